Context: an optimization exercise on an open-source flow, tuned for small area, a short achievable clock period and few clock cycles. The choices shown serve that exercise and are no tape-out recipe.
RTL that was checked went through simulation tests only; none was proved equivalent to the original.
Order is by start time. A run may have started before the one above it ended, and the first run may already hold edits.
Not every run is shown, and edits may drop behaviour that the tests do not exercise.
The RTL of runs 3 to 5 was laid out without a check of its function.
Power and IR drop assume default switching activity.

[flow/design.v]
module redes_tx (
    input  wire        clk,
    input  wire        rst,             
    input  wire        cfg_we,
    input  wire [2:0]  cfg_addr,
    input  wire [31:0] cfg_wdata,
    input  wire        start,
    input  wire        start_alg,       
    input  wire [11:0] start_nbytes,    
    output wire        busy,
    input  wire        in_valid,
    output wire        in_ready,
    input  wire [7:0]  in_data,
    output wire        out_valid,
    input  wire        out_ready,
    output wire [7:0]  out_data,
    output wire        out_last
);
    localparam [31:0] POLY_RESET = 32'h04C11DB7;   
    localparam [5:0]  DEG_RESET  = 6'd32;
    localparam [31:0] SEED_ZERO  = 32'h6D2B79F5;   
    localparam [1:0] S_IDLE = 2'd0, S_HDR = 2'd1, S_BODY = 2'd2;
    reg [31:0] poly;         
    reg [5:0]  deg;          
    reg [6:0]  gen [0:3];    
    reg [2:0]  conv_k;       
    reg [16:0] prob;         
    reg [31:0] rng;          
    wire [31:0] poly_mask    = ~(32'hFFFFFFFF >> deg);
    wire [31:0] poly_aligned = poly & poly_mask;
    wire        cfg_gen_ok;
    wire [6:0]  wg0 = cfg_wdata[6:0];
    wire [6:0]  wg1 = cfg_wdata[13:7];
    wire [6:0]  wg2 = cfg_wdata[20:14];
    wire [6:0]  wg3 = cfg_wdata[27:21];
    wire [2:0]  wk  = cfg_wdata[30:28];
    assign cfg_gen_ok = (wk >= 3'd1) && (wk <= 3'd4) &&
                        ((wg0 != 7'd0) ||
                         (wk >= 3'd2 && wg1 != 7'd0) ||
                         (wk >= 3'd3 && wg2 != 7'd0) ||
                         (wk >= 3'd4 && wg3 != 7'd0));
    reg [1:0]  state;
    reg        alg;
    reg [31:0] nlen;         
    reg [1:0]  hcnt;         
    reg [16:0] bits_left;    
    reg [11:0] bytes_left;   
    reg [7:0]  ibuf;         
    reg [3:0]  ibits;        
    reg [1:0]  gsel;         
    reg [31:0] crc;          
    reg [5:0]  sr;           
    reg [7:0]  pk;           
    reg [3:0]  pcnt;         
    wire [14:0] start_bits = {start_nbytes, 3'b000};
    wire [16:0] start_n    = start_alg ? (start_bits * conv_k) : (start_bits + deg);
    wire [6:0] window  = {sr, ibuf[7]};
    wire [6:0] gcur    = gen[gsel];
    wire       conv_bit = ^(window & gcur);
    wire       msg_bit  = ibuf[7];
    wire       have_msg = (ibits != 4'd0);
    wire       fbit     = alg ? conv_bit : (have_msg ? msg_bit : crc[31]);
    wire [31:0] x1 = rng ^ (rng << 13);
    wire [31:0] x2 = x1 ^ (x1 >> 17);
    wire [31:0] x3 = x2 ^ (x2 << 5);
    wire        flip = ({1'b0, x3[31:16]} < prob);
    wire emit    = (state == S_BODY) && ((pcnt == 4'd8) || (pcnt != 4'd0 && bits_left == 17'd0));
    wire load    = (state == S_BODY) && !have_msg && (bytes_left != 12'd0);
    wire produce = (state == S_BODY) && (pcnt != 4'd8) && (bits_left != 17'd0) &&
                   (have_msg || (!alg && bytes_left == 12'd0));
    assign busy      = (state != S_IDLE);
    assign in_ready  = load;
    assign out_valid = (state == S_HDR) || emit;
    assign out_data  = (state == S_HDR) ? nlen[8'd31 - {hcnt, 3'b000} -: 8]
                                         : (pk << (4'd8 - pcnt));
    assign out_last  = (state == S_HDR) ? (hcnt == 2'd3 && nlen == 32'd0)
                                         : (bits_left == 17'd0);
    always @(posedge clk) begin
        if (rst) begin
            poly       <= POLY_RESET;
            deg        <= DEG_RESET;
            gen[0]     <= 7'b111;
            gen[1]     <= 7'b101;
            gen[2]     <= 7'd0;
            gen[3]     <= 7'd0;
            conv_k     <= 3'd2;
            prob       <= 17'd0;
            rng        <= SEED_ZERO;
            state      <= S_IDLE;
            alg        <= 1'b0;
            nlen       <= 32'd0;
            hcnt       <= 2'd0;
            bits_left  <= 17'd0;
            bytes_left <= 12'd0;
            ibuf       <= 8'd0;
            ibits      <= 4'd0;
            gsel       <= 2'd0;
            crc        <= 32'd0;
            sr         <= 6'd0;
            pk         <= 8'd0;
            pcnt       <= 4'd0;
        end else begin
            if (cfg_we) begin
                case (cfg_addr)
                    3'd0: poly <= cfg_wdata;
                    3'd1: if (cfg_wdata <= 32'd32) deg <= cfg_wdata[5:0];
                    3'd2: if (cfg_gen_ok) begin
                              gen[0] <= wg0;
                              gen[1] <= wg1;
                              gen[2] <= wg2;
                              gen[3] <= wg3;
                              conv_k <= wk;
                          end
                    3'd3: if (cfg_wdata <= 32'd65536) prob <= cfg_wdata[16:0];
                    3'd4: rng <= (cfg_wdata == 32'd0) ? SEED_ZERO : cfg_wdata;
                    default: ;
                endcase
            end
            case (state)
                S_IDLE: begin
                    if (start) begin
                        alg        <= start_alg;
                        nlen       <= {15'd0, start_n};
                        bits_left  <= start_n;
                        bytes_left <= start_nbytes;
                        hcnt       <= 2'd0;
                        ibits      <= 4'd0;
                        gsel       <= 2'd0;
                        crc        <= 32'd0;
                        sr         <= 6'd0;
                        pk         <= 8'd0;
                        pcnt       <= 4'd0;
                        state      <= S_HDR;
                    end
                end
                S_HDR: begin
                    if (out_ready) begin
                        hcnt <= hcnt + 2'd1;
                        if (hcnt == 2'd3)
                            state <= (nlen == 32'd0) ? S_IDLE : S_BODY;
                    end
                end
                S_BODY: begin
                    if (emit) begin
                        if (out_ready) begin
                            pcnt <= 4'd0;
                            pk   <= 8'd0;
                            if (bits_left == 17'd0)
                                state <= S_IDLE;
                        end
                    end else if (produce) begin
                        pk        <= {pk[6:0], fbit ^ flip};
                        pcnt      <= pcnt + 4'd1;
                        rng       <= x3;
                        bits_left <= bits_left - 17'd1;
                        if (alg) begin
                            if (gsel == conv_k[1:0] - 2'd1) begin
                                gsel  <= 2'd0;
                                sr    <= {sr[4:0], msg_bit};
                                ibuf  <= {ibuf[6:0], 1'b0};
                                ibits <= ibits - 4'd1;
                            end else begin
                                gsel <= gsel + 2'd1;
                            end
                        end else if (have_msg) begin
                            crc   <= {crc[30:0], 1'b0} ^
                                     ((msg_bit ^ crc[31]) ? poly_aligned : 32'd0);
                            ibuf  <= {ibuf[6:0], 1'b0};
                            ibits <= ibits - 4'd1;
                        end else begin
                            crc <= {crc[30:0], 1'b0};
                        end
                    end
                    if (load && in_valid) begin
                        bytes_left <= bytes_left - 12'd1;
                        ibuf       <= in_data;
                        ibits      <= 4'd8;
                    end
                end
                default: state <= S_IDLE;
            endcase
        end
    end
endmodule
[flow/constraint.sdc]
create_clock -name core_clock -period 10.0 [get_ports {clk}]
set_input_delay 2.0000 -clock core_clock [delete_from_list [all_inputs] [get_ports {clk}]]
set_output_delay 2.0000 -clock core_clock [all_outputs]
set_load 0.01 [all_outputs]
[flow/run.sh]
#!/bin/bash
# synth_recipe.tcl (not shown) runs the flow's synth.tcl, then flattens the netlist and writes it again
# the make line also repeats each setting of config.mk as NAME=value (left out here)
make -C /OpenROAD-flow-scripts/flow DESIGN_CONFIG=/design/flow/config.mk WORK_HOME=/design/flow/orfs CLKGATE_MAP_FILE= SYNTH_SCRIPT=/design/flow/synth_recipe.tcl finish
[flow/config.mk]
export PLATFORM = sky130hd
export DESIGN_NAME = redes_tx
export DESIGN_NICKNAME = redes_tx
export VERILOG_FILES = /design/flow/design.v
export SDC_FILE = /design/flow/constraint.sdc
export NUM_CORES = 4
export LEC_CHECK = 0
export CAP_MARGIN = 20
export CORE_MARGIN = 2
export CORE_UTILIZATION = 40
export PLACE_DENSITY = 0.6
export SLEW_MARGIN = 20
==> summary.txt, run 1 <==
- The flow ran to the end and the layout has no timing, DRC or antenna violations.
- Pin placement for this block handled 74 I/O pins.
- The first global-routing pass estimated 66800 um of wire.
- The launching instance or port of the critical path is pcnt[0]$_SDFFE_PP0P_.
- The final period utilization is 0.564.
- Across the run, the number of max-cap violations was 0.
- In this run, CTS created clock tree buffers numbering 29.
- The flip-flop and latch count after synthesis is 233.
- The detailed router finished its first iteration with 913 violations.
- After detailed routing, the total wire length is 42100 um.
- The number of cells on the worst reg-to-reg path is 11.
- The number of nets with antenna violations after routing is 0.
- The number of gates resized after CTS was 0.
- Setup repair after global routing left no endpoint under its margin.
- At the pin with the least slew margin, the transition time is 1.10 ns.
- Dividing the detail-routed via count by the number of cells gives 5.69.
- The layout net count is 1842.
- For this configuration, the core starts out at a cell density of 0.406.
- Setup slack on the worst reg-to-reg path comes out at 6.20 ns.
- The top-area cell type share of the netlist area is 0.341.
- The top achievable clock speed is 177 MHz.
- The min-delay analysis places its worst path in the category reg -> reg.
- Synthesis handed over a netlist of 1710 instances.
- Walking the worst path, the cells encountered are clkinv_1 > ha_1 > xor2_1 > mux4_2 > a21oi_1 > o22ai_1 > clkdlybuf4s50_1.
- Counting distinct cell types in the post-synthesis netlist gives 76.
- The final HPWL from detailed placement is 28900 um.
- The overall fraction of global-route tracks in use is 0.233.
- The startpoint identified for the worst register-to-register timing path is pcnt[0]$_SDFFE_PP0P_.
- The count of antenna diodes in the layout is 0.
- Entering global routing, the biggest net connects 103 pins.
- The power density over the cells is 184 nW/um^2.
- The die extent in y is 189 um.
- The buffer depth of the longest clock path is 3.
- The most frequently used flop master after synthesis is sky130_fd_sc_hd__dfxtp_1.
- The final count of pins violating max slew was 0.
- The required time of the worst setup path is 8.00 ns.
- The row count is 67.
- The post-detailed-route wirelength per cell is 19.2 um.
- The type of element capturing the critical path is an output port.
- The congestion estimate from routability-driven global placement came to 0.856.
- The clock insertion delay at the later pin of the skew report is 0.57 ns.
- In this run, post-CTS hold repair placed 0 buffers.
- The category of the critical setup timing path is reg -> out.
- Input and output buffers added on the ports amount to 73.
- The first TritonRoute pass finished after 5 iterations.
- The CTS tree is built.
- Clock tree synthesis found a total of 233 sinks.
- The core area is 33600 um^2.
- The initial antenna violation count came to 0.
- The share of the Yosys chip area taken by registers is 0.341.
- Before CTS, the worst setup slack after placement is 4.50 ns.
- The overall power is 2890 uW.
- Following the worst setup path forward leads to its endpoint at out_data[5].
- The tree is rooted in a sky130_fd_sc_hd__clkbuf_16.
- Once the clock tree was built, the setup fixing pass inserted 0 buffers.
- The global-route congestion overflow total is 0.
- The floorplan die width is 189 um.
- Counting flops with a built-in enable in the synthesized netlist gives 0.
- The relative max-transition margin is 0.264.
- The detailed-route via count is 12.5k.
- The number of H-tree levels is 1.
- The worst register-to-register path ends at crc[29]$_SDFFE_PP0P_.
- For this run, design rule violations remaining after detail routing come to 0.
- The worst setup margin is 4.36 ns.
- The top cell types in the final layout, fill and taps aside, are 233 x sky130_fd_sc_hd__dfxtp_1, 227 x sky130_fd_sc_hd__nand2_1, 181 x sky130_fd_sc_hd__nor2_1.
- The die area is 35600 um^2.
- For this run, asynchronously set or reset flops after synthesis account for 0.
- For the final database, setup skew stands at 0.0224 ns.
- Relative to the synthesized area, the layout overhead comes to 14.8%.
- The cell type of the slowest stage on the worst timing path is sky130_fd_sc_hd__dfxtp_1.
- The post-synthesis net count is 1828.
- In this run the worst path has a maximum fanout of 12.
- The peak per-stage delay on the critical path is 0.62 ns.
- The cell area after synthesis is 13700 um^2.
- STA classifies the critical path startpoint as a register.
- The number of global-route vias before repair is 11.9k.
- The final hold violation count is 0.
- The most area-hungry cell type in the Yosys netlist is sky130_fd_sc_hd__dfxtp_1.
- The post-synthesis average cell area is 7.99 um^2.
- By area the synthesized netlist is led by sky130_fd_sc_hd__dfxtp_1 34%, sky130_fd_sc_hd__mux2i_1 6.4%, sky130_fd_sc_hd__nand2_1 6.2%.
- The clock period minus worst slack is 5.64 ns.
- The share of layout cells above drive strength 1 is 0.0562.
- The worst IR drop on VDD is 0.138 mV.
- The data arrival time at the worst-slack endpoint is 3.64 ns.
- The library cell used most frequently in the layout, excluding fill and tap cells, is sky130_fd_sc_hd__dfxtp_1.
- Summed over all failing endpoints, the final setup total negative slack is 0 ns.
- The clock slew at the register clock pins of the worst setup and hold paths is 0.06 ns.
- Setup violations remaining at the end of the flow were counted as 0.
- Summed over all cells, the static leakage comes to 0.00566 uW.
- The yosys synthesis warning count is 2.
==> kinds of logic after synthesis <==
group,after synthesis,synth area share
and+or+nand+nor,645,0.213
DFF,233,0.341
buffers and inverters,175,0.0518
AOI/OAI and AO/OA,388,0.186
adders and majority gates,56,0.0579
xor gates and xnor gates,118,0.0767
muxes,95,0.0728
==> synthesized netlist by cell type (40+ instances only) <==
cell type                  instances
sky130_fd_sc_hd__xor2_1           40
sky130_fd_sc_hd__dfxtp_1         233
sky130_fd_sc_hd__nand3_1          83
sky130_fd_sc_hd__nor2_1          182
sky130_fd_sc_hd__o21ai_0          56
sky130_fd_sc_hd__inv_1            63
sky130_fd_sc_hd__nor3_1           42
sky130_fd_sc_hd__a21oi_1         122
sky130_fd_sc_hd__xnor2_1          77
sky130_fd_sc_hd__ha_1             44
sky130_fd_sc_hd__nand2_1         227
sky130_fd_sc_hd__mux2i_1          87
sky130_fd_sc_hd__clkbuf_1         90
==> through the flow <==
step	cell area [um^2]	cells	utilization	hold slack [ns]
2_1_floorplan	13700	1710	-	0.432
3_3_place_gp	14700	2141	0.437	0.443
3_5_place_dp	14700	2141	0.437	0.449
4_1_cts	15700	2193	0.467	0.459
5_1_grt	15700	2193	0.467	0.476
6_report	15700	2193	0.467	0.455
==> area by class of cell <==
type                    instances  area, um^2
clock buffers                  38         800
clock inverters                14         198
fillers                      3284       17900
inverters                      64         240
multi-input cells            1302        8340
flip-flops and latches        233        4660
well taps                     448         561
repair buffers                 94         890
==> metal layers <==
layer,wire [um],track usage
met2,19200,0.379
met3,2410,0.0318
met5,0,0
met4,1350,0.0745
met1,19200,0.320
==> worst min path at each step <==
stage          slack [ns]                    end                  start  depth (start not counted)
2_1_floorplan        0.43   poly[0]$_SDFFE_PP1P_   poly[0]$_SDFFE_PP1P_                          2
3_3_place_gp         0.44  poly[14]$_SDFFE_PP0P_  poly[14]$_SDFFE_PP0P_                          2
4_1_cts              0.46  poly[21]$_SDFFE_PP0P_  poly[21]$_SDFFE_PP0P_                          2
3_5_place_dp         0.45  poly[21]$_SDFFE_PP0P_  poly[21]$_SDFFE_PP0P_                          2
5_1_grt              0.48  poly[14]$_SDFFE_PP0P_  poly[14]$_SDFFE_PP0P_                          2
6_report             0.46  poly[21]$_SDFFE_PP0P_  poly[21]$_SDFFE_PP0P_                          2
==> sequential cells by signal (all words and copies together) (netlist names) <==
signal / cells
crc: 32
poly: 32
rng: 32
gen: 28
bits_left: 17
nlen: 17
prob: 17
bytes_left: 12
ibuf: 8
pk: 8
deg: 6
sr: 6
ibits: 4
pcnt: 4
conv_k: 3
gsel: 2
hcnt: 2
state: 2
alg: 1
==> report_power, final <==
group          switching, uW  total, uW  internal (uW)
Clock                    431       1100            668
Sequential              62.6       1050            983
Combinational            459        750            291
Total                    953       2890           1940
==> worst max-delay path: cells and delay by family, from the launching register on <==
kind,cells,cell delay (ns)
AO/OA/AOI/OAI,2,0.32
XOR/XNOR,1,0.56
adder cells (fa/ha/maj),1,0.32
flip-flops,1,0.62
multiplexers,1,0.40
buffers and inverters,2,0.85
Testbench counts, summed over its fixed seeds: cycles 96,076.
==> inputs of run 2 (changes only) <==
==> flow/design.v (replaced) <==
module redes_tx (
    input  wire        clk,
    input  wire        rst,             
    input  wire        cfg_we,
    input  wire [2:0]  cfg_addr,
    input  wire [31:0] cfg_wdata,
    input  wire        start,
    input  wire        start_alg,       
    input  wire [11:0] start_nbytes,    
    output wire        busy,
    input  wire        in_valid,
    output wire        in_ready,
    input  wire [7:0]  in_data,
    output wire        out_valid,
    input  wire        out_ready,
    output wire [7:0]  out_data,
    output wire        out_last
);
    localparam [31:0] POLY_RESET = 32'h04C11DB7;   
    localparam [5:0]  DEG_RESET  = 6'd32;
    localparam [31:0] SEED_ZERO  = 32'h6D2B79F5;   
    localparam [1:0] S_IDLE = 2'd0, S_HDR = 2'd1, S_BODY = 2'd2;
    reg [31:0] poly;         
    reg [5:0]  deg;          
    reg [6:0]  gen0, gen1, gen2, gen3;
    reg [2:0]  conv_k;       
    reg [16:0] prob;         
    reg [31:0] rng;          
    wire [31:0] poly_aligned = poly & ~(32'hFFFFFFFF >> deg);
    wire [6:0]  wg0 = cfg_wdata[6:0];
    wire [6:0]  wg1 = cfg_wdata[13:7];
    wire [6:0]  wg2 = cfg_wdata[20:14];
    wire [6:0]  wg3 = cfg_wdata[27:21];
    wire [2:0]  wk  = cfg_wdata[30:28];
    wire        cfg_gen_ok = (wk >= 3'd1) && (wk <= 3'd4) &&
                             ((wg0 != 7'd0) ||
                              (wk >= 3'd2 && wg1 != 7'd0) ||
                              (wk >= 3'd3 && wg2 != 7'd0) ||
                              (wk >= 3'd4 && wg3 != 7'd0));
    reg [1:0]  state;
    reg        alg;
    reg [11:0] nb;           
    reg [1:0]  hcnt;         
    reg        ninit;        
    reg [11:0] bytes_left;   
    reg [7:0]  head, skid;
    reg        hv, sv;
    reg [31:0] crc;          
    reg [5:0]  h;            
    reg [2:0]  bi;           
    reg [1:0]  gsel;         
    reg [7:0]  pk;           
    reg [3:0]  pcnt;         
    reg [13:0] nm;           
    reg [7:0]  fm;           
    reg        fm_v, fm_last;
    reg [2:0]  fsub;         
    reg [7:0]  od;
    reg        ov, olast;
    wire [13:0] nbk  = (conv_k[0] ? {2'b00, nb} : 14'd0) +
                       (conv_k[1] ? {1'b0, nb, 1'b0} : 14'd0) +
                       (conv_k[2] ? {nb, 2'b00} : 14'd0);
    wire [16:0] nlen = alg ? {nbk, 3'b000} : ({2'b00, nb, 3'b000} + {11'd0, deg});
    wire [13:0] npay = alg ? nbk : ({2'b00, nb} + {11'd0, deg[5:3]} + {13'd0, deg[2:0] != 3'd0});
    wire        npart = !alg && (deg[2:0] != 3'd0);
    function [31:0] xs32(input [31:0] x);
        reg [31:0] y;
        begin
            y = x ^ (x << 13);
            y = y ^ (y >> 17);
            xs32 = y ^ (y << 5);
        end
    endfunction
    wire [31:0] s1 = xs32(rng);
    wire [31:0] s2 = xs32(s1);
    wire [31:0] s3 = xs32(s2);
    wire [31:0] s4 = xs32(s3);
    wire [31:0] s5 = xs32(s4);
    wire [31:0] s6 = xs32(s5);
    wire [31:0] s7 = xs32(s6);
    wire [31:0] s8 = xs32(s7);
    wire [7:0]  flips = {({1'b0, s1[31:16]} < prob), ({1'b0, s2[31:16]} < prob),
                         ({1'b0, s3[31:16]} < prob), ({1'b0, s4[31:16]} < prob),
                         ({1'b0, s5[31:16]} < prob), ({1'b0, s6[31:16]} < prob),
                         ({1'b0, s7[31:16]} < prob), ({1'b0, s8[31:16]} < prob)};
    wire fast = (conv_k == 3'd2);
    reg  [6:0] gcur;
    always @(*) begin
        case (gsel)
            2'd0: gcur = gen0;
            2'd1: gcur = gen1;
            2'd2: gcur = gen2;
            default: gcur = gen3;
        endcase
    end
    wire [6:0] w0 = {h[5:0], head[7]};
    wire [6:0] w1 = {h[4:0], head[7], head[6]};
    wire [6:0] w2 = {h[3:0], head[7], head[6], head[5]};
    wire [6:0] w3 = {h[2:0], head[7], head[6], head[5], head[4]};
    wire       p0 = ^(w0 & gcur);
    wire [7:0] conv_byte = {p0,             ^(w0 & gen1),
                            ^(w1 & gen0),   ^(w1 & gen1),
                            ^(w2 & gen0),   ^(w2 & gen1),
                            ^(w3 & gen0),   ^(w3 & gen1)};
    reg [31:0] crc_next;
    integer j;
    always @(*) begin
        crc_next = crc;
        for (j = 7; j >= 0; j = j - 1)
            crc_next = {crc_next[30:0], 1'b0} ^
                       ((head[j] ^ crc_next[31]) ? poly_aligned : 32'd0);
    end
    wire in_body  = (state == S_BODY);
    wire crc_tail = !hv && (bytes_left == 12'd0);
    reg  [7:0] rd;
    reg        rd_ok;
    always @(*) begin
        if (!alg) begin
            rd    = hv ? head : crc[31:24];
            rd_ok = hv || crc_tail;
        end else if (fast) begin
            rd    = conv_byte;
            rd_ok = hv;
        end else begin
            rd    = pk;
            rd_ok = pcnt[3];
        end
    end
    wire out_free = !ov || out_ready;
    wire hdr_end  = (state == S_HDR) && (hcnt == 2'd3) && out_ready;
    wire pay_free = in_body ? out_free : (hdr_end && nlen != 17'd0);
    wire emit     = pay_free && rd_ok && fm_v;
    wire mk       = (nm != 14'd0) && (!fm_v || emit);
    wire mk_part  = (nm == 14'd1) && npart;
    wire serial   = (state != S_IDLE) && alg && !fast && hv && !pcnt[3];
    wire last_bit = (gsel == conv_k[1:0] - 2'd1);
    wire pop = alg ? (fast ? (emit && bi[2]) : (serial && last_bit && bi == 3'd7))
                   : (emit && hv);
    wire push = in_ready && in_valid;
    assign busy      = (state != S_IDLE);
    assign in_ready  = (state != S_IDLE) && (bytes_left != 12'd0) && !sv;
    assign out_valid = ov;
    assign out_data  = od;
    assign out_last  = olast;
    always @(posedge clk) begin
        if (rst) begin
            poly       <= POLY_RESET;
            deg        <= DEG_RESET;
            gen0       <= 7'b111;
            gen1       <= 7'b101;
            gen2       <= 7'd0;
            gen3       <= 7'd0;
            conv_k     <= 3'd2;
            prob       <= 17'd0;
            rng        <= SEED_ZERO;
            state      <= S_IDLE;
            bytes_left <= 12'd0;
            hv         <= 1'b0;
            sv         <= 1'b0;
            fm_v       <= 1'b0;
            nm         <= 14'd0;
            ov         <= 1'b0;
            pcnt       <= 4'd0;
            ninit      <= 1'b0;
        end else begin
            if (cfg_we) begin
                case (cfg_addr)
                    3'd0: poly <= cfg_wdata;
                    3'd1: if (cfg_wdata <= 32'd32) deg <= cfg_wdata[5:0];
                    3'd2: if (cfg_gen_ok) begin
                              gen0   <= wg0;
                              gen1   <= wg1;
                              gen2   <= wg2;
                              gen3   <= wg3;
                              conv_k <= wk;
                          end
                    3'd3: if (cfg_wdata <= 32'd65536) prob <= cfg_wdata[16:0];
                    3'd4: rng <= (cfg_wdata == 32'd0) ? SEED_ZERO : cfg_wdata;
                    default: ;
                endcase
            end
            case (state)
                S_IDLE: begin
                    if (start) begin
                        alg        <= start_alg;
                        nb         <= start_nbytes;
                        bytes_left <= start_nbytes;
                        hcnt       <= 2'd0;
                        ninit      <= 1'b1;
                        hv         <= 1'b0;
                        sv         <= 1'b0;
                        crc        <= 32'd0;
                        h          <= 6'd0;
                        bi         <= 3'd0;
                        gsel       <= 2'd0;
                        pcnt       <= 4'd0;
                        fm_v       <= 1'b0;
                        fsub       <= 3'd0;
                        od         <= 8'd0;
                        ov         <= 1'b1;
                        olast      <= 1'b0;
                        state      <= S_HDR;
                    end
                end
                S_HDR: begin
                    if (out_ready) begin
                        hcnt <= hcnt + 2'd1;
                        case (hcnt)
                            2'd0: od <= {7'd0, nlen[16]};
                            2'd1: od <= nlen[15:8];
                            default: od <= nlen[7:0];
                        endcase
                        olast <= (hcnt == 2'd2) && (nlen == 17'd0);
                        if (hcnt == 2'd3) begin
                            state <= (nlen == 17'd0) ? S_IDLE : S_BODY;
                            if (emit) begin
                                od    <= rd ^ fm;
                                olast <= fm_last;
                            end else begin
                                ov    <= 1'b0;
                            end
                        end
                    end
                end
                S_BODY: begin
                    if (emit) begin
                        od    <= rd ^ fm;
                        ov    <= 1'b1;
                        olast <= fm_last;
                    end else if (out_ready) begin
                        ov <= 1'b0;
                        if (olast && ov)
                            state <= S_IDLE;
                    end
                end
                default: state <= S_IDLE;
            endcase
            if (ninit) begin
                ninit <= 1'b0;
                nm    <= npay;
            end else if (state != S_IDLE) begin
                if (mk) begin
                    if (mk_part) begin
                        fm   <= {fm[6:0], (fsub < deg[2:0]) ? flips[7] : 1'b0};
                        if (fsub < deg[2:0])
                            rng <= s1;
                        fsub <= fsub + 3'd1;
                        if (fsub == 3'd7) begin
                            nm      <= 14'd0;
                            fm_v    <= 1'b1;
                            fm_last <= 1'b1;
                        end else if (emit) begin
                            fm_v <= 1'b0;
                        end
                    end else begin
                        fm      <= flips;
                        rng     <= s8;
                        nm      <= nm - 14'd1;
                        fm_v    <= 1'b1;
                        fm_last <= (nm == 14'd1);
                    end
                end else if (emit) begin
                    fm_v <= 1'b0;
                end
            end
            if (state != S_IDLE) begin
                if (push)
                    bytes_left <= bytes_left - 12'd1;
                if (pop) begin
                    if (sv) begin
                        head <= skid;
                        hv   <= 1'b1;
                        sv   <= push;
                        if (push) skid <= in_data;
                    end else begin
                        head <= in_data;
                        hv   <= push;
                    end
                end else begin
                    if (!hv) begin
                        head <= in_data;
                        hv   <= push;
                    end else if (push) begin
                        skid <= in_data;
                        sv   <= 1'b1;
                    end
                    if (alg && fast && emit)
                        head <= {head[3:0], 4'd0};
                    else if (serial && last_bit)
                        head <= {head[6:0], 1'b0};
                end
            end
            if (state != S_IDLE) begin
                if (!alg) begin
                    if (emit)
                        crc <= hv ? crc_next : {crc[23:0], 8'd0};
                end else if (fast) begin
                    if (emit) begin
                        h  <= {h[1:0], head[7:4]};
                        bi <= bi + 3'd4;
                    end
                end else begin
                    if (serial) begin
                        pk   <= {pk[6:0], p0};
                        pcnt <= pcnt + 4'd1;
                        if (last_bit) begin
                            gsel <= 2'd0;
                            h    <= {h[4:0], head[7]};
                            bi   <= bi + 3'd1;
                        end else begin
                            gsel <= gsel + 2'd1;
                        end
                    end else if (emit) begin
                        pcnt <= 4'd0;
                    end
                end
            end
        end
    end
endmodule
==> summary.txt, run 2 <==
- The flow ran to the end and the layout has no timing, DRC or antenna violations.
- The number of primary I/O pins is 74 (unchanged).
- The max-capacitance violation count came to 0 (unchanged).
- sky130_fd_sc_hd__xnor2_1 is the most common cell in the netlist.
- The starting utilization of the core area is 0.406 (-0.000534).
- The top achievable clock speed is 127 MHz (-28%).
- The post-CTS setup buffer count is 0 (unchanged).
- The flip-flop and latch count after synthesis is 258 (+11%).
- The post-synthesis net count came to 3631 (+99%).
- The required time of the worst setup path is 10.40 ns (+2.40 ns).
- The length of the first detailed-routing pass in iterations was 6 (+1).
- The clock sink total is 258 (+11%).
- The core area was 73200 um^2 (+120%).
- The number of endpoints failing setup at the final stage came to 0 (unchanged).
- The floorplan die width came to 277 um (+46%).
- The detailed-route via count is 24.5k (+96%).
- The largest driver fanout on the critical path is 9 (-3).
- The row count was 99 (+48%).
- The most used flip-flop cell after synthesis is sky130_fd_sc_hd__dfxtp_1.
- The pin count of the biggest net entering global routing is 82 (-20%).
- The number of nets with antenna violations after routing came to 0 (unchanged).
- The die extent in y is 277 um (+46%).
- The number of global-route vias before repair was 23.4k (+96%).
- The final count of pins violating max slew is 0 (unchanged).
- The number of H-tree levels came to 1 (unchanged).
- The final RePlAce weighted congestion came to 0.979 (+14%).
- The min-delay analysis places its worst path in the category reg -> reg.
- The sum of negative setup slack is 0 ns (unchanged).
- The initial antenna violation count came to 1 (+1).
- The relative max-transition margin is 0.226 (-0.0372).
- The root buffer cell chosen for the clock tree is sky130_fd_sc_hd__clkbuf_16.
- The commonest cells after synthesis are 620 x sky130_fd_sc_hd__xnor2_1, 441 x sky130_fd_sc_hd__nor2_1, 309 x sky130_fd_sc_hd__nand2_1.
- The cell count after synthesis is 3396 (+99%).
- The count of input and output buffers came to 73 (unchanged).
- The final core area utilization is 0.443 (-0.0235).
- The global-route congestion overflow total is 0 (unchanged).
- The highest metal layer with signal wires is met5.
- The slew at the pin closest to its max-slew limit is 1.15 ns (+0.0460 ns).
- The library cells used most frequently in the layout, excluding fill and tap cells, are 618 x sky130_fd_sc_hd__xnor2_1, 437 x sky130_fd_sc_hd__nor2_1, 309 x sky130_fd_sc_hd__nand2_1.
- The worst setup slack for register-to-register paths is 2.12 ns (-4.08 ns).
- The largest total area in the synthesized netlist belongs to sky130_fd_sc_hd__xnor2_1.
- The area after detailed placement is 31400 um^2 (+110%).
- The final hold violation count is 0 (unchanged).
- The cell area after synthesis is 29700 um^2 (+120%).
- The final cell area excluding filler cells is 32400 um^2 (+110%).
- The detail-routed via count per cell came to 5.63 (-1.1%).
- The largest clock skew in the final design is 0.0432 ns (+0.0208 ns).
- The DRC violations left is 0 (unchanged).
- Setup repair after global routing left no endpoint under its margin.
- The fraction of synthesis flops using an asynchronous set or reset pin was 0 (unchanged).
- STA classifies the critical path startpoint as a register.
- The overall fraction of global-route tracks in use is 0.255 (+0.0216).
- The number of gates resized after CTS is 0 (unchanged).
- The met1 layer wirelength in the final routing came to 42900 um (+120%).
- The number of enable-type register cells in the synthesized netlist is 103 (+103).
- The met3 routed wirelength was 6180 um (+160%).
- The number of hold buffers added after cts is 0 (unchanged).
- The most frequent standard cell in the layout excluding fill and tap cells is sky130_fd_sc_hd__xnor2_1.
- The met2 layer wire length in the routed design is 46500 um (+140%).
- The top-area cell type share of the netlist area is 0.183 (-0.159).
- The clock period minus worst slack is 7.88 ns (+2.24 ns).
- The die area is 76500 um^2 (+110%).
- The total CTS buffers is 29 (unchanged).
- The critical path is of the reg -> reg type.
- The largest registers in the layout are crc: 32 flops, poly: 32 flops, rng: 32 flops.
- The data arrival time at the worst-slack endpoint is 8.29 ns (+4.65 ns).
- The sequential share of the synthesized area is 0.209 (-0.133).
- The yosys synthesis warning count was 1 (-1).
- The wire length of the first global-routing pass was 151000 um (+130%).
- The overall routed net length is 100000 um (+140%).
- The final period utilization came to 0.788 (+0.224).
- By area the synthesized netlist is led by sky130_fd_sc_hd__xnor2_1 18%, sky130_fd_sc_hd__dfxtp_1 10%, sky130_fd_sc_hd__edfxtp_1 10%.
- The count of antenna diodes in the layout is 0 (unchanged).
- The share of layout cells above drive strength 1 came to 0.0608 (+0.00464).
- The final HPWL from detailed placement is 74800 um (+160%).
- The layout net count is 3600 (+95%).
- The clock slew at the register clock pins of the worst setup and hold paths is 0.06 ns (about the same).
- TritonCTS built the clock tree.
- The clock insertion delay at the later pin of the skew report came to 0.61 ns (+0.04 ns).
- The layout-stage area growth over the synthesis result is 9.21%.
- The type of element capturing the critical path is a register.
- The post-detailed-route wirelength per cell is 23.0 um (+20%).
- The post-synthesis average cell area is 8.75 um^2 (+9.5%).
- The number of distinct standard cells referenced by the synthesized netlist was 80 (+5.3%).
- The starting DRC count in detailed routing is 2310 (+150%).
- The buffer depth of the longest clock path is 3 (unchanged).
==> run 2: stage by stage <==
| step | setup slack (ns) | hold slack (ns) | instances |
|---|---|---|---|
| final | 2.12 | 0.457 | 4347 |
| after global placement | 2.40 | 0.431 | 4293 |
| after global routing | 1.60 | 0.457 | 4347 |
| after floorplan | 3.28 | 0.426 | 3396 |
| after CTS | 2.18 | 0.454 | 4347 |
| after detailed placement | 2.23 | 0.435 | 4293 |
==> run 2: routing by layer <==
metal	vias to the layer above	track usage
li1	11500	-
met1	11800	0.337
met2	940	0.421
met3	202	0.0300
met4	2	0.108
met5	-	0
==> run 2: layout make-up <==
class | instances | area, um^2
multi-input cells | 2867 | 22600
fillers | 7173 | 40800
flip-flops and latches | 258 | 6200
repair buffers | 117 | 1060
well taps | 959 | 1200
clock buffers | 41 | 863
clock inverters | 13 | 196
inverters | 92 | 347
==> run 2: path summary, 6_finish.rpt <==
| kind | startpoint | end | cells after the start |
|---|---|---|---|
| setup / recovery | rng[18]$_SDFF_PP0_ | fm[0]$_DFFE_PP_ | 25 |
| hold / removal | poly[29]$_SDFFE_PP0P_ | poly[29]$_SDFFE_PP0P_ | 2 |
| setup reg to reg | rng[18]$_SDFF_PP0_ | fm[0]$_DFFE_PP_ | 25 |
| hold reg to reg | poly[29]$_SDFFE_PP0P_ | poly[29]$_SDFFE_PP0P_ | 2 |
==> run 2: worst max-delay path: stages (launching register included) <==
cell and delay, ns:
sky130_fd_sc_hd__dfxtp_1 0.48, sky130_fd_sc_hd__xor2_1 0.39, sky130_fd_sc_hd__xnor3_1 0.70, sky130_fd_sc_hd__xnor3_1 0.49
sky130_fd_sc_hd__xnor3_1 0.84, sky130_fd_sc_hd__xor3_2 0.67, sky130_fd_sc_hd__xnor2_4 0.34, sky130_fd_sc_hd__xnor3_1 0.50
sky130_fd_sc_hd__xnor2_2 0.16, sky130_fd_sc_hd__xnor2_2 0.24, sky130_fd_sc_hd__xnor2_1 0.11, sky130_fd_sc_hd__xnor2_1 0.50
sky130_fd_sc_hd__xnor2_2 0.23, sky130_fd_sc_hd__xnor2_1 0.19, sky130_fd_sc_hd__xnor2_1 0.24, sky130_fd_sc_hd__ha_1 0.28
sky130_fd_sc_hd__nor2b_1 0.13, sky130_fd_sc_hd__o21ai_0 0.15, sky130_fd_sc_hd__nand2b_1 0.07, sky130_fd_sc_hd__a21oi_1 0.14
sky130_fd_sc_hd__nor2b_1 0.06, sky130_fd_sc_hd__o21ai_0 0.15, sky130_fd_sc_hd__nand2b_1 0.07, sky130_fd_sc_hd__a211oi_1 0.26
sky130_fd_sc_hd__nor4_1 0.10, sky130_fd_sc_hd__a221oi_2 0.18
==> run 2: logic make-up (layout without fill, tap and decap cells) <==
logic type | count (synthesis) | count (layout) | synth area share
AOI/OAI and AO/OA | 575 | 575 | 0.124
xor gates and xnor gates | 988 | 988 | 0.366
adders and majority gates | 173 | 173 | 0.0764
buffers and inverters | 271 | 263 | 0.0358
DFF | 258 | 258 | 0.209
muxes | 116 | 116 | 0.0392
and+or+nand+nor | 1015 | 1015 | 0.149
Testbench counts for the RTL of run 2, summed over its fixed seeds: cycles 11,692.
Power of run 2 is not shown: default switching activity piles up to over one toggle a cycle in this logic, so the estimate is an artifact.
==> inputs of run 3 (changes only) <==
--- a/flow/design.v
+++ b/flow/design.v
@@ -47,4 +47,5 @@
     reg        hv, sv;
     reg [31:0] crc;          
+    reg [6:0]  q;            
     reg [5:0]  h;            
     reg [2:0]  bi;           
@@ -53,4 +54,7 @@
     reg [3:0]  pcnt;         
     reg [13:0] nm;           
+    reg [31:0] s4r;          
+    reg [3:0]  flo;          
+    reg        v1, l1;
     reg [7:0]  fm;           
     reg        fm_v, fm_last;
@@ -62,4 +66,5 @@
                        (conv_k[2] ? {nb, 2'b00} : 14'd0);
     wire [16:0] nlen = alg ? {nbk, 3'b000} : ({2'b00, nb, 3'b000} + {11'd0, deg});
+    wire        nzero = (nb == 12'd0) && (alg || deg == 6'd0);
     wire [13:0] npay = alg ? nbk : ({2'b00, nb} + {11'd0, deg[5:3]} + {13'd0, deg[2:0] != 3'd0});
     wire        npart = !alg && (deg[2:0] != 3'd0);
@@ -72,16 +77,73 @@
         end
     endfunction
+    function lt(input [15:0] x, input [16:0] p);
+        reg [15:0] g, e;
+        reg [7:0]  g1, e1;
+        reg [3:0]  g2, e2;
+        reg [1:0]  g3, e3;
+        integer b;
+        begin
+            g = p[15:0] & ~x;
+            e = ~(p[15:0] ^ x);
+            for (b = 0; b < 8; b = b + 1) begin
+                g1[b] = g[2*b+1] | (e[2*b+1] & g[2*b]);
+                e1[b] = e[2*b+1] & e[2*b];
+            end
+            for (b = 0; b < 4; b = b + 1) begin
+                g2[b] = g1[2*b+1] | (e1[2*b+1] & g1[2*b]);
+                e2[b] = e1[2*b+1] & e1[2*b];
+            end
+            for (b = 0; b < 2; b = b + 1) begin
+                g3[b] = g2[2*b+1] | (e2[2*b+1] & g2[2*b]);
+                e3[b] = e2[2*b+1] & e2[2*b];
+            end
+            lt = p[16] | g3[1] | (e3[1] & g3[0]);
+        end
+    endfunction
+    wire [31:0] rng_a8;
+    assign rng_a8[0] = rng[2] ^ rng[3] ^ rng[4] ^ rng[5] ^ rng[6] ^ rng[9] ^ rng[11] ^ rng[13] ^ rng[16] ^ rng[17] ^ rng[18] ^ rng[19] ^ rng[20] ^ rng[24] ^ rng[30];
+    assign rng_a8[1] = rng[0] ^ rng[1] ^ rng[2] ^ rng[3] ^ rng[4] ^ rng[5] ^ rng[7] ^ rng[8] ^ rng[9] ^ rng[15] ^ rng[16] ^ rng[20] ^ rng[23] ^ rng[25] ^ rng[27] ^ rng[29] ^ rng[31];
+    assign rng_a8[2] = rng[1] ^ rng[3] ^ rng[5] ^ rng[7] ^ rng[8] ^ rng[9] ^ rng[12] ^ rng[13] ^ rng[14] ^ rng[18] ^ rng[20] ^ rng[23] ^ rng[24] ^ rng[25] ^ rng[27] ^ rng[30];
+    assign rng_a8[3] = rng[5] ^ rng[6] ^ rng[8] ^ rng[9] ^ rng[10] ^ rng[18] ^ rng[21] ^ rng[23] ^ rng[25];
+    assign rng_a8[4] = rng[0] ^ rng[1] ^ rng[2] ^ rng[3] ^ rng[4] ^ rng[6] ^ rng[7] ^ rng[8] ^ rng[9] ^ rng[10] ^ rng[14] ^ rng[16] ^ rng[18] ^ rng[19] ^ rng[25] ^ rng[26] ^ rng[27] ^ rng[29] ^ rng[30];
+    assign rng_a8[5] = rng[0] ^ rng[1] ^ rng[4] ^ rng[7] ^ rng[11] ^ rng[12] ^ rng[21] ^ rng[22] ^ rng[23] ^ rng[27] ^ rng[30];
+    assign rng_a8[6] = rng[2] ^ rng[3] ^ rng[5] ^ rng[7] ^ rng[8] ^ rng[9] ^ rng[10] ^ rng[11] ^ rng[12] ^ rng[13] ^ rng[14] ^ rng[16] ^ rng[19] ^ rng[23] ^ rng[24] ^ rng[25] ^ rng[28] ^ rng[30] ^ rng[31];
+    assign rng_a8[7] = rng[0] ^ rng[1] ^ rng[3] ^ rng[4] ^ rng[5] ^ rng[7] ^ rng[9] ^ rng[17] ^ rng[19] ^ rng[22] ^ rng[26] ^ rng[27] ^ rng[29] ^ rng[30] ^ rng[31];
+    assign rng_a8[8] = rng[1] ^ rng[3] ^ rng[8] ^ rng[12] ^ rng[13] ^ rng[16] ^ rng[17] ^ rng[24] ^ rng[25] ^ rng[26] ^ rng[28] ^ rng[29] ^ rng[30];
+    assign rng_a8[9] = rng[2] ^ rng[4] ^ rng[5] ^ rng[7] ^ rng[9] ^ rng[11] ^ rng[13] ^ rng[14] ^ rng[15] ^ rng[20] ^ rng[21] ^ rng[24] ^ rng[25] ^ rng[27] ^ rng[29] ^ rng[30];
+    assign rng_a8[10] = rng[0] ^ rng[2] ^ rng[3] ^ rng[4] ^ rng[5] ^ rng[6] ^ rng[7] ^ rng[10] ^ rng[11] ^ rng[12] ^ rng[16] ^ rng[19] ^ rng[20] ^ rng[21] ^ rng[24] ^ rng[26] ^ rng[27] ^ rng[28];
+    assign rng_a8[11] = rng[0] ^ rng[3] ^ rng[5] ^ rng[6] ^ rng[7] ^ rng[8] ^ rng[11] ^ rng[12] ^ rng[13] ^ rng[14] ^ rng[15] ^ rng[17] ^ rng[18] ^ rng[20] ^ rng[22] ^ rng[25] ^ rng[26] ^ rng[27] ^ rng[28] ^ rng[31];
+    assign rng_a8[12] = rng[0] ^ rng[3] ^ rng[6] ^ rng[7] ^ rng[8] ^ rng[12] ^ rng[14] ^ rng[17] ^ rng[19] ^ rng[23] ^ rng[27] ^ rng[29];
+    assign rng_a8[13] = rng[1] ^ rng[6] ^ rng[10] ^ rng[13] ^ rng[14] ^ rng[16] ^ rng[22] ^ rng[24] ^ rng[27] ^ rng[31];
+    assign rng_a8[14] = rng[1] ^ rng[2] ^ rng[3] ^ rng[4] ^ rng[5] ^ rng[7] ^ rng[8] ^ rng[9] ^ rng[13] ^ rng[16] ^ rng[18] ^ rng[19] ^ rng[20] ^ rng[25] ^ rng[27] ^ rng[29];
+    assign rng_a8[15] = rng[2] ^ rng[5] ^ rng[9] ^ rng[10] ^ rng[11] ^ rng[12] ^ rng[15] ^ rng[16] ^ rng[18] ^ rng[20] ^ rng[23] ^ rng[24] ^ rng[25] ^ rng[28] ^ rng[31];
+    assign rng_a8[16] = rng[0] ^ rng[1] ^ rng[2] ^ rng[6] ^ rng[7] ^ rng[10] ^ rng[11] ^ rng[12] ^ rng[14] ^ rng[16] ^ rng[17] ^ rng[19] ^ rng[21] ^ rng[23] ^ rng[24] ^ rng[25] ^ rng[26] ^ rng[29] ^ rng[31];
+    assign rng_a8[17] = rng[1] ^ rng[6] ^ rng[7] ^ rng[10] ^ rng[12] ^ rng[15] ^ rng[18] ^ rng[19] ^ rng[20] ^ rng[22] ^ rng[25] ^ rng[27] ^ rng[30] ^ rng[31];
+    assign rng_a8[18] = rng[1] ^ rng[2] ^ rng[7] ^ rng[12] ^ rng[16] ^ rng[18] ^ rng[20] ^ rng[21] ^ rng[22] ^ rng[23] ^ rng[25] ^ rng[28] ^ rng[30];
+    assign rng_a8[19] = rng[0] ^ rng[1] ^ rng[2] ^ rng[8] ^ rng[12] ^ rng[15] ^ rng[18] ^ rng[19] ^ rng[20] ^ rng[21] ^ rng[23] ^ rng[24] ^ rng[28] ^ rng[29] ^ rng[30];
+    assign rng_a8[20] = rng[0] ^ rng[3] ^ rng[4] ^ rng[5] ^ rng[7] ^ rng[9] ^ rng[14] ^ rng[16] ^ rng[17] ^ rng[19] ^ rng[21] ^ rng[22] ^ rng[23] ^ rng[25] ^ rng[29] ^ rng[31];
+    assign rng_a8[21] = rng[0] ^ rng[2] ^ rng[3] ^ rng[6] ^ rng[7] ^ rng[9] ^ rng[10] ^ rng[11] ^ rng[13] ^ rng[14] ^ rng[15] ^ rng[20] ^ rng[21] ^ rng[23] ^ rng[24] ^ rng[25] ^ rng[26] ^ rng[27] ^ rng[29];
+    assign rng_a8[22] = rng[0] ^ rng[3] ^ rng[4] ^ rng[6] ^ rng[8] ^ rng[9] ^ rng[14] ^ rng[15] ^ rng[18] ^ rng[20] ^ rng[23] ^ rng[26] ^ rng[27] ^ rng[28] ^ rng[29] ^ rng[31];
+    assign rng_a8[23] = rng[0] ^ rng[1] ^ rng[4] ^ rng[8] ^ rng[12] ^ rng[13] ^ rng[17] ^ rng[18] ^ rng[23] ^ rng[24] ^ rng[25] ^ rng[30] ^ rng[31];
+    assign rng_a8[24] = rng[0] ^ rng[1] ^ rng[2] ^ rng[3] ^ rng[4] ^ rng[6] ^ rng[8] ^ rng[9] ^ rng[10] ^ rng[14] ^ rng[16] ^ rng[17] ^ rng[19] ^ rng[22] ^ rng[23] ^ rng[24] ^ rng[26] ^ rng[28] ^ rng[30] ^ rng[31];
+    assign rng_a8[25] = rng[1] ^ rng[3] ^ rng[4] ^ rng[6] ^ rng[7] ^ rng[9] ^ rng[13] ^ rng[17] ^ rng[20] ^ rng[21] ^ rng[25] ^ rng[26] ^ rng[28] ^ rng[29];
+    assign rng_a8[26] = rng[2] ^ rng[4] ^ rng[6] ^ rng[9] ^ rng[10] ^ rng[13] ^ rng[14] ^ rng[15] ^ rng[16] ^ rng[21] ^ rng[22] ^ rng[24] ^ rng[25] ^ rng[26] ^ rng[29] ^ rng[30];
+    assign rng_a8[27] = rng[0] ^ rng[8] ^ rng[10] ^ rng[12] ^ rng[13] ^ rng[14] ^ rng[16] ^ rng[23] ^ rng[24] ^ rng[26] ^ rng[27] ^ rng[28];
+    assign rng_a8[28] = rng[0] ^ rng[1] ^ rng[3] ^ rng[5] ^ rng[6] ^ rng[7] ^ rng[10] ^ rng[11] ^ rng[14] ^ rng[16] ^ rng[18] ^ rng[19] ^ rng[20] ^ rng[25] ^ rng[26];
+    assign rng_a8[29] = rng[2] ^ rng[6] ^ rng[11] ^ rng[14] ^ rng[15] ^ rng[16] ^ rng[17] ^ rng[18] ^ rng[20] ^ rng[21] ^ rng[23] ^ rng[24] ^ rng[25] ^ rng[26];
+    assign rng_a8[30] = rng[1] ^ rng[2] ^ rng[3] ^ rng[4] ^ rng[6] ^ rng[7] ^ rng[8] ^ rng[11] ^ rng[13] ^ rng[14] ^ rng[20] ^ rng[21] ^ rng[22] ^ rng[27] ^ rng[28] ^ rng[29];
+    assign rng_a8[31] = rng[3] ^ rng[4] ^ rng[6] ^ rng[7] ^ rng[9] ^ rng[13] ^ rng[14] ^ rng[15] ^ rng[16] ^ rng[17] ^ rng[18] ^ rng[21] ^ rng[22] ^ rng[24] ^ rng[27] ^ rng[29] ^ rng[30] ^ rng[31];
     wire [31:0] s1 = xs32(rng);
     wire [31:0] s2 = xs32(s1);
     wire [31:0] s3 = xs32(s2);
     wire [31:0] s4 = xs32(s3);
-    wire [31:0] s5 = xs32(s4);
+    wire [31:0] s5 = xs32(s4r);
     wire [31:0] s6 = xs32(s5);
     wire [31:0] s7 = xs32(s6);
     wire [31:0] s8 = xs32(s7);
-    wire [7:0]  flips = {({1'b0, s1[31:16]} < prob), ({1'b0, s2[31:16]} < prob),
-                         ({1'b0, s3[31:16]} < prob), ({1'b0, s4[31:16]} < prob),
-                         ({1'b0, s5[31:16]} < prob), ({1'b0, s6[31:16]} < prob),
-                         ({1'b0, s7[31:16]} < prob), ({1'b0, s8[31:16]} < prob)};
+    wire [3:0]  flips_lo = {lt(s1[31:16], prob), lt(s2[31:16], prob),
+                            lt(s3[31:16], prob), lt(s4[31:16], prob)};
+    wire [3:0]  flips_hi = {lt(s5[31:16], prob), lt(s6[31:16], prob),
+                            lt(s7[31:16], prob), lt(s8[31:16], prob)};
     wire fast = (conv_k == 3'd2);
     reg  [6:0] gcur;
@@ -103,11 +165,26 @@
                             ^(w2 & gen0),   ^(w2 & gen1),
                             ^(w3 & gen0),   ^(w3 & gen1)};
+    reg [6:0]  q_next;
+    reg [7:0]  u, fb;
     reg [31:0] crc_next;
-    integer j;
+    integer j, k;
     always @(*) begin
-        crc_next = crc;
-        for (j = 7; j >= 0; j = j - 1)
-            crc_next = {crc_next[30:0], 1'b0} ^
-                       ((head[j] ^ crc_next[31]) ? poly_aligned : 32'd0);
+        for (k = 1; k <= 7; k = k + 1) begin
+            q_next[k-1] = poly_aligned[32-k];
+            for (j = 1; j < k; j = j + 1)
+                q_next[k-1] = q_next[k-1] ^ (poly_aligned[32-j] & q_next[k-j-1]);
+        end
+        for (j = 0; j < 8; j = j + 1)
+            u[j] = head[7-j] ^ crc[31-j];
+        for (k = 0; k < 8; k = k + 1) begin
+            fb[k] = u[k];
+            for (j = 0; j < k; j = j + 1)
+                fb[k] = fb[k] ^ (q[k-j-1] & u[j]);
+        end
+        crc_next = {crc[23:0], 8'd0};
+        for (k = 0; k < 32; k = k + 1)
+            for (j = 0; j < 8; j = j + 1)
+                if (k - 7 + j >= 0 && k - 7 + j <= 31)
+                    crc_next[k] = crc_next[k] ^ (fb[j] & poly_aligned[k-7+j]);
     end
     wire in_body  = (state == S_BODY);
@@ -129,8 +206,10 @@
     wire out_free = !ov || out_ready;
     wire hdr_end  = (state == S_HDR) && (hcnt == 2'd3) && out_ready;
-    wire pay_free = in_body ? out_free : (hdr_end && nlen != 17'd0);
+    wire pay_free = in_body ? out_free : (hdr_end && !nzero);
     wire emit     = pay_free && rd_ok && fm_v;
-    wire mk       = (nm != 14'd0) && (!fm_v || emit);
-    wire mk_part  = (nm == 14'd1) && npart;
+    wire pmode    = (nm == 14'd1) && npart;       
+    wire pser     = pmode && !v1 && !fm_v;        
+    wire adv      = !fm_v || emit;
+    wire iss      = (nm != 14'd0) && !pmode;
     wire serial   = (state != S_IDLE) && alg && !fast && hv && !pcnt[3];
     wire last_bit = (gsel == conv_k[1:0] - 2'd1);
@@ -144,4 +223,5 @@
     assign out_last  = olast;
     always @(posedge clk) begin
+        q <= q_next;
         if (rst) begin
             poly       <= POLY_RESET;
@@ -158,4 +238,5 @@
             hv         <= 1'b0;
             sv         <= 1'b0;
+            v1         <= 1'b0;
             fm_v       <= 1'b0;
             nm         <= 14'd0;
@@ -195,4 +276,5 @@
                         gsel       <= 2'd0;
                         pcnt       <= 4'd0;
+                        v1         <= 1'b0;
                         fm_v       <= 1'b0;
                         fsub       <= 3'd0;
@@ -211,7 +293,7 @@
                             default: od <= nlen[7:0];
                         endcase
-                        olast <= (hcnt == 2'd2) && (nlen == 17'd0);
+                        olast <= (hcnt == 2'd2) && nzero;
                         if (hcnt == 2'd3) begin
-                            state <= (nlen == 17'd0) ? S_IDLE : S_BODY;
+                            state <= nzero ? S_IDLE : S_BODY;
                             if (emit) begin
                                 od    <= rd ^ fm;
@@ -240,26 +322,26 @@
                 nm    <= npay;
             end else if (state != S_IDLE) begin
-                if (mk) begin
-                    if (mk_part) begin
-                        fm   <= {fm[6:0], (fsub < deg[2:0]) ? flips[7] : 1'b0};
-                        if (fsub < deg[2:0])
-                            rng <= s1;
-                        fsub <= fsub + 3'd1;
-                        if (fsub == 3'd7) begin
-                            nm      <= 14'd0;
-                            fm_v    <= 1'b1;
-                            fm_last <= 1'b1;
-                        end else if (emit) begin
-                            fm_v <= 1'b0;
-                        end
-                    end else begin
-                        fm      <= flips;
-                        rng     <= s8;
-                        nm      <= nm - 14'd1;
+                if (pser) begin
+                    fm   <= {fm[6:0], (fsub < deg[2:0]) ? flips_lo[3] : 1'b0};
+                    if (fsub < deg[2:0])
+                        rng <= s1;
+                    fsub <= fsub + 3'd1;
+                    if (fsub == 3'd7) begin
+                        nm      <= 14'd0;
                         fm_v    <= 1'b1;
-                        fm_last <= (nm == 14'd1);
+                        fm_last <= 1'b1;
+                    end
+                end else if (adv) begin
+                    fm      <= {flo, flips_hi};
+                    fm_v    <= v1;
+                    fm_last <= l1;
+                    s4r     <= s4;
+                    flo     <= flips_lo;
+                    v1      <= iss;
+                    l1      <= (nm == 14'd1);
+                    if (iss) begin
+                        rng <= rng_a8;
+                        nm  <= nm - 14'd1;
                     end
-                end else if (emit) begin
-                    fm_v <= 1'b0;
                 end
             end
==> summary.txt, run 3 <==
- The flow ran to the end and the layout has no timing, DRC or antenna violations.
- The most frequent standard cell in the layout excluding fill and tap cells is sky130_fd_sc_hd__xnor2_1.
- The type of element capturing the critical path is a register.
- The CTS tree is built.
- The filler cell count was 7631 (+6.4%).
- The die area was 79200 um^2 (+3.5%).
- The max-capacitance violation count came to 0 (unchanged).
- The relative max-transition margin was 0.278 (+0.0519).
- The length of the first detailed-routing pass in iterations is 6 (unchanged).
- For this design, the slowest cell found on the critical path is sky130_fd_sc_hd__nand2_1.
- The number of endpoints failing setup at the final stage is 0 (unchanged).
- Walking the worst path, the cells encountered are clkdlybuf4s50_1 > or4_1 > or4_1 > nor4b_1 > nor2b_1 > nand2_1 > nand2_1 > o22ai_1 > mux2_2 > o22ai_1 > a21oi_1 > o21ai_0.
- The top achievable clock speed is 188 MHz (+48%).
- The clock slew at the register clock pins of the worst setup and hold paths is 0.07 ns (about the same).
- The post-synthesis average cell area is 8.48 um^2 (-3.1%).
- The required time of the worst setup path is 10.48 ns (+0.08 ns).
- The detail-routed via count per cell is 5.54 (-1.6%).
- The launching instance or port of the critical path is cfg_wdata[17].
- The yosys synthesis warning count was 1 (unchanged).
- The post-synthesis net count is 3869 (+6.6%).
- The most frequent cell after synthesis is sky130_fd_sc_hd__xnor2_1.
- The final RePlAce weighted congestion is 0.981 (+0.18%).
- The number of primary I/O pins came to 74 (unchanged).
- The clock period minus worst slack is 5.33 ns (-2.55 ns).
- The largest driver fanout on the critical path is 20 (+11).
- The flip-flop and latch count after synthesis is 303 (+17%).
- The cell total after placement is 4594 (+7.0%).
- The number of H-tree levels is 2 (+1).
- The root buffer cell chosen for the clock tree is sky130_fd_sc_hd__clkbuf_16.
- The die extent in y was 281 um (+1.8%).
- The largest clock skew in the final design was 0.0253 ns (-0.0179 ns).
- The post-detailed-route wirelength per cell came to 21.8 um (-5.3%).
- The wire length of the first global-routing pass was 154000 um (+2.2%).
- The buffer depth of the longest clock path is 3 (unchanged).
- The slew at the pin closest to its max-slew limit came to 1.07 ns (-0.0758 ns).
- The final HPWL from detailed placement was 76000 um (+1.6%).
- The share of layout cells above drive strength 1 was 0.0529 (-0.00794).
- The critical hold path startpoint is pk[6]$_DFFE_PP_.
- The worst register-to-register path begins at s4r[16]$_DFFE_PP_.
- The most frequently used flop master after synthesis is sky130_fd_sc_hd__dfxtp_1.
- The detailed-route via count is 25.8k (+5.6%).
- The sum of negative setup slack was 0 ns (unchanged).
- Setup repair after global routing left no endpoint under its margin.
- The number of hold buffers added after cts is 0 (unchanged).
- The number of distinct standard cells referenced by the synthesized netlist came to 78 (-2.5%).
- The final count of pins violating max slew was 0 (unchanged).
- The sequential share of the synthesized area is 0.243 (+0.0341).
- The critical path startpoint category is a primary input.
- The number of enable-type register cells in the synthesized netlist is 140 (+36%).
- The row count came to 101 (+2.0%).
- The final period utilization is 0.533 (-0.255).
- The pin count of the biggest net entering global routing came to 70 (-15%).
- In the post-synthesis netlist, the biggest area contributors are sky130_fd_sc_hd__xnor2_1 22%, sky130_fd_sc_hd__edfxtp_1 14%, sky130_fd_sc_hd__dfxtp_1 11%.
- The tightest min-delay check is of the reg -> reg type.
- The total CTS buffers is 37 (+28%).
- The number of global-route vias before repair was 24.3k (+4.2%).
- The overall fraction of global-route tracks in use was 0.255 (-0.000574).
- The final cell count without fillers is 4664 (+7.3%).
- The category of the critical setup timing path is in -> reg.
- The data arrival time at the worst-slack endpoint came to 5.82 ns (-2.47 ns).
- The overall routed net length is 102000 um (+1.6%).
- The count of input and output buffers is 73 (unchanged).
- The top-area cell type share of the netlist area is 0.216 (+0.0335).
- The floorplan die width is 281 um (+1.8%).
- The area taken by multi-input logic gates is 22300 um^2 (-1.4%).
- The starting DRC count in detailed routing is 2651 (+15%).
- The peak per-stage delay on the critical path was 0.67 ns (-0.17 ns).
- The cell area after synthesis came to 30800 um^2 (+3.6%).
- The final hold violation count is 0 (unchanged).
- The fraction of synthesis flops using an asynchronous set or reset pin is 0 (unchanged).
- The number of gates resized after CTS is 0 (unchanged).
- The post-CTS setup buffer count is 0 (unchanged).
- The DRC violations left is 0 (unchanged).
- The top cell types in the final layout, fill and taps aside, are 755 x sky130_fd_sc_hd__xnor2_1, 438 x sky130_fd_sc_hd__nor2_1, 372 x sky130_fd_sc_hd__nand2_1.
- The clock sink total is 303 (+17%).
- The layout net count is 3841 (+6.7%).
- The sequential cell area was 7470 um^2 (+21%).
- Compared with the post-synthesis result, the final layout area differs by 9.39%.
- The cell count after synthesis is 3631 (+6.9%).
- The global-route congestion overflow total is 0 (unchanged).
- The initial antenna violation count is 2 (+1).
- The commonest cells after synthesis are 760 x sky130_fd_sc_hd__xnor2_1, 440 x sky130_fd_sc_hd__nor2_1, 372 x sky130_fd_sc_hd__nand2_1.
- The number of nets with antenna violations after routing was 0 (unchanged).
- The clock insertion delay at the later pin of the skew report is 0.57 ns (-0.04 ns).
- The core area is 76100 um^2 (+3.9%).
- The most area-hungry cell type in the Yosys netlist is sky130_fd_sc_hd__xnor2_1.
- The starting utilization of the core area is 0.405 (-0.00126).
run 3: worst paths after layout:
path | to | slack (ns) | depth (start not counted)
max | rng[19]$_SDFF_PP1_ | 4.67 | 12
min | pk[7]$_DFFE_PP_ | 0.45 | 0
max reg2reg | fm[0]$_DFFE_PP_ | 4.84 | 18
min reg2reg | pk[7]$_DFFE_PP_ | 0.45 | 0
run 3: cell families after synthesis:
logic type / after synthesis / synth area share
adder cells (fa/ha/maj): 176 / 0.0750
XOR/XNOR: 1104 / 0.340
flip-flops: 303 / 0.243
AND/OR/NAND/NOR: 1064 / 0.148
buffers and inverters: 279 / 0.0371
AO/OA/AOI/OAI: 600 / 0.124
multiplexers: 105 / 0.0344
run 3: worst max-delay path: cells and delay by family:
kind            cells  cell delay, ns
simple gates        6            2.41
compound gates      4            0.59
buf+inv             1            0.50
mux                 1            0.32
run 3: layer usage:
layer / GRT usage / wire length, um / vias to the layer above
li1: - / - / 12200
met1: 0.362 / 45900 / 12300
met2: 0.387 / 44000 / 1059
met3: 0.0375 / 7760 / 210
met4: 0.100 / 4150 / 0
met5: 0 / 0 / -
run 3: layout make-up:
cell class / instances / share of cell area
flip-flops and latches: 303 / 0.222
well taps: 1030 / 0.0383
diodes: 2 / 0.000149
multi-input cells: 3049 / 0.661
repair buffers: 127 / 0.0337
inverters: 85 / 0.00951
clock inverters: 17 / 0.00394
clock buffers: 51 / 0.0312
run 3: through the flow:
step	util	hold WS [ns]	area, um^2	setup WS [ns]
after CTS	0.442	0.445	33700	4.78
after detailed placement	0.427	0.434	32500	4.21
after floorplan	-	0.426	30800	4.35
after global placement	0.427	0.430	32500	4.20
final	0.443	0.450	33700	4.67
after global routing	0.443	0.468	33700	4.35
Power of run 3 is left out for the same reason.
==> inputs of run 4 (changes only) <==
--- a/flow/design.v
+++ b/flow/design.v
@@ -60,6 +60,6 @@
     reg        fm_v, fm_last;
     reg [2:0]  fsub;         
-    reg [7:0]  od;
-    reg        ov, olast;
+    reg [7:0]  od, os;
+    reg        ov, olast, os_v, os_last;
     wire [13:0] nbk  = (conv_k[0] ? {2'b00, nb} : 14'd0) +
                        (conv_k[1] ? {1'b0, nb, 1'b0} : 14'd0) +
@@ -204,8 +204,18 @@
         end
     end
-    wire out_free = !ov || out_ready;
-    wire hdr_end  = (state == S_HDR) && (hcnt == 2'd3) && out_ready;
-    wire pay_free = in_body ? out_free : (hdr_end && !nzero);
-    wire emit     = pay_free && rd_ok && fm_v;
+    wire emit     = in_body && !os_v && rd_ok && fm_v;
+    wire hdr_wr   = (state == S_HDR) && !os_v;
+    wire wr       = emit || hdr_wr;
+    reg  [7:0] wbyte;
+    always @(*) begin
+        case (hcnt)
+            2'd1: wbyte = {7'd0, nlen[16]};
+            2'd2: wbyte = nlen[15:8];
+            default: wbyte = nlen[7:0];
+        endcase
+        if (in_body) wbyte = rd ^ fm;
+    end
+    wire wlast = in_body ? fm_last : (hcnt == 2'd3 && nzero);
+    wire xfer  = ov && out_ready;
     wire pmode    = (nm == 14'd1) && npart;       
     wire pser     = pmode && !v1 && !fm_v;        
@@ -242,4 +252,5 @@
             nm         <= 14'd0;
             ov         <= 1'b0;
+            os_v       <= 1'b0;
             pcnt       <= 4'd0;
             ninit      <= 1'b0;
@@ -267,5 +278,5 @@
                         nb         <= start_nbytes;
                         bytes_left <= start_nbytes;
-                        hcnt       <= 2'd0;
+                        hcnt       <= 2'd1;
                         ninit      <= 1'b1;
                         hv         <= 1'b0;
@@ -279,43 +290,44 @@
                         fm_v       <= 1'b0;
                         fsub       <= 3'd0;
-                        od         <= 8'd0;
-                        ov         <= 1'b1;
-                        olast      <= 1'b0;
                         state      <= S_HDR;
                     end
                 end
                 S_HDR: begin
-                    if (out_ready) begin
+                    if (hdr_wr) begin
                         hcnt <= hcnt + 2'd1;
-                        case (hcnt)
-                            2'd0: od <= {7'd0, nlen[16]};
-                            2'd1: od <= nlen[15:8];
-                            default: od <= nlen[7:0];
-                        endcase
-                        olast <= (hcnt == 2'd2) && nzero;
-                        if (hcnt == 2'd3) begin
-                            state <= nzero ? S_IDLE : S_BODY;
-                            if (emit) begin
-                                od    <= rd ^ fm;
-                                olast <= fm_last;
-                            end else begin
-                                ov    <= 1'b0;
-                            end
-                        end
+                        if (hcnt == 2'd3)
+                            state <= S_BODY;
                     end
                 end
                 S_BODY: begin
-                    if (emit) begin
-                        od    <= rd ^ fm;
-                        ov    <= 1'b1;
-                        olast <= fm_last;
-                    end else if (out_ready) begin
-                        ov <= 1'b0;
-                        if (olast && ov)
-                            state <= S_IDLE;
-                    end
+                    if (xfer && olast)
+                        state <= S_IDLE;
                 end
                 default: state <= S_IDLE;
             endcase
+            if (state == S_IDLE) begin
+                if (start) begin
+                    od    <= 8'd0;
+                    ov    <= 1'b1;
+                    olast <= 1'b0;
+                end
+            end else if (!ov || out_ready) begin
+                if (os_v) begin
+                    od      <= os;
+                    olast   <= os_last;
+                    ov      <= 1'b1;
+                    os_v    <= 1'b0;
+                end else if (wr) begin
+                    od    <= wbyte;
+                    olast <= wlast;
+                    ov    <= 1'b1;
+                end else begin
+                    ov    <= 1'b0;
+                end
+            end else if (wr) begin
+                os      <= wbyte;
+                os_last <= wlast;
+                os_v    <= 1'b1;
+            end
             if (ninit) begin
                 ninit <= 1'b0;
==> summary.txt, run 4 <==
- The post-synthesis average cell area is 8.72 um^2 (+2.9%).
- The clock insertion delay at the later pin of the skew report is 0.58 ns (about the same).
- Setup repair after global routing left no endpoint under its margin.
- The global-route congestion overflow total is 0 (unchanged).
- Sorting the synthesized cells by how often they occur yields 775 x sky130_fd_sc_hd__xnor2_1, 424 x sky130_fd_sc_hd__nor2_1, 304 x sky130_fd_sc_hd__nand2_1.
- The clock slew at the register clock pins of the worst setup and hold paths came to 0.06 ns (about the same).
- The pin count of the biggest net entering global routing is 66 (-5.7%).
- The yosys synthesis warning count came to 1 (unchanged).
- The row count is 102 (+0.99%).
- The final hold violation count is 0 (unchanged).
- The worst setup slack for register-to-register paths is 4.78 ns (-0.06 ns).
- The flow ran to the end and the layout has no timing, DRC or antenna violations.
- The top-area cell type share of the netlist area is 0.217 (+0.00102).
- The startpoint identified for the worst hold timing path is pk[1]$_DFFE_PP_.
- The length of the first detailed-routing pass in iterations came to 6 (unchanged).
- The number of global-route vias before repair came to 24.0k (-1.2%).
- The number of cells on the worst reg-to-reg path is 16 (-2).
- The count of antenna diodes in the layout is 0 (-2).
- The required time of the worst setup path came to 10.40 ns (-0.08 ns).
- The most used flip-flop cell after synthesis is sky130_fd_sc_hd__dfxtp_1.
- The endpoint identified for the worst register-to-register timing path is flo[0]$_DFFE_PP_.
- The number of endpoints failing setup at the final stage is 0 (unchanged).
- The number of hold buffers added after cts is 0 (unchanged).
- The DRC violations left is 0 (unchanged).
- The top achievable clock speed is 191 MHz (+2.1%).
- The relative max-transition margin is 0.208 (-0.0704).
- The number of enable-type register cells in the synthesized netlist is 149 (+6.4%).
- The share of layout cells above drive strength 1 is 0.0593 (+0.00640).
- The overall fraction of global-route tracks in use is 0.245 (-0.00990).
- The core area came to 77300 um^2 (+1.7%).
- The tree is rooted in a sky130_fd_sc_hd__clkbuf_16.
- The largest driver fanout on the critical path is 9 (-55%).
- The starting utilization of the core area was 0.404 (-0.000657).
- Yosys attributes the largest share of cell area to sky130_fd_sc_hd__xnor2_1 22%, sky130_fd_sc_hd__edfxtp_1 14%, sky130_fd_sc_hd__dfxtp_1 11%.
- The most frequent standard cell in the layout excluding fill and tap cells is sky130_fd_sc_hd__xnor2_1.
- The die extent in y was 283 um (+0.73%).
- The count of input and output buffers is 73 (unchanged).
- The kind of path behind the tightest hold check is reg -> reg.
- The most area-hungry cell type in the Yosys netlist is sky130_fd_sc_hd__xnor2_1.
- The flip-flop and latch count after synthesis is 313 (+3.3%).
- The overall routed net length is 101000 um (-0.84%).
- The path with the worst hold slack has its endpoint at pk[2]$_DFFE_PP_.
- The cell area after synthesis came to 31200 um^2 (+1.5%).
- The post-CTS setup buffer count is 0 (unchanged).
- The layout-stage area growth over the synthesis result is 9.45% (about the same).
- The worst setup path is launched from a register.
- STA classifies the critical path endpoint as a register.
- The slew at the pin closest to its max-slew limit was 1.19 ns (+0.113 ns).
- The detail-routed via count per cell is 5.53 (about the same).
- The number of primary I/O pins came to 74 (unchanged).
- The number of gates resized after CTS is 0 (unchanged).
- The number of nets with antenna violations after routing is 0 (unchanged).
- The sequential share of the synthesized area is 0.248 (+0.00572).
- The clock sink total came to 313 (+3.3%).
- The largest clock skew in the final design came to 0.0390 ns (+0.0136 ns).
- The worst register-to-register path begins at rng[27]$_SDFF_PP1_.
- The most frequent cell after synthesis is sky130_fd_sc_hd__xnor2_1.
- The post-synthesis net count is 3815 (-1.4%).
- The total CTS buffers is 38 (+2.7%).
- The fraction of synthesis flops using an asynchronous set or reset pin is 0 (unchanged).
- The final HPWL from detailed placement is 75800 um (-0.32%).
- The floorplan die width is 283 um (+0.73%).
- The library cells used most frequently in the layout, excluding fill and tap cells, are 771 x sky130_fd_sc_hd__xnor2_1, 419 x sky130_fd_sc_hd__nor2_1, 303 x sky130_fd_sc_hd__nand2_1.
- The die area was 80300 um^2 (+1.5%).
- The post-detailed-route wirelength per cell is 21.9 um (+0.17%).
- The final period utilization came to 0.522 (-0.0110).
- The final RePlAce weighted congestion is 0.958 (-2.3%).
- The sum of negative setup slack came to 0 ns (unchanged).
- The starting DRC count in detailed routing was 2517 (-5.1%).
- The number of distinct standard cells referenced by the synthesized netlist is 86 (+10%).
- The initial antenna violation count is 0 (-2).
- The number of H-tree levels was 2 (unchanged).
- The cell count after synthesis was 3582 (-1.3%).
- TritonCTS built the clock tree.
- The buffer depth of the longest clock path was 3 (unchanged).
- The data arrival time at the worst-slack endpoint came to 5.62 ns (-0.20 ns).
- The layout net count is 3782 (-1.5%).
- The wire length of the first global-routing pass is 153000 um (-0.54%).
- The category of the critical setup timing path is reg -> reg.
- The detailed-route via count is 25.6k (-1.0%).
- The instance count along the most critical hold path is 0 (unchanged).
- The final count of pins violating max slew is 0 (unchanged).
- The max-capacitance violation count is 0 (unchanged).
- The clock period minus worst slack is 5.22 ns (-0.110 ns).
run 4: changes by cell type after synthesis, moves of 13 or more:
cell,delta
sky130_fd_sc_hd__a21oi_1,-26
sky130_fd_sc_hd__a22o_1,-16
sky130_fd_sc_hd__mux2i_1,+25
sky130_fd_sc_hd__nand2_1,-68
sky130_fd_sc_hd__nand3_1,+47
sky130_fd_sc_hd__nor2_1,-16
sky130_fd_sc_hd__nor2b_1,-13
sky130_fd_sc_hd__o21ai_0,-26
sky130_fd_sc_hd__xnor2_1,+15
sky130_fd_sc_hd__xnor2_2,+18
sky130_fd_sc_hd__xor2_1,-34
run 4: worst max-delay path by stage:
stage	from	endpoint	slack, ns	cells after the start
final	rng[27]$_SDFF_PP1_	flo[0]$_DFFE_PP_	4.78	16
after CTS	rng[27]$_SDFF_PP1_	flo[0]$_DFFE_PP_	4.78	16
after floorplan	rst	flo[0]$_DFFE_PP_	5.28	3
after global routing	rng[11]$_SDFF_PP1_	flo[0]$_DFFE_PP_	4.53	16
after detailed placement	cfg_wdata[25]	deg[3]$_SDFFE_PP0P_	4.50	7
after global placement	cfg_wdata[25]	deg[4]$_SDFFE_PP0P_	4.55	7
run 4: metal layers:
metal | part of all wire | track usage
met4 | 0.032 | 0.0765
met3 | 0.068 | 0.0263
met1 | 0.46 | 0.357
met2 | 0.44 | 0.378
met5 | 0 | 0
run 4: critical path: stages (launching register included):
cell,delay [ns]
sky130_fd_sc_hd__dfxtp_1,0.76
sky130_fd_sc_hd__xor2_4,0.39
sky130_fd_sc_hd__xnor2_2,0.21
sky130_fd_sc_hd__xnor2_1,0.82
sky130_fd_sc_hd__xnor2_1,0.16
sky130_fd_sc_hd__xnor2_1,0.17
sky130_fd_sc_hd__xnor2_1,0.39
sky130_fd_sc_hd__xor2_1,0.41
sky130_fd_sc_hd__xnor2_1,0.19
sky130_fd_sc_hd__xnor2_1,0.19
sky130_fd_sc_hd__ha_1,0.29
sky130_fd_sc_hd__nand4_1,0.10
sky130_fd_sc_hd__or3_1,0.37
sky130_fd_sc_hd__nor3_1,0.27
sky130_fd_sc_hd__a21oi_1,0.12
sky130_fd_sc_hd__o221a_2,0.13
sky130_fd_sc_hd__o21ai_1,0.08
run 4: area by class of cell:
| class | instances | area [um^2] |
|---|---|---|
| Multi-Input combinational cell | 2977 | 22400 |
| Fill cell | 7682 | 43200 |
| Sequential cell | 313 | 7760 |
| Inverter | 99 | 373 |
| Clock buffer | 50 | 1070 |
| Clock inverter | 18 | 211 |
| Tap cell | 1040 | 1300 |
| Timing Repair Buffer | 120 | 1090 |
run 4: kinds of logic after synthesis:
group                      synth area share
adders and majority gates            0.0719
muxes                                0.0401
xor gates and xnor gates              0.345
AOI/OAI and AO/OA                     0.115
and+or+nand+nor                       0.141
DFF                                   0.248
buffers and inverters                0.0382
run 4: per-stage QoR:
stage	area (um^2)	util	worst slack [ns]	cells	hold WS (ns)
floorplan	31200	-	5.28	3582	0.426
global placement	32900	0.425	4.55	4548	0.432
detailed placement	32900	0.425	4.50	4548	0.437
CTS	34200	0.442	4.78	4616	0.446
global route	34200	0.442	4.53	4617	0.452
finish	34200	0.442	4.78	4617	0.451
Power of run 4 is left out for the same reason.
==> inputs of run 5 (changes only) <==
--- a/flow/design.v
+++ b/flow/design.v
@@ -28,9 +28,12 @@
     reg [31:0] rng;          
     wire [31:0] poly_aligned = poly & ~(32'hFFFFFFFF >> deg);
-    wire [6:0]  wg0 = cfg_wdata[6:0];
-    wire [6:0]  wg1 = cfg_wdata[13:7];
-    wire [6:0]  wg2 = cfg_wdata[20:14];
-    wire [6:0]  wg3 = cfg_wdata[27:21];
-    wire [2:0]  wk  = cfg_wdata[30:28];
+    reg         cw_we;
+    reg  [2:0]  cw_addr;
+    reg  [31:0] cw_data;
+    wire [6:0]  wg0 = cw_data[6:0];
+    wire [6:0]  wg1 = cw_data[13:7];
+    wire [6:0]  wg2 = cw_data[20:14];
+    wire [6:0]  wg3 = cw_data[27:21];
+    wire [2:0]  wk  = cw_data[30:28];
     wire        cfg_gen_ok = (wk >= 3'd1) && (wk <= 3'd4) &&
                              ((wg0 != 7'd0) ||
@@ -54,7 +57,8 @@
     reg [3:0]  pcnt;         
     reg [13:0] nm;           
-    reg [31:0] s4r;          
-    reg [3:0]  flo;          
-    reg        v1, l1;
+    reg [31:0] s3r, s6r;     
+    reg [2:0]  f3;           
+    reg [5:0]  f6;           
+    reg        v1, l1, v2, l2;
     reg [7:0]  fm;           
     reg        fm_v, fm_last;
@@ -137,13 +141,12 @@
     wire [31:0] s2 = xs32(s1);
     wire [31:0] s3 = xs32(s2);
-    wire [31:0] s4 = xs32(s3);
-    wire [31:0] s5 = xs32(s4r);
+    wire [31:0] s4 = xs32(s3r);
+    wire [31:0] s5 = xs32(s4);
     wire [31:0] s6 = xs32(s5);
-    wire [31:0] s7 = xs32(s6);
+    wire [31:0] s7 = xs32(s6r);
     wire [31:0] s8 = xs32(s7);
-    wire [3:0]  flips_lo = {lt(s1[31:16], prob), lt(s2[31:16], prob),
-                            lt(s3[31:16], prob), lt(s4[31:16], prob)};
-    wire [3:0]  flips_hi = {lt(s5[31:16], prob), lt(s6[31:16], prob),
-                            lt(s7[31:16], prob), lt(s8[31:16], prob)};
+    wire [2:0]  flips_a = {lt(s1[31:16], prob), lt(s2[31:16], prob), lt(s3[31:16], prob)};
+    wire [2:0]  flips_b = {lt(s4[31:16], prob), lt(s5[31:16], prob), lt(s6[31:16], prob)};
+    wire [1:0]  flips_c = {lt(s7[31:16], prob), lt(s8[31:16], prob)};
     wire fast = (conv_k == 3'd2);
     reg  [6:0] gcur;
@@ -219,7 +222,10 @@
     wire xfer  = ov && out_ready;
     wire pmode    = (nm == 14'd1) && npart;       
-    wire pser     = pmode && !v1 && !fm_v;        
+    wire pser     = pmode && !v1 && !v2 && !fm_v;  
     wire adv      = !fm_v || emit;
     wire iss      = (nm != 14'd0) && !pmode;
+    wire iss0     = (nb != 12'd0) || (!alg && deg[5:3] != 3'd0);
+    wire last0    = alg ? (nb == 12'd1 && conv_k == 3'd1)
+                        : ((nb == 12'd1 && deg == 6'd0) || (nb == 12'd0 && deg == 6'd8));
     wire serial   = (state != S_IDLE) && alg && !fast && hv && !pcnt[3];
     wire last_bit = (gsel == conv_k[1:0] - 2'd1);
@@ -233,5 +239,8 @@
     assign out_last  = olast;
     always @(posedge clk) begin
-        q <= q_next;
+        q       <= q_next;
+        cw_we   <= cfg_we && !rst;
+        cw_addr <= cfg_addr;
+        cw_data <= cfg_wdata;
         if (rst) begin
             poly       <= POLY_RESET;
@@ -249,4 +258,5 @@
             sv         <= 1'b0;
             v1         <= 1'b0;
+            v2         <= 1'b0;
             fm_v       <= 1'b0;
             nm         <= 14'd0;
@@ -256,8 +266,8 @@
             ninit      <= 1'b0;
         end else begin
-            if (cfg_we) begin
-                case (cfg_addr)
-                    3'd0: poly <= cfg_wdata;
-                    3'd1: if (cfg_wdata <= 32'd32) deg <= cfg_wdata[5:0];
+            if (cw_we) begin
+                case (cw_addr)
+                    3'd0: poly <= cw_data;
+                    3'd1: if (cw_data <= 32'd32) deg <= cw_data[5:0];
                     3'd2: if (cfg_gen_ok) begin
                               gen0   <= wg0;
@@ -267,6 +277,6 @@
                               conv_k <= wk;
                           end
-                    3'd3: if (cfg_wdata <= 32'd65536) prob <= cfg_wdata[16:0];
-                    3'd4: rng <= (cfg_wdata == 32'd0) ? SEED_ZERO : cfg_wdata;
+                    3'd3: if (cw_data <= 32'd65536) prob <= cw_data[16:0];
+                    3'd4: rng <= (cw_data == 32'd0) ? SEED_ZERO : cw_data;
                     default: ;
                 endcase
@@ -288,4 +298,5 @@
                         pcnt       <= 4'd0;
                         v1         <= 1'b0;
+            v2         <= 1'b0;
                         fm_v       <= 1'b0;
                         fsub       <= 3'd0;
@@ -332,8 +343,14 @@
             if (ninit) begin
                 ninit <= 1'b0;
-                nm    <= npay;
+                nm    <= npay - {13'd0, iss0};
+                v1    <= iss0;
+                l1    <= last0;
+                s3r   <= s3;
+                f3    <= flips_a;
+                if (iss0)
+                    rng <= rng_a8;
             end else if (state != S_IDLE) begin
                 if (pser) begin
-                    fm   <= {fm[6:0], (fsub < deg[2:0]) ? flips_lo[3] : 1'b0};
+                    fm   <= {fm[6:0], (fsub < deg[2:0]) ? flips_a[2] : 1'b0};
                     if (fsub < deg[2:0])
                         rng <= s1;
@@ -345,9 +362,13 @@
                     end
                 end else if (adv) begin
-                    fm      <= {flo, flips_hi};
-                    fm_v    <= v1;
-                    fm_last <= l1;
-                    s4r     <= s4;
-                    flo     <= flips_lo;
+                    fm      <= {f6, flips_c};
+                    fm_v    <= v2;
+                    fm_last <= l2;
+                    s6r     <= s6;
+                    f6      <= {f3, flips_b};
+                    v2      <= v1;
+                    l2      <= l1;
+                    s3r     <= s3;
+                    f3      <= flips_a;
                     v1      <= iss;
                     l1      <= (nm == 14'd1);
--- a/flow/config.mk
+++ b/flow/config.mk
@@ -10,3 +10,4 @@
 export CORE_UTILIZATION = 40
 export PLACE_DENSITY = 0.6
+export SETUP_SLACK_MARGIN = 5
 export SLEW_MARGIN = 20
==> summary.txt, run 5 <==
- The count of antenna diodes in the layout is 0 (unchanged).
- The count of input and output buffers was 73 (unchanged).
- The number of endpoints failing setup at the final stage came to 0 (unchanged).
- The starting utilization of the core area was 0.403 (-0.00111).
- The overall routed net length came to 104000 um (+3.4%).
- The detail-routed via count per cell is 5.59 (+0.94%).
- The library cells used most frequently in the layout, excluding fill and tap cells, are 692 x sky130_fd_sc_hd__xnor2_1, 427 x sky130_fd_sc_hd__nor2_1, 339 x sky130_fd_sc_hd__nand2_1.
- The wire length of the first global-routing pass was 159000 um (+3.7%).
- The overall fraction of global-route tracks in use is 0.238 (-0.00640).
- Yosys instantiated no cell more often than sky130_fd_sc_hd__xnor2_1.
- The clock slew at the register clock pins of the worst setup and hold paths came to 0.06 ns (about the same).
- The number of hold buffers added after cts is 0 (unchanged).
- The post-CTS setup buffer count is 0 (unchanged).
- The slew at the pin closest to its max-slew limit is 1.14 ns (-0.0516 ns).
- The row count was 106 (+3.9%).
- The cell area after synthesis was 33500 um^2 (+7.4%).
- The data arrival time at the worst-slack endpoint is 2.81 ns (-2.81 ns).
- The floorplan die width is 294 um (+3.6%).
- The number of cells on the worst reg-to-reg path is 13 (-3).
- The cell count after synthesis is 3759 (+4.9%).
- The top-area cell type share of the netlist area is 0.182 (-0.0353).
- The total CTS buffers was 45 (+18%).
- The global-route congestion overflow total was 0 (unchanged).
- Setup repair after global routing left no endpoint under its margin.
- The filler cell count is 8110 (+5.6%).
- The pin count of the biggest net entering global routing was 82 (+24%).
- The largest driver fanout on the critical path is 6 (-3).
- The number of nets with antenna violations after routing was 0 (unchanged).
- The number of distinct standard cells referenced by the synthesized netlist came to 94 (+9.3%).
- The layout net count is 3970 (+5.0%).
- The number of buffers and inverters on the critical path is 2 (+2).
- STA classifies the critical path startpoint as a register.
- The clock period minus worst slack is 4.81 ns (-0.416 ns).
- The starting DRC count in detailed routing was 2982 (+18%).
- TritonCTS built the clock tree.
- The flip-flop and latch count after synthesis is 388 (+24%).
- The yosys synthesis warning count was 1 (unchanged).
- The detailed-route via count is 27.1k (+6.1%).
- The largest clock skew in the final design is 0.0413 ns (+0.00231 ns).
- The final HPWL from detailed placement was 77000 um (+1.6%).
- The critical path depth is 6 (-10).
- Ranked by total cell area, the synthesized netlist is headed by sky130_fd_sc_hd__xnor2_1 18%, sky130_fd_sc_hd__edfxtp_1 17%, sky130_fd_sc_hd__dfxtp_1 12%.
- The required time of the worst setup path was 8.00 ns (-2.40 ns).
- The number of primary I/O pins is 74 (unchanged).
- The number of global-route vias before repair is 26.0k (+8.3%).
- Compared with the post-synthesis result, the final layout area differs by 10.3%.
- The most frequently used flop master after synthesis is sky130_fd_sc_hd__dfxtp_1.
- Sorting the synthesized cells by how often they occur yields 697 x sky130_fd_sc_hd__xnor2_1, 431 x sky130_fd_sc_hd__nor2_1, 340 x sky130_fd_sc_hd__nand2_1.
- The post-detailed-route wirelength per cell is 21.5 um (-1.6%).
- Among cell families on the critical path, the largest total delay comes from simple AND/OR/NAND/NOR gates.
- The relative max-transition margin is 0.242 (+0.0344).
- The die area is 86200 um^2 (+7.3%).
- The DRC violations left is 0 (unchanged).
- The tightest min-delay check is of the reg -> reg type.
- The most frequent standard cell in the layout excluding fill and tap cells is sky130_fd_sc_hd__xnor2_1.
- The final period utilization is 0.481 (-0.0416).
- The length of the first detailed-routing pass in iterations came to 7 (+1).
- The final hold violation count is 0 (unchanged).
- The max-capacitance violation count is 0 (unchanged).
- The post-synthesis average cell area is 8.92 um^2 (+2.3%).
- The most area-hungry cell type in the Yosys netlist is sky130_fd_sc_hd__xnor2_1.
- The share of layout cells above drive strength 1 is 0.0628 (+0.00358).
- The cell at the root of the clock tree is sky130_fd_sc_hd__clkbuf_16.
- The core area came to 83300 um^2 (+7.7%).
- Walking the worst path, the cells encountered are inv_1 > ha_1 > nor4b_1 > and2_0 > a311oi_1 > clkdlybuf4s50_1.
- The die extent in y is 294 um (+3.6%).
- The buffer depth of the longest clock path was 3 (unchanged).
- The instance count along the most critical hold path came to 0 (unchanged).
- The clock insertion delay at the later pin of the skew report is 0.62 ns (+0.04 ns).
- The peak per-stage delay on the critical path is 0.54 ns (-0.28 ns).
- The number of H-tree levels came to 2 (unchanged).
- The category of the critical setup timing path is reg -> out.
- The post-synthesis net count is 3995 (+4.7%).
- The fraction of synthesis flops using an asynchronous set or reset pin is 0 (unchanged).
- The clock sink total is 388 (+24%).
- The top achievable clock speed came to 208 MHz (+8.6%).
- The sequential share of the synthesized area is 0.287 (+0.0390).
- The sum of negative setup slack is 0 ns (unchanged).
- The type of element capturing the critical path is an output port.
- The final count of pins violating max slew is 0 (unchanged).
- The flow ran to the end and the layout has no timing, DRC or antenna violations.
- The final RePlAce weighted congestion is 0.949 (-0.95%).
- The initial antenna violation count is 1 (+1).
- The number of enable-type register cells in the synthesized netlist is 187 (+26%).
- The largest individual stage delay along the critical path comes from the cell sky130_fd_sc_hd__clkdlybuf4s50_1.
- The number of gates resized after CTS is 0 (unchanged).
==> run 5: cell count changes in the layout (fill, tap and decap cells not counted), moves of 16 or more <==
| cell | before | now |
|---|---|---|
| sky130_fd_sc_hd__mux2i_1 | 124 | 87 |
| sky130_fd_sc_hd__dfxtp_1 | 163 | 200 |
| sky130_fd_sc_hd__nand3_1 | 92 | 68 |
| sky130_fd_sc_hd__inv_1 | 95 | 111 |
| sky130_fd_sc_hd__o21ai_1 | 25 | 65 |
| sky130_fd_sc_hd__a31oi_1 | 16 | 34 |
| sky130_fd_sc_hd__nand2_1 | 303 | 339 |
| sky130_fd_sc_hd__edfxtp_1 | 149 | 187 |
| sky130_fd_sc_hd__and3_1 | 14 | 39 |
| sky130_fd_sc_hd__xnor2_1 | 771 | 692 |
| sky130_fd_sc_hd__xnor3_1 | 18 | 53 |
==> run 5: routing by layer <==
layer	vias to the layer above	routed length, um	GRT usage
li1	12800	-	-
met1	13000	45600	0.325
met2	1084	47100	0.381
met3	239	7630	0.0350
met4	0	3920	0.0882
met5	-	0	0
==> run 5: path summary, 6_finish.rpt <==
path | start | endpoint | slack, ns
worst max register to register | deg[3]$_SDFFE_PP0P_ | nm[12]$_SDFFE_PP0P_ | 5.32
worst min register to register | f3[2]$_DFFE_PP_ | f6[5]$_DFFE_PP_ | 0.45
worst min-delay path | f3[2]$_DFFE_PP_ | f6[5]$_DFFE_PP_ | 0.45
worst max-delay path | bytes_left[0]$_SDFF_PP0_ | in_ready | 5.19
==> run 5: cell type report <==
type / count / area (um^2) / area share
Multi-Input combinational cell: 3054 / 22700 / 0.615
Sequential cell: 388 / 9640 / 0.261
Tap cell: 1080 / 1350 / 0.0365
Clock buffer: 60 / 1340 / 0.0362
Timing Repair Buffer: 129 / 1180 / 0.0320
Inverter: 116 / 437 / 0.0118
Clock inverter: 24 / 308 / 0.00832
==> run 5: metrics by stage <==
step,area (um^2),setup slack (ns),cells,hold WS (ns),util
final,37000,5.19,4851,0.447,0.444
after global routing,37000,5.05,4851,0.458,0.444
after CTS,36900,5.03,4848,0.443,0.444
after detailed placement,35300,5.07,4764,0.427,0.424
after global placement,35300,5.16,4764,0.401,0.424
after floorplan,33500,5.20,3759,0.400,-
==> run 5: kinds of logic (layout without fill, tap and decap cells) <==
logic type      Yosys count  count (layout)  share of synthesized area
compound gates          654             654                      0.126
xor+xnor               1055            1055                      0.312
fa+ha+maj               174             174                     0.0680
buf+inv                 317             329                     0.0382
flops                   388             388                      0.287
mux                      93              93                     0.0280
simple gates           1078            1078                      0.141
Power of run 5 is left out for the same reason.
==> inputs of run 6 (changes only) <==
--- a/flow/design.v
+++ b/flow/design.v
@@ -28,7 +28,7 @@
     reg [31:0] rng;          
     wire [31:0] poly_aligned = poly & ~(32'hFFFFFFFF >> deg);
-    reg         cw_we;
-    reg  [2:0]  cw_addr;
-    reg  [31:0] cw_data;
+    wire        cw_we   = cfg_we;
+    wire [2:0]  cw_addr = cfg_addr;
+    wire [31:0] cw_data = cfg_wdata;
     wire [6:0]  wg0 = cw_data[6:0];
     wire [6:0]  wg1 = cw_data[13:7];
@@ -50,4 +50,5 @@
     reg        hv, sv;
     reg [31:0] crc;          
+    reg [6:0]  pm7;          
     reg [6:0]  q;            
     reg [5:0]  h;            
@@ -57,7 +58,9 @@
     reg [3:0]  pcnt;         
     reg [13:0] nm;           
-    reg [31:0] s3r, s6r;     
-    reg [2:0]  f3;           
-    reg [5:0]  f6;           
+    reg        owe;          
+    reg        pend;         
+    reg [31:0] s2r, s5r;     
+    reg [1:0]  f2;           
+    reg [4:0]  f5;           
     reg        v1, l1, v2, l2;
     reg [7:0]  fm;           
@@ -66,10 +69,17 @@
     reg [7:0]  od, os;
     reg        ov, olast, os_v, os_last;
-    wire [13:0] nbk  = (conv_k[0] ? {2'b00, nb} : 14'd0) +
-                       (conv_k[1] ? {1'b0, nb, 1'b0} : 14'd0) +
-                       (conv_k[2] ? {nb, 2'b00} : 14'd0);
-    wire [16:0] nlen = alg ? {nbk, 3'b000} : ({2'b00, nb, 3'b000} + {11'd0, deg});
+    wire [13:0] nb3  = {2'b00, nb} + {1'b0, nb, 1'b0};
+    reg  [13:0] nbk;
+    always @(*) begin
+        case (conv_k[1:0])
+            2'd1: nbk = {2'b00, nb};
+            2'd2: nbk = {1'b0, nb, 1'b0};
+            2'd3: nbk = nb3;
+            default: nbk = {nb, 2'b00};
+        endcase
+    end
+    wire [13:0] nfull = alg ? nbk : ({2'b00, nb} + {11'd0, deg[5:3]});
+    wire [16:0] nlen  = {nfull, alg ? 3'd0 : deg[2:0]};
     wire        nzero = (nb == 12'd0) && (alg || deg == 6'd0);
-    wire [13:0] npay = alg ? nbk : ({2'b00, nb} + {11'd0, deg[5:3]} + {13'd0, deg[2:0] != 3'd0});
     wire        npart = !alg && (deg[2:0] != 3'd0);
     function [31:0] xs32(input [31:0] x);
@@ -140,13 +150,13 @@
     wire [31:0] s1 = xs32(rng);
     wire [31:0] s2 = xs32(s1);
-    wire [31:0] s3 = xs32(s2);
-    wire [31:0] s4 = xs32(s3r);
+    wire [31:0] s3 = xs32(s2r);
+    wire [31:0] s4 = xs32(s3);
     wire [31:0] s5 = xs32(s4);
-    wire [31:0] s6 = xs32(s5);
-    wire [31:0] s7 = xs32(s6r);
+    wire [31:0] s6 = xs32(s5r);
+    wire [31:0] s7 = xs32(s6);
     wire [31:0] s8 = xs32(s7);
-    wire [2:0]  flips_a = {lt(s1[31:16], prob), lt(s2[31:16], prob), lt(s3[31:16], prob)};
-    wire [2:0]  flips_b = {lt(s4[31:16], prob), lt(s5[31:16], prob), lt(s6[31:16], prob)};
-    wire [1:0]  flips_c = {lt(s7[31:16], prob), lt(s8[31:16], prob)};
+    wire [1:0]  flips_a = {lt(s1[31:16], prob), lt(s2[31:16], prob)};
+    wire [2:0]  flips_b = {lt(s3[31:16], prob), lt(s4[31:16], prob), lt(s5[31:16], prob)};
+    wire [2:0]  flips_c = {lt(s6[31:16], prob), lt(s7[31:16], prob), lt(s8[31:16], prob)};
     wire fast = (conv_k == 3'd2);
     reg  [6:0] gcur;
@@ -174,7 +184,7 @@
     always @(*) begin
         for (k = 1; k <= 7; k = k + 1) begin
-            q_next[k-1] = poly_aligned[32-k];
+            q_next[k-1] = pm7[7-k];
             for (j = 1; j < k; j = j + 1)
-                q_next[k-1] = q_next[k-1] ^ (poly_aligned[32-j] & q_next[k-j-1]);
+                q_next[k-1] = q_next[k-1] ^ (pm7[7-j] & q_next[k-j-1]);
         end
         for (j = 0; j < 8; j = j + 1)
@@ -221,11 +231,15 @@
     wire wlast = in_body ? fm_last : (hcnt == 2'd3 && nzero);
     wire xfer  = ov && out_ready;
-    wire pmode    = (nm == 14'd1) && npart;       
-    wire pser     = pmode && !v1 && !v2 && !fm_v;  
+    wire nm_hi0   = (nm[13:1] == 13'd0);
+    wire iss      = !(nm_hi0 && nm[0] == owe);    
+    wire more1    = owe ? (nm == 14'd2) : (nm == 14'd1);
+    wire [13:0] nm_m1 = nm - 14'd1;
+    wire [13:0] nm_m2 = nm - 14'd2;
+    wire pser     = pend && !iss && !v1 && !v2 && !fm_v;
     wire adv      = !fm_v || emit;
-    wire iss      = (nm != 14'd0) && !pmode;
     wire iss0     = (nb != 12'd0) || (!alg && deg[5:3] != 3'd0);
-    wire last0    = alg ? (nb == 12'd1 && conv_k == 3'd1)
-                        : ((nb == 12'd1 && deg == 6'd0) || (nb == 12'd0 && deg == 6'd8));
+    wire last0    = !npart && (alg ? (nb == 12'd1 && conv_k == 3'd1)
+                                   : ((nb == 12'd1 && deg[5:3] == 3'd0) ||
+                                      (nb == 12'd0 && deg[5:3] == 3'd1)));
     wire serial   = (state != S_IDLE) && alg && !fast && hv && !pcnt[3];
     wire last_bit = (gsel == conv_k[1:0] - 2'd1);
@@ -233,15 +247,18 @@
                    : (emit && hv);
     wire push = in_ready && in_valid;
-    assign busy      = (state != S_IDLE);
-    assign in_ready  = (state != S_IDLE) && (bytes_left != 12'd0) && !sv;
+    reg  busy_r, ir;
+    wire sv_n = pop ? (sv && push) : (sv || (hv && push));
+    wire bl_n = push ? (bytes_left != 12'd1) : (bytes_left != 12'd0);
+    assign busy      = busy_r;
+    assign in_ready  = ir;
     assign out_valid = ov;
     assign out_data  = od;
     assign out_last  = olast;
     always @(posedge clk) begin
+        pm7     <= poly_aligned[31:25];
         q       <= q_next;
-        cw_we   <= cfg_we && !rst;
-        cw_addr <= cfg_addr;
-        cw_data <= cfg_wdata;
         if (rst) begin
+            busy_r     <= 1'b0;
+            ir         <= 1'b0;
             poly       <= POLY_RESET;
             deg        <= DEG_RESET;
@@ -261,4 +278,6 @@
             fm_v       <= 1'b0;
             nm         <= 14'd0;
+            owe        <= 1'b0;
+            pend       <= 1'b0;
             ov         <= 1'b0;
             os_v       <= 1'b0;
@@ -282,4 +301,12 @@
                 endcase
             end
+            if (state == S_IDLE) begin
+                busy_r <= start;
+                ir     <= start && (start_nbytes != 12'd0);
+            end else begin
+                if (state == S_BODY && xfer && olast)
+                    busy_r <= 1'b0;
+                ir <= bl_n && !sv_n;
+            end
             case (state)
                 S_IDLE: begin
@@ -343,38 +370,43 @@
             if (ninit) begin
                 ninit <= 1'b0;
-                nm    <= npay - {13'd0, iss0};
+                nm    <= nfull;
+                owe   <= iss0;
+                pend  <= npart;
                 v1    <= iss0;
                 l1    <= last0;
-                s3r   <= s3;
-                f3    <= flips_a;
+                s2r   <= s2;
+                f2    <= flips_a;
                 if (iss0)
                     rng <= rng_a8;
             end else if (state != S_IDLE) begin
                 if (pser) begin
-                    fm   <= {fm[6:0], (fsub < deg[2:0]) ? flips_a[2] : 1'b0};
+                    fm   <= {fm[6:0], (fsub < deg[2:0]) ? flips_a[1] : 1'b0};
                     if (fsub < deg[2:0])
                         rng <= s1;
                     fsub <= fsub + 3'd1;
                     if (fsub == 3'd7) begin
-                        nm      <= 14'd0;
+                        pend    <= 1'b0;
                         fm_v    <= 1'b1;
                         fm_last <= 1'b1;
                     end
                 end else if (adv) begin
-                    fm      <= {f6, flips_c};
+                    fm      <= {f5, flips_c};
                     fm_v    <= v2;
                     fm_last <= l2;
-                    s6r     <= s6;
-                    f6      <= {f3, flips_b};
+                    s5r     <= s5;
+                    f5      <= {f2, flips_b};
                     v2      <= v1;
                     l2      <= l1;
-                    s3r     <= s3;
-                    f3      <= flips_a;
+                    s2r     <= s2;
+                    f2      <= flips_a;
                     v1      <= iss;
-                    l1      <= (nm == 14'd1);
-                    if (iss) begin
+                    l1      <= more1 && !pend;
+                    owe     <= 1'b0;
+                    if (iss && owe)
+                        nm <= nm_m2;
+                    else if (iss || owe)
+                        nm <= nm_m1;
+                    if (iss)
                         rng <= rng_a8;
-                        nm  <= nm - 14'd1;
-                    end
                 end
             end
==> flow/flow/run.sh (new file) <==
#!/bin/bash
# The standard layout (standard.sh: the standard synthesis and the
# ORFS steps) with one change: the resizer's repair_timing aims for 6 ns of
# setup slack at the design's 10 ns clock, so it keeps sizing and buffering
# paths well past the point where they merely meet the clock.
set -euo pipefail
cp config.mk config_margin.mk
printf '\nexport SETUP_SLACK_MARGIN = 6\n' >> config_margin.mk
sed -E "s#DESIGN_CONFIG=('?)([^ ']*)config\.mk#DESIGN_CONFIG=\1\2config_margin.mk#" standard.sh > standard_margin.sh
grep -q 'config_margin.mk' standard_margin.sh
bash standard_margin.sh > flow.log 2>&1
==> flow/standard.sh (new file) <==
#!/bin/bash
# synth_recipe.tcl (not shown) runs the flow's synth.tcl, then flattens the netlist and writes it again
# the make line also repeats each setting of config.mk as NAME=value (left out here)
make -C /OpenROAD-flow-scripts/flow DESIGN_CONFIG=/design/flow/config.mk WORK_HOME=/design/flow/orfs CLKGATE_MAP_FILE= SYNTH_SCRIPT=/design/flow/synth_recipe.tcl "${@:-finish}"
--- a/flow/config.mk
+++ b/flow/config.mk
@@ -10,4 +10,3 @@
 export CORE_UTILIZATION = 40
 export PLACE_DENSITY = 0.6
-export SETUP_SLACK_MARGIN = 5
 export SLEW_MARGIN = 20
removed: flow/run.sh
==> summary.txt, run 6 <==
- The flow ran to the end and the layout has no timing, DRC or antenna violations.
- The clock sink total was 361 (-7.0%).
- The die area is 81600 um^2 (-5.3%).
- The row count is 103 (-2.8%).
- The clock slew at the register clock pins of the worst setup and hold paths was 0.06 ns (about the same).
- The signal on the critical path passes through xnor2_2 > xor2_1 > xnor2_1 > xnor2_1 > xnor2_2 > xor2_1 > ha_1 > a21o_1 > a21o_1 > a21o_1 > a21oi_2 > nor2b_1 > o21ai_1 > nand2b_1 > a2111oi_2 > o21ai_1.
- The worst setup margin is 5.94 ns (+0.752 ns).
- Setup repair after global routing could not meet its margin everywhere.
- The detail-routed via count per cell is 5.57 (-0.21%).
- The floorplan die width is 286 um (-2.7%).
- The most frequently used flop master after synthesis is sky130_fd_sc_hd__edfxtp_1.
- The kind of path behind the tightest hold check is reg -> reg.
- The overall routed net length is 104000 um (-0.51%).
- The die extent in y is 286 um (-2.7%).
- The worst hold path begins at l1$_DFFE_PP_.
- The count of input and output buffers is 73 (unchanged).
- The total CTS buffers is 45 (unchanged).
- The required time of the worst setup path is 10.29 ns (+2.29 ns).
- The simple-gate area share of the yosys netlist is 0.140 (-0.000644).
- The instance count along the most critical hold path came to 0 (unchanged).
- The core area came to 78700 um^2 (-5.5%).
- The number of primary I/O pins is 74 (unchanged).
- The number of nets with antenna violations after routing is 0 (unchanged).
- The slew at the pin closest to its max-slew limit is 1.09 ns (-0.0463 ns).
- The top achievable clock speed was 247 MHz (+19%).
- The post-synthesis net count is 3810 (-4.6%).
- After synthesis, the most frequently instantiated cells are 764 x sky130_fd_sc_hd__xnor2_1, 364 x sky130_fd_sc_hd__nor2_1, 294 x sky130_fd_sc_hd__nand2_1.
- The post-synthesis average cell area is 8.88 um^2 (-0.53%).
- By area the synthesized netlist is led by sky130_fd_sc_hd__xnor2_1 21%, sky130_fd_sc_hd__edfxtp_1 18%, sky130_fd_sc_hd__dfxtp_1 11%.
- The layout-stage area growth over the synthesis result is 13.7%.
- The type of element capturing the critical path is a register.
- The critical path startpoint category is a register.
- The flip-flop and latch count after synthesis was 361 (-7.0%).
- The final period utilization came to 0.406 (-0.0752).
- The final RePlAce weighted congestion is 1.00 (+5.8%).
- The sum of negative setup slack is 0 ns (unchanged).
- Counting stages on the worst path, the most repeated cell is sky130_fd_sc_hd__a21o_1.
- The max-capacitance violation count is 0 (unchanged).
- The worst register-to-register path begins at s2r[9]$_DFFE_PP_.
- The relative max-transition margin is 0.273 (+0.0309).
- The tree is rooted in a sky130_fd_sc_hd__clkbuf_16.
- The cell total after placement is 4542 (-4.7%).
- The largest clock skew in the final design was 0.0450 ns (+0.00370 ns).
- The final cell count without fillers is 4662 (-3.9%).
- The post-synthesis adder-cell area fraction is 0.0686 (+0.000553).
- The post-synthesis xor/xnor area fraction is 0.316 (+0.00381).
- For this design, the slowest cell found on the critical path is sky130_fd_sc_hd__edfxtp_1.
- The largest driver fanout on the critical path is 5 (-1).
- The starting DRC count in detailed routing is 2570 (-14%).
- The post-detailed-route wirelength per cell came to 22.3 um (+3.5%).
- The cell area after synthesis is 31700 um^2 (-5.4%).
- The cell count after synthesis came to 3576 (-4.9%).
- The fraction of synthesis flops using an asynchronous set or reset pin is 0 (unchanged).
- The mux share of post-synthesis cell area came to 0.0323 (+0.00435).
- The worst setup path is of the reg -> reg kind.
- The dominant combinational cell family by area after synthesis is XOR/XNOR gates.
- The share of layout cells above drive strength 1 is 0.0819 (+0.0191).
- The starting utilization of the core area is 0.403 (about the same).
- The DRC violations left is 0 (unchanged).
- In the layout the commonest cells are 718 x sky130_fd_sc_hd__xnor2_1, 358 x sky130_fd_sc_hd__nor2_1, 290 x sky130_fd_sc_hd__nand2_1.
- The clock period minus worst slack is 4.06 ns (-0.752 ns).
- The clock insertion delay at the later pin of the skew report is 0.60 ns (-0.02 ns).
- The global-route congestion overflow total is 0 (unchanged).
- The sequential share of the synthesized area is 0.286 (-0.00134).
- By instance count, the leading cell after synthesis is sky130_fd_sc_hd__xnor2_1.
- The number of distinct standard cells referenced by the synthesized netlist came to 86 (-8.5%).
- The number of global-route vias before repair is 25.3k (-2.8%).
- The critical path starts at s2r[9]$_DFFE_PP_.
- The number of cells on the worst reg-to-reg path was 16 (+3).
- The overall fraction of global-route tracks in use was 0.250 (+0.0120).
- The yosys synthesis warning count came to 1 (unchanged).
- The number of endpoints failing setup at the final stage came to 0 (unchanged).
- The top-area cell type share of the netlist area is 0.211 (+0.0288).
- TritonCTS built the clock tree.
- The most area-hungry cell type in the Yosys netlist is sky130_fd_sc_hd__xnor2_1.
- The buffer depth of the longest clock path is 3 (unchanged).
- The detailed-route via count is 26.0k (-4.1%).
- The initial antenna violation count came to 8 (+7).
- The length of the first detailed-routing pass in iterations is 5 (-2).
- The compound-gate portion of the synthesized area is 0.119 (-0.00705).
- The pin count of the biggest net entering global routing was 93 (+13%).
- The data arrival time at the worst-slack endpoint is 4.35 ns (+1.54 ns).
- The number of H-tree levels is 2 (unchanged).
- The peak per-stage delay on the critical path came to 0.50 ns (-0.04 ns).
- The final hold violation count is 0 (unchanged).
- The final HPWL from detailed placement is 76500 um (-0.61%).
- The count of antenna diodes in the layout came to 0 (unchanged).
- The wire length of the first global-routing pass was 159000 um (-0.15%).
- The layout net count is 3811 (-4.0%).
- The final count of pins violating max slew is 0 (unchanged).
- The most frequent standard cell in the layout excluding fill and tap cells is sky130_fd_sc_hd__xnor2_1.
- The pre-CTS setup slack is 4.68 ns (-0.393 ns).
- The number of enable-type register cells in the synthesized netlist is 185 (-1.1%).
-- run 6: cell types whose count changed after synthesis, sizes merged, moves of 26 or more --
cell	delta
buf	-26
nand2	-46
nand3	+27
nor2	-68
nor3	+33
o21ai	-44
xnor2	+30
-- run 6: metal layers --
metal	wire [um]	track usage	vias up
met1	45000	0.339	12600
met3	7420	0.0411	222
met2	47500	0.404	920
li1	-	-	12300
met4	3850	0.0843	16
met5	94	0	-
-- run 6: final cells by class --
| cell class | instances | area (um^2) |
|---|---|---|
| clock inverters | 16 | 164 |
| inverters | 113 | 427 |
| repair buffers | 146 | 1300 |
| fillers | 7542 | 42600 |
| clock buffers | 66 | 1410 |
| well taps | 1050 | 1310 |
| multi-input cells | 2910 | 22400 |
| flip-flops and latches | 361 | 9090 |
-- run 6: worst paths after layout --
| path | slack, ns | end |
|---|---|---|
| max | 5.94 | f5[0]$_DFFE_PP_ |
| min | 0.43 | l2$_DFFE_PP_ |
| max reg2reg | 5.94 | f5[0]$_DFFE_PP_ |
| min reg2reg | 0.43 | l2$_DFFE_PP_ |
-- run 6: logic make-up (layout without fill, tap and decap cells) --
| logic type | count (synthesis) | count (layout) |
|---|---|---|
| flops | 361 | 361 |
| fa+ha+maj | 173 | 173 |
| xor+xnor | 1071 | 1072 |
| mux | 102 | 102 |
| buf+inv | 308 | 341 |
| compound gates | 564 | 564 |
| simple gates | 997 | 999 |
-- run 6: timing repair --
item | in CTS | in global routing
gates cloned | 2 | 1
gates resized for setup | 83 | 49
setup buffers | 31 | 4
setup endpoints to repair | 186 | 201
pin swaps | 19 | 6
hold buffers | 0 | 0
-- run 6: through the flow --
stage                     area, um^2   util  hold slack, ns
after floorplan                31800      -           0.400
after global placement         33400  0.424           0.402
after detailed placement       33400  0.424           0.407
after CTS                      35800  0.454           0.429
after global routing           36100  0.458           0.443
final                          36100  0.458           0.433
-- run 6: worst max-delay path, delay by kind of cell (launching register included) --
| family | cells | cell delay, ns |
|---|---|---|
| XOR/XNOR | 6 | 1.70 |
| AO/OA/AOI/OAI | 7 | 1.19 |
| flip-flops | 1 | 0.50 |
| adder cells (fa/ha/maj) | 1 | 0.23 |
| AND/OR/NAND/NOR | 2 | 0.14 |
Testbench counts for the RTL of run 6, summed over its fixed seeds: cycles 11,692.
Power of run 6 is left out for the same reason.
==> inputs of run 7 (changes only) <==
--- a/flow/design.v
+++ b/flow/design.v
@@ -60,5 +60,5 @@
     reg        owe;          
     reg        pend;         
-    reg [31:0] s2r, s5r;     
+    reg [31:0] s3r, s6r;     
     reg [1:0]  f2;           
     reg [4:0]  f5;           
@@ -150,13 +150,13 @@
     wire [31:0] s1 = xs32(rng);
     wire [31:0] s2 = xs32(s1);
-    wire [31:0] s3 = xs32(s2r);
-    wire [31:0] s4 = xs32(s3);
+    wire [31:0] s3 = xs32(s2);
+    wire [31:0] s4 = xs32(s3r);
     wire [31:0] s5 = xs32(s4);
-    wire [31:0] s6 = xs32(s5r);
-    wire [31:0] s7 = xs32(s6);
+    wire [31:0] s6 = xs32(s5);
+    wire [31:0] s7 = xs32(s6r);
     wire [31:0] s8 = xs32(s7);
     wire [1:0]  flips_a = {lt(s1[31:16], prob), lt(s2[31:16], prob)};
-    wire [2:0]  flips_b = {lt(s3[31:16], prob), lt(s4[31:16], prob), lt(s5[31:16], prob)};
-    wire [2:0]  flips_c = {lt(s6[31:16], prob), lt(s7[31:16], prob), lt(s8[31:16], prob)};
+    wire [2:0]  flips_b = {lt(s3r[31:16], prob), lt(s4[31:16], prob), lt(s5[31:16], prob)};
+    wire [2:0]  flips_c = {lt(s6r[31:16], prob), lt(s7[31:16], prob), lt(s8[31:16], prob)};
     wire fast = (conv_k == 3'd2);
     reg  [6:0] gcur;
@@ -285,4 +285,6 @@
             ninit      <= 1'b0;
         end else begin
+            if (rng == 32'd0)
+                rng <= SEED_ZERO;
             if (cw_we) begin
                 case (cw_addr)
@@ -297,5 +299,5 @@
                           end
                     3'd3: if (cw_data <= 32'd65536) prob <= cw_data[16:0];
-                    3'd4: rng <= (cw_data == 32'd0) ? SEED_ZERO : cw_data;
+                    3'd4: rng <= cw_data;
                     default: ;
                 endcase
@@ -375,5 +377,5 @@
                 v1    <= iss0;
                 l1    <= last0;
-                s2r   <= s2;
+                s3r   <= s3;
                 f2    <= flips_a;
                 if (iss0)
@@ -394,9 +396,9 @@
                     fm_v    <= v2;
                     fm_last <= l2;
-                    s5r     <= s5;
+                    s6r     <= s6;
                     f5      <= {f2, flips_b};
                     v2      <= v1;
                     l2      <= l1;
-                    s2r     <= s2;
+                    s3r     <= s3;
                     f2      <= flips_a;
                     v1      <= iss;
==> summary.txt, run 7 <==
- For this design, the slowest cell found on the critical path is sky130_fd_sc_hd__xor2_1.
- The fraction of synthesis flops using an asynchronous set or reset pin is 0 (unchanged).
- The met1 layer wirelength in the final routing is 45700 um (+1.5%).
- The detailed-route via count is 26.7k (+2.7%).
- The post-synthesis average cell area is 8.85 um^2 (-0.35%).
- The die area was 82900 um^2 (+1.5%).
- The relative max-transition margin is 0.271 (-0.00213).
- The slew at the pin closest to its max-slew limit is 1.09 ns (+0.00320 ns).
- The clock slew at the register clock pins of the worst setup and hold paths is 0.06 ns (about the same).
- The cell at the root of the clock tree is sky130_fd_sc_hd__clkbuf_16.
- The critical path startpoint category is a register.
- The initial antenna violation count was 3 (-5).
- The number of distinct standard cells referenced by the synthesized netlist is 85 (-1.2%).
- The length of the first detailed-routing pass in iterations was 6 (+1).
- The layout net count is 3875 (+1.7%).
- The final RePlAce weighted congestion is 0.998 (-0.60%).
- The compound-gate portion of the synthesized area came to 0.120 (+0.00134).
- The critical path goes through buf_4 > xnor2_1 > xor2_1 > inv_1 > ha_1 > a21o_1 > a21o_1 > a21o_1 > a21o_1 > a21oi_1 > nor2_1 > a2111oi_0 > o31ai_1 > a22o_1.
- The layout-stage area growth over the synthesis result is 11.8%.
- The flip-flop and latch count after synthesis was 361 (unchanged).
- The post-detailed-route wirelength per cell is 22.7 um (+1.7%).
- The most frequent cell after synthesis is sky130_fd_sc_hd__xnor2_1.
- The number of endpoints failing setup at the final stage is 0 (unchanged).
- The clock sink total is 361 (unchanged).
- The filler cell count came to 7915 (+4.9%).
- The final hold violation count came to 0 (unchanged).
- The category of the critical setup timing path is reg -> reg.
- The critical hold path startpoint is l1$_DFFE_PP_.
- The row count was 104 (+0.97%).
- The clock period minus worst slack is 3.99 ns (-0.0711 ns).
- The core area was 80200 um^2 (+1.8%).
- The commonest cells after synthesis are 773 x sky130_fd_sc_hd__xnor2_1, 365 x sky130_fd_sc_hd__nor2_1, 316 x sky130_fd_sc_hd__nand2_1.
- Tracing the worst setup path back leads to its startpoint at rng[25]$_SDFF_PP0_.
- STA classifies the critical path endpoint as a register.
- The top achievable clock speed is 251 MHz (+1.8%).
- The post-synthesis net count is 3880 (+1.8%).
- The largest clock skew in the final design is 0.0428 ns (-0.00223 ns).
- The number of enable-type register cells in the synthesized netlist is 185 (unchanged).
- The most area-hungry cell type in the Yosys netlist is sky130_fd_sc_hd__xnor2_1.
- The cell area after synthesis is 32200 um^2 (+1.5%).
- The met3 routed wirelength came to 7600 um (+2.5%).
- The starting utilization of the core area is 0.402 (-0.00101).
- The cell type with the highest occurrence count on the critical path is sky130_fd_sc_hd__a21o_1.
- The buffer depth of the longest clock path came to 3 (unchanged).
- The peak per-stage delay on the critical path is 0.53 ns (+0.03 ns).
- Sorting the synthesized cells by area gives the leading types as sky130_fd_sc_hd__xnor2_1 21%, sky130_fd_sc_hd__edfxtp_1 17%, sky130_fd_sc_hd__dfxtp_1 11%.
- The simple-gate area share of the yosys netlist is 0.142 (+0.00160).
- The number of nets with antenna violations after routing came to 0 (unchanged).
- Setup repair after global routing could not meet its margin everywhere.
- The overall routed net length is 107000 um (+3.3%).
- The data arrival time at the worst-slack endpoint came to 4.32 ns (-0.03 ns).
- The final HPWL from detailed placement is 80400 um (+5.1%).
- The overall fraction of global-route tracks in use was 0.253 (+0.00256).
- The number of primary I/O pins is 74 (unchanged).
- The sum of negative setup slack came to 0 ns (unchanged).
- The most frequently used flop master after synthesis is sky130_fd_sc_hd__edfxtp_1.
- The post-synthesis xor/xnor area fraction came to 0.312 (-0.00378).
- The top-area cell type share of the netlist area is 0.210 (-0.000754).
- The detail-routed via count per cell is 5.64 (+1.1%).
- The instance count along the most critical hold path came to 0 (unchanged).
- The yosys synthesis warning count came to 1 (unchanged).
- The post-synthesis adder-cell area fraction is 0.0680 (-0.000575).
- The clock insertion delay at the later pin of the skew report is 0.61 ns (about the same).
- The kind of path behind the tightest hold check is reg -> reg.
- The share of layout cells above drive strength 1 is 0.0732 (-0.00873).
- The final count of pins violating max slew is 0 (unchanged).
- The cell count after synthesis is 3644 (+1.9%).
- By area, the combinational part of the netlist is dominated by XOR/XNOR gates.
- The number of cells on the worst reg-to-reg path is 14 (-2).
- The pin count of the biggest net entering global routing was 72 (-23%).
- The global-route congestion overflow total came to 0 (unchanged).
- The top cell types in the final layout, fill and taps aside, are 759 x sky130_fd_sc_hd__xnor2_1, 360 x sky130_fd_sc_hd__nor2_1, 314 x sky130_fd_sc_hd__nand2_1.
- The met2 layer wire length in the routed design came to 48100 um (+1.4%).
- The largest driver fanout on the critical path is 11 (+6).
- The total CTS buffers is 43 (-4.4%).
- The number of hold buffers added after cts is 0 (unchanged).
- The startpoint identified for the worst register-to-register timing path is rng[25]$_SDFF_PP0_.
- The count of input and output buffers came to 73 (unchanged).
- The final period utilization came to 0.399 (-0.00711).
- The CTS tree is built.
- The die extent in y was 288 um (+0.76%).
- The starting DRC count in detailed routing is 2657 (+3.4%).
- The most frequent standard cell in the layout excluding fill and tap cells is sky130_fd_sc_hd__xnor2_1.
- The wire length of the first global-routing pass is 160000 um (+0.89%).
- The floorplan die width is 288 um (+0.76%).
- The run finished with no timing, DRC or antenna violations.
- The mux share of post-synthesis cell area is 0.0376 (+0.00525).
- The number of global-route vias before repair was 25.3k (-0.12%).
- The highest metal layer with signal wires is met5.
- The required time of the worst setup path came to 10.33 ns (+0.04 ns).
- The max-capacitance violation count is 0 (unchanged).
- The DRC violations left is 0 (unchanged).
- The sequential share of the synthesized area came to 0.282 (-0.00434).
- The number of H-tree levels is 2 (unchanged).
[run 7: cell count changes after synthesis, sizes merged, moves of 14 or more]
| cell | delta |
|---|---|
| a22o | -15 |
| mux2i | +14 |
| buf | +19 |
| clkbuf | -22 |
| a21oi | +25 |
| xnor2 | +22 |
| nand2 | +23 |
| a221oi | -15 |
| xor2 | -37 |
[run 7: kinds of logic (layout without fill, tap and decap cells)]
kind of cell,Yosys count,after routing
AOI/OAI and AO/OA,594,594
xor gates and xnor gates,1052,1052
adders and majority gates,174,174
buffers and inverters,316,345
DFF,361,361
muxes,120,120
other,0,1
and+or+nand+nor,1027,1028
[run 7: area by class of cell]
| cell class | instances | area, um^2 | share of cell area |
|---|---|---|---|
| clock buffer | 52 | 1160 | 0.0322 |
| clock inverter | 28 | 272 | 0.00753 |
| sequential | 361 | 9100 | 0.253 |
| timing repair buffer | 141 | 1310 | 0.0363 |
| multi-input combinational | 2968 | 22400 | 0.621 |
| inverter | 124 | 470 | 0.0131 |
| antenna | 1 | 2.50 | 0.0000694 |
| tap | 1060 | 1330 | 0.0368 |
[run 7: repair_timing]
| action | CTS | global route |
|---|---|---|
| resized for setup | 44 | 37 |
| setup buffers | 7 | 10 |
| endpoints found under the setup margin | 126 | 106 |
| gates cloned | 1 | 0 |
| pin swaps | 5 | 4 |
| endpoints found under the hold margin | 0 | 0 |
[run 7: path summary, 6_finish.rpt]
path,to,slack [ns]
setup / recovery,fm[0]$_DFFE_PP_,6.01
hold / removal,l2$_DFFE_PP_,0.42
setup reg to reg,fm[0]$_DFFE_PP_,6.01
hold reg to reg,l2$_DFFE_PP_,0.42
[run 7: worst max-delay path: cells and delay by family, from the launching register on]
family / cells / cell delay (ns)
DFF: 1 / 0.30
and+or+nand+nor: 1 / 0.06
xor gates and xnor gates: 2 / 0.95
AOI/OAI and AO/OA: 8 / 1.72
adders and majority gates: 1 / 0.32
buffers and inverters: 2 / 0.34
[run 7: per-layer routing]
| layer | vias up | track usage |
|---|---|---|
| met5 | - | 0 |
| met4 | 2 | 0.120 |
| met3 | 287 | 0.0274 |
| met2 | 1180 | 0.403 |
| met1 | 12700 | 0.342 |
| li1 | 12500 | - |
[run 7: metrics by stage]
stage / setup slack [ns] / hold slack (ns) / util / cells / instance area (um^2)
3_5_place_dp: 4.85 / 0.405 / 0.423 / 4635 / 33900
2_1_floorplan: 6.05 / 0.400 / - / 3644 / 32200
6_report: 6.01 / 0.420 / 0.450 / 4735 / 36000
5_1_grt: 5.95 / 0.428 / 0.450 / 4735 / 36000
4_1_cts: 5.95 / 0.421 / 0.445 / 4723 / 35700
3_3_place_gp: 4.99 / 0.403 / 0.423 / 4635 / 33900
Testbench counts for the RTL of run 7, summed over its fixed seeds: cycles 11,692.
Power of run 7 is left out for the same reason.
==> inputs of run 8 (changes only) <==
==> flow/flow/run.sh (replaced) <==
#!/bin/bash
set -euo pipefail
MARGIN=6.25
cp config.mk config_own.mk
printf '\nexport SETUP_SLACK_MARGIN = %s\n' "$MARGIN" >> config_own.mk
printf 'export BUFFER_PORTS_ARGS = -buffer_cell sky130_fd_sc_hd__buf_2\n' >> config_own.mk
sed -E "s#DESIGN_CONFIG=('?)([^ ']*)config\.mk#DESIGN_CONFIG=\1\2config_own.mk#" standard.sh > standard_own.sh
grep -q 'config_own.mk' standard_own.sh
bash standard_own.sh > flow.log 2>&1
==> summary.txt, run 8 <==
- The post-synthesis adder-cell area fraction is 0.0680 (unchanged).
- The final count of pins violating max slew was 0 (unchanged).
- The initial antenna violation count came to 1 (-2).
- The floorplan die width is 288 um (unchanged).
- The worst setup slack for register-to-register paths is 6.30 ns (+0.29 ns).
- The number of hold buffers added after cts is 0 (unchanged).
- In the synthesized netlist the dominant register cell turns out to be sky130_fd_sc_hd__edfxtp_1.
- STA classifies the critical path startpoint as a register.
- The top-area cell type share of the netlist area is 0.210 (unchanged).
- The overall fraction of global-route tracks in use is 0.256 (+0.00301).
- The post-synthesis net count is 3880 (unchanged).
- The relative max-transition margin is 0.301 (+0.0304).
- The count of input and output buffers was 73 (unchanged).
- The flip-flop and latch count after synthesis was 361 (unchanged).
- The layout net count is 3905 (+0.77%).
- The type of element capturing the critical path is a register.
- The detail-routed via count per cell came to 5.67 (+0.53%).
- The most area-hungry cell type in the Yosys netlist is sky130_fd_sc_hd__xnor2_1.
- The number of global-route vias before repair is 25.8k (+1.9%).
- The cell area after synthesis is 32200 um^2 (unchanged).
- The number of distinct standard cells referenced by the synthesized netlist is 85 (unchanged).
- The largest driver fanout on the critical path came to 8 (-3).
- Traced cell by cell, the critical path runs through xnor2_4 > xor2_2 > xor2_1 > xnor2_1 > ha_1 > o21ai_0 > nand2b_1 > a21oi_1 > nor2_1 > a2111oi_0 > o41ai_1.
- Sorting the synthesized cells by how often they occur yields 773 x sky130_fd_sc_hd__xnor2_1, 365 x sky130_fd_sc_hd__nor2_1, 316 x sky130_fd_sc_hd__nand2_1.
- The top achievable clock speed is 270 MHz (+7.7%).
- The final RePlAce weighted congestion came to 1.00 (+0.14%).
- The row count is 104 (unchanged).
- The largest clock skew in the final design came to 0.0421 ns (-0.000603 ns).
- In this run the worst hold path is classified as reg -> reg.
- The yosys synthesis warning count was 1 (unchanged).
- The number of buffers and inverters on the critical path came to 0 (-2).
- The run finished with no timing, DRC or antenna violations.
- The clock period minus worst slack came to 3.70 ns (-0.286 ns).
- The number of nets with antenna violations after routing was 0 (unchanged).
- The starting DRC count in detailed routing is 2735 (+2.9%).
- The fraction of synthesis flops using an asynchronous set or reset pin is 0 (unchanged).
- The detailed-route via count is 27.0k (+1.2%).
- Setup repair after global routing could not meet its margin everywhere.
- The die extent in y was 288 um (unchanged).
- The number of H-tree levels came to 2 (unchanged).
- The DRC violations left is 0 (unchanged).
- The clock insertion delay at the later pin of the skew report was 0.61 ns (about the same).
- The post-synthesis xor/xnor area fraction is 0.312 (unchanged).
- The post-synthesis average cell area came to 8.85 um^2 (unchanged).
- The final period utilization is 0.370 (-0.0286).
- The core area is 80200 um^2 (unchanged).
- By instance count, the leading cell after synthesis is sky130_fd_sc_hd__xnor2_1.
- The layout-stage area growth over the synthesis result is 12.8%.
- The wire length of the first global-routing pass is 163000 um (+1.7%).
- After synthesis, the largest family of logic cells by area is XOR/XNOR gates.
- The slew at the pin closest to its max-slew limit is 1.05 ns (-0.0456 ns).
- By startpoint and endpoint, the worst setup path is classified as reg -> reg.
- The clock sink total is 361 (unchanged).
- The compound-gate portion of the synthesized area is 0.120 (unchanged).
- The share of layout cells above drive strength 1 is 0.110 (+0.0369).
- The peak per-stage delay on the critical path is 0.54 ns (about the same).
- The pin count of the biggest net entering global routing is 72 (unchanged).
- On the critical path, the stage with the largest delay is an instance of sky130_fd_sc_hd__xnor2_4.
- The simple-gate area share of the yosys netlist came to 0.142 (unchanged).
- The filler cell count is 7873 (-0.53%).
- The global-route congestion overflow total is 0 (unchanged).
- The die area came to 82900 um^2 (unchanged).
- The tree is rooted in a sky130_fd_sc_hd__clkbuf_16.
- The mux share of post-synthesis cell area is 0.0376 (unchanged).
- In the layout the commonest cells are 744 x sky130_fd_sc_hd__xnor2_1, 360 x sky130_fd_sc_hd__nor2_1, 314 x sky130_fd_sc_hd__nand2_1.
- The number of enable-type register cells in the synthesized netlist is 185 (unchanged).
- The final HPWL from detailed placement is 78500 um (-2.4%).
- The family with the most delay on the worst path is XOR/XNOR gates.
- After synthesis, the cell types taking the most area are sky130_fd_sc_hd__xnor2_1 21%, sky130_fd_sc_hd__edfxtp_1 17%, sky130_fd_sc_hd__dfxtp_1 11%.
- The number of primary I/O pins is 74 (unchanged).
- The sum of negative setup slack is 0 ns (unchanged).
- The max-capacitance violation count came to 0 (unchanged).
- The clock slew at the register clock pins of the worst setup and hold paths was 0.06 ns (about the same).
- The post-detailed-route wirelength per cell is 22.8 um (+0.63%).
- The sequential share of the synthesized area came to 0.282 (unchanged).
- The CTS tree is built.
- The data arrival time at the worst-slack endpoint is 4.03 ns (-0.29 ns).
- The final hold violation count is 0 (unchanged).
- The library cell used most frequently in the layout, excluding fill and tap cells, is sky130_fd_sc_hd__xnor2_1.
- The overall routed net length is 109000 um (+1.3%).
- The number of endpoints failing setup at the final stage is 0 (unchanged).
- The required time of the worst setup path was 10.33 ns (about the same).
- The buffer depth of the longest clock path came to 3 (unchanged).
- The total CTS buffers came to 46 (+7.0%).
- The starting utilization of the core area came to 0.402 (unchanged).
- The length of the first detailed-routing pass in iterations came to 6 (unchanged).
- The cell count after synthesis came to 3644 (unchanged).
==> run 8: cell counts after synthesis <==
No cell type changed its count.
==> run 8: repair_timing <==
item,4_1_cts,5_1_grt
cloned,3,1
pin swaps,11,9
resized for setup,70,49
hold endpoints to repair,0,0
setup buffers,15,24
setup endpoints to repair,202,181
==> run 8: layer usage <==
layer  GRT usage  vias to the layer above  part of all wire
met5     0.00407                        -           0.00046
met4       0.110                        4             0.050
met3      0.0455                      293             0.080
met2       0.406                     1196              0.45
met1       0.341                    12900              0.42
li1            -                    12600                 -
==> run 8: final timing paths <==
| kind | to | startpoint | cells past startpoint |
|---|---|---|---|
| worst max-delay path | f2[0]$_DFFE_PP_ | rng[27]$_SDFF_PP1_ | 11 |
| worst min-delay path | l2$_DFFE_PP_ | l1$_DFFE_PP_ | 0 |
| worst max register to register | f2[0]$_DFFE_PP_ | rng[27]$_SDFF_PP1_ | 11 |
| worst min register to register | l2$_DFFE_PP_ | l1$_DFFE_PP_ | 0 |
==> run 8: cell type report <==
class	instances	area (um^2)	area share
inverters	124	480	0.0132
clock inverters	32	370	0.0102
multi-input cells	2971	22700	0.625
repair buffers	165	1120	0.0308
flip-flops and latches	361	9110	0.250
well taps	1060	1330	0.0365
diodes	1	2.50	0.0000688
clock buffers	53	1240	0.0341
==> run 8: cells by family (layout without fill, tap and decap cells) <==
family	after synthesis	count (layout)
buffers and inverters	316	374
other	0	1
AO/OA/AOI/OAI	594	595
multiplexers	120	120
flip-flops	361	361
adder cells (fa/ha/maj)	174	174
AND/OR/NAND/NOR	1027	1029
XOR/XNOR	1052	1053
==> run 8: worst register-to-register path: cells and delay by family, from the launching register on <==
kind | cells | cell delay, ns
AO/OA/AOI/OAI | 4 | 0.82
XOR/XNOR | 4 | 1.66
flip-flops | 1 | 0.53
adder cells (fa/ha/maj) | 1 | 0.30
AND/OR/NAND/NOR | 2 | 0.14
==> run 8: per-stage QoR <==
stage	area, um^2	setup WS, ns	instances	util	hold WS [ns]
after floorplan	32300	6.25	3644	-	0.400
after detailed placement	33600	4.61	4637	0.419	0.406
final	36400	6.30	4767	0.454	0.416
after CTS	35800	6.22	4740	0.447	0.417
after global routing	36400	6.22	4766	0.454	0.422
after global placement	33600	4.79	4637	0.419	0.403
Power of run 8 is left out for the same reason.
==> inputs of run 9 (changes only) <==
--- a/flow/flow/run.sh
+++ b/flow/flow/run.sh
@@ -1,5 +1,5 @@
 #!/bin/bash
 set -euo pipefail
-MARGIN=6.25
+MARGIN=6.5
 cp config.mk config_own.mk
 printf '\nexport SETUP_SLACK_MARGIN = %s\n' "$MARGIN" >> config_own.mk
==> summary.txt, run 9 <==
- The run finished with no timing, DRC or antenna violations.
- The post-detailed-route wirelength per cell is 22.8 um (-0.18%).
- The cell total after placement was 4637 (unchanged).
- The sequential share of the synthesized area is 0.282 (unchanged).
- The worst setup path is launched from a primary input.
- The layout net count was 3939 (+0.87%).
- The final RePlAce weighted congestion came to 0.960 (-4.0%).
- The data arrival time at the worst-slack endpoint is 3.79 ns (-0.24 ns).
- The cell at the root of the clock tree is sky130_fd_sc_hd__clkbuf_16.
- The fraction of synthesis flops using an asynchronous set or reset pin came to 0 (unchanged).
- The biggest area contributor in the post-synthesis netlist is sky130_fd_sc_hd__xnor2_1.
- The number of H-tree levels was 2 (unchanged).
- The global-route congestion overflow total is 0 (unchanged).
- The type of element capturing the critical path is a register.
- The most used flip-flop cell after synthesis is sky130_fd_sc_hd__edfxtp_1.
- The core area came to 80200 um^2 (unchanged).
- The top cell types in the final layout, fill and taps aside, are 736 x sky130_fd_sc_hd__xnor2_1, 359 x sky130_fd_sc_hd__nor2_1, 313 x sky130_fd_sc_hd__nand2_1.
- From synthesis to final layout, the design area changed by 15.1%.
- The launching instance or port of the critical path is rst.
- The CTS tree is built.
- The number of cells on the worst reg-to-reg path came to 10 (-1).
- The share of layout cells above drive strength 1 is 0.130 (+0.0196).
- The starting DRC count in detailed routing is 2825 (+3.3%).
- The area after detailed placement is 33700 um^2 (+0.12%).
- The number of nets with antenna violations after routing is 0 (unchanged).
- The final cell area excluding filler cells is 37100 um^2 (+2.1%).
- The clock slew at the register clock pins of the worst setup and hold paths came to 0.06 ns (about the same).
- The post-synthesis net count was 3880 (unchanged).
- The clock insertion delay at the later pin of the skew report is 0.59 ns (-0.02 ns).
- The cell count after synthesis is 3644 (unchanged).
- The top-area cell type share of the netlist area was 0.210 (unchanged).
- The pin count of the biggest net entering global routing is 67 (-6.9%).
- The DRC violations left is 0 (unchanged).
- Counting instances in the post-synthesis netlist gives the leading cell types as 773 x sky130_fd_sc_hd__xnor2_1, 365 x sky130_fd_sc_hd__nor2_1, 316 x sky130_fd_sc_hd__nand2_1.
- The largest driver fanout on the critical path came to 61 (+53).
- The clock sink total came to 361 (unchanged).
- The number of enable-type register cells in the synthesized netlist is 185 (unchanged).
- The most frequent standard cell in the layout excluding fill and tap cells is sky130_fd_sc_hd__xnor2_1.
- The yosys synthesis warning count is 1 (unchanged).
- The sum of negative setup slack is 0 ns (unchanged).
- The final count of pins violating max slew was 0 (unchanged).
- The initial antenna violation count is 2 (+1).
- The final cell count without fillers came to 4799 (+0.67%).
- The total CTS buffers is 44 (-4.3%).
- The starting utilization of the core area is 0.402 (unchanged).
- Setup repair after global routing could not meet its margin everywhere.
- The largest clock skew in the final design was 0.0328 ns (-0.00933 ns).
- The post-synthesis average cell area is 8.85 um^2 (unchanged).
- The number of distinct standard cells referenced by the synthesized netlist is 85 (unchanged).
- The max-capacitance violation count is 0 (unchanged).
- The clock period minus worst slack is 3.49 ns (-0.210 ns).
- The overall fraction of global-route tracks in use came to 0.257 (+0.000741).
- The number of global-route vias before repair is 25.6k (-0.57%).
- The slew at the pin closest to its max-slew limit came to 1.10 ns (+0.0510 ns).
- The detailed-route via count was 27.1k (+0.41%).
- The count of antenna diodes in the layout is 0 (-1).
- The detail-routed via count per cell is 5.65 (-0.26%).
- The row count is 104 (unchanged).
- The length of the first detailed-routing pass in iterations is 8 (+2).
- The flip-flop and latch count after synthesis is 361 (unchanged).
- The final hold violation count is 0 (unchanged).
- The capturing point of the worst reg2reg path is crc[13]$_DFFE_PN_.
- The floorplan die width was 288 um (unchanged).
- The cell area after synthesis is 32200 um^2 (unchanged).
- The launch instance of the worst register-to-register path is head[3]$_DFFE_PP_.
- The die extent in y was 288 um (unchanged).
- The final HPWL from detailed placement came to 78700 um (+0.27%).
- The required time of the worst setup path was 10.30 ns (-0.03 ns).
- The die area is 82900 um^2 (unchanged).
- The buffer depth of the longest clock path is 3 (unchanged).
- The number of primary I/O pins is 74 (unchanged).
- Ranked by total cell area, the synthesized netlist is headed by sky130_fd_sc_hd__xnor2_1 21%, sky130_fd_sc_hd__edfxtp_1 17%, sky130_fd_sc_hd__dfxtp_1 11%.
- The number of endpoints failing setup at the final stage came to 0 (unchanged).
- The most frequent cell after synthesis is sky130_fd_sc_hd__xnor2_1.
- The top achievable clock speed is 287 MHz (+6.0%).
- The category of the critical setup timing path is in -> reg.
- The end point of the critical path is s6r[2]$_DFFE_PP_.
- The overall routed net length is 109000 um (+0.49%).
- The wire length of the first global-routing pass is 163000 um (about the same).
- The tightest min-delay check is of the reg -> reg type.
- The count of input and output buffers came to 73 (unchanged).
- The number of hold buffers added after cts is 0 (unchanged).
- The final period utilization is 0.349 (-0.0210).
- The worst setup slack for register-to-register paths was 6.58 ns (+0.28 ns).
- The relative max-transition margin came to 0.262 (-0.0393).
-- run 9: cell type report --
class / count / area (um^2)
fillers: 7727 / 43000
multi-input cells: 2970 / 23100
flip-flops and latches: 361 / 9140
repair buffers: 202 / 1480
well taps: 1060 / 1330
clock buffers: 50 / 1200
inverters: 124 / 484
clock inverters: 32 / 363
-- run 9: cells by family after synthesis --
| kind of cell | count (synthesis) | share of synthesized area |
|---|---|---|
| compound gates | 594 | 0.120 |
| xor+xnor | 1052 | 0.312 |
| fa+ha+maj | 174 | 0.0680 |
| buf+inv | 316 | 0.0390 |
| flops | 361 | 0.282 |
| mux | 120 | 0.0376 |
| simple gates | 1027 | 0.142 |
-- run 9: worst min-delay path by stage --
stage | slack (ns) | from | to | depth (start not counted)
2_1_floorplan | 0.40 | f2[0]$_DFFE_PP_ | f5[3]$_DFFE_PP_ | 0
3_3_place_gp | 0.40 | l1$_DFFE_PP_ | l2$_DFFE_PP_ | 0
3_5_place_dp | 0.40 | l1$_DFFE_PP_ | l2$_DFFE_PP_ | 0
4_1_cts | 0.42 | l1$_DFFE_PP_ | l2$_DFFE_PP_ | 0
5_1_grt | 0.43 | l1$_DFFE_PP_ | l2$_DFFE_PP_ | 0
6_report | 0.42 | l1$_DFFE_PP_ | l2$_DFFE_PP_ | 0
-- run 9: worst max-delay path, cell delays in order --
cell and delay (ns):
sky130_fd_sc_hd__buf_6 0.21, sky130_fd_sc_hd__inv_8 0.35, sky130_fd_sc_hd__nand2_2 0.23, sky130_fd_sc_hd__or3_4 0.48, sky130_fd_sc_hd__nor2_4 0.20, sky130_fd_sc_hd__buf_12 0.17
-- run 9: what timing repair did --
action / in CTS / in global routing
gates resized for setup: 126 / 84
setup buffers: 39 / 38
setup endpoints to repair: 244 / 160
cloned: 3 / 0
pin swaps: 21 / 27
-- run 9: routing by layer --
| layer | part of all wire | GRT usage |
|---|---|---|
| met1 | 0.42 | 0.341 |
| met3 | 0.076 | 0.0418 |
| met5 | 0.00060 | 0 |
| met2 | 0.45 | 0.411 |
| met4 | 0.050 | 0.111 |
-- run 9: stage by stage --
stage / hold slack, ns / setup slack (ns) / util
floorplan: 0.400 / 6.39 / -
global placement: 0.404 / 4.77 / 0.420
detailed placement: 0.405 / 4.60 / 0.420
CTS: 0.418 / 6.47 / 0.453
global route: 0.430 / 6.40 / 0.463
finish: 0.419 / 6.51 / 0.463
Power of run 9 is left out for the same reason.

re-timing with driven ports:
The results above use ideal ports. As a check the final layouts listed here were re-extracted and re-timed, cells and wires unchanged. Step 1 sets driving cells, clkbuf_16 on the clock port and buf_2 on the other inputs (assumed; they add their load-dependent delay and slew). Step 2, shift: input delay + t, output delay - t, t = (earliest + latest rising clock arrival at the registers) / 2. This alone moves slack from input paths to output paths. Slacks: no drivers / after step 1 / after step 2; pairs: no drivers / after step 1.
run | shift t [ns] | slack for setup (ns) | hold slack, ns | clock arrival spread, ns | worst register clock-pin slew, ns
run 1 | 0.617 | 4.361 / 4.305 / 4.470 | 0.455 / 0.455 / 0.455 | 0.023 / 0.023 | 0.06 / 0.06
run 2 | 0.651 | 2.116 / 2.116 / 2.116 | 0.457 / 0.457 / 0.457 | 0.043 / 0.044 | 0.07 / 0.07
run 3 | 0.619 | 4.667 / 4.709 / 4.090 | 0.450 / 0.450 / 0.450 | 0.026 / 0.026 | 0.07 / 0.07
run 4 | 0.615 | 4.777 / 4.777 / 4.367 | 0.451 / 0.451 / 0.451 | 0.039 / 0.039 | 0.08 / 0.08
run 5 | 0.667 | 5.192 / 5.123 / 5.055 | 0.447 / 0.447 / 0.447 | 0.041 / 0.041 | 0.08 / 0.08
run 6 | 0.643 | 5.944 / 5.944 / 5.412 | 0.433 / 0.433 / 0.433 | 0.046 / 0.047 | 0.07 / 0.07
run 7 | 0.658 | 6.015 / 6.015 / 5.415 | 0.420 / 0.420 / 0.420 | 0.043 / 0.044 | 0.07 / 0.07
run 8 | 0.651 | 6.301 / 6.301 / 5.708 | 0.416 / 0.416 / 0.416 | 0.043 / 0.043 | 0.07 / 0.07
run 9 | 0.634 | 6.511 / 6.540 / 5.906 | 0.419 / 0.419 / 0.419 | 0.040 / 0.040 | 0.07 / 0.07
After both steps every run listed still meets setup and hold. For run 9, which loses most, drivers alone change the setup slack by +0.029 ns; drivers and shift together by -0.605 ns.
